Context: an optimization exercise on an open-source flow, tuned for small area and a short achievable clock period. The choices shown serve that exercise and are no tape-out recipe.
At most, simulation tests tie the RTL to the original design; equivalence was not proved.
The runs stand in the order in which they began. Some may have run side by side, so a run need not build on the results above it, and the first need not be the original design.
Not every run is shown, and edits may drop behaviour that the tests do not exercise.
The RTL of runs 2 to 5 was laid out without a check of its function.
Power and IR drop assume default switching activity.

## design/flow/design.v

```verilog
module marduk_irq_arb (
    input  wire       rx,
    input  wire       tx,
    input  wire       key,
    input  wire       vblank,
    input  wire [7:0] mask,
    output wire       active,
    output reg  [2:0] vector,
    output wire [7:0] portb
);
    wire [7:0] raw = {rx, tx, key, vblank, 4'b0000};
    wire [7:0] req = raw & mask;
    assign active = (req != 8'd0);
    integer i;
    always @(*) begin
        vector = 3'd0;
        for (i = 0; i < 8; i = i + 1)
            if (req[i])
                vector = i[2:0];
    end
    assign portb = {4'b0000, vector, active};
endmodule
module marduk_kbd_queue (
    input  wire       clk,
    input  wire       rst,
    input  wire       push,
    input  wire [7:0] push_data,
    input  wire       pop,
    output wire [7:0] head,
    output wire       empty
);
    reg [7:0] mem [0:255];
    reg [7:0] rd_ptr;
    reg [7:0] wr_ptr;
    assign empty = (rd_ptr == wr_ptr);
    assign head  = mem[rd_ptr];
    always @(posedge clk) begin
        if (push)
            mem[wr_ptr] <= push_data;
    end
    always @(posedge clk) begin
        if (rst) begin
            rd_ptr <= 8'd0;
            wr_ptr <= 8'd0;
        end else begin
            if (pop && !empty)
                rd_ptr <= rd_ptr + 8'd1;
            if (push)
                wr_ptr <= wr_ptr + 8'd1;
        end
    end
endmodule
module marduk_fdc (
    input  wire       clk,
    input  wire       rst,
    input  wire       rd_status,
    input  wire       rd_track,
    input  wire       rd_sector,
    input  wire       rd_data,
    input  wire       wr_cmd,
    input  wire       wr_track,
    input  wire       wr_sector,
    input  wire       wr_data,
    input  wire       wr_sel,
    input  wire [7:0] wdata,
    output reg  [7:0] rdata,
    input  wire       tick,
    input  wire [1:0] disk_present,
    input  wire [1:0] disk_size0,
    input  wire [1:0] disk_size1,
    input  wire [7:0] disk_rdata,
    output wire       disk_drive,
    output wire [10:0] disk_lba,
    output wire [9:0] disk_offset
);
    localparam [7:0]  RATE_CODE    = 8'h02;
    localparam [11:0] INDEX_PERIOD = 12'd3144;
    localparam [2:0]  SPT          = 3'd5;
    localparam [1:0] K_SECTOR = 2'd0;
    localparam [1:0] K_STATUS = 2'd1;
    localparam [1:0] K_DIAG   = 2'd2;
    localparam IDLE      = 1'b0;
    localparam STREAMING = 1'b1;
    reg        mode;
    reg        busy, drq, seek_err, not_ready;
    reg [7:0]  track, sector, data, drive_select;
    reg        stream_valid;      
    reg        stream_id;         
    reg [1:0]  stream_kind;
    reg [9:0]  cursor;
    reg [10:0] stream_lba;
    reg [7:0]  snap_track, snap_sector;
    reg [11:0] rot;
    reg [1:0]  present_q;
    wire [7:0] status = {not_ready, 2'b00, seek_err, 2'b00, drq, busy};
    function [7:0] sync_pattern(input [5:0] idx);
        begin
            if (idx < 6'd16)      sync_pattern = 8'h4E;
            else if (idx < 6'd28) sync_pattern = 8'h00;
            else if (idx < 6'd31) sync_pattern = 8'hA1;
            else case (idx)
                6'd31:   sync_pattern = 8'hFE;
                6'd32:   sync_pattern = 8'h00;
                6'd33:   sync_pattern = 8'h00;
                6'd34:   sync_pattern = 8'h01;
                6'd35:   sync_pattern = 8'h03;
                default: sync_pattern = 8'hF7;
            endcase
        end
    endfunction
    wire [1:0] disk_size_sel = drive_select[0] ? disk_size1 : disk_size0;
    wire       sel_valid     = (drive_select == 8'd0) || (drive_select == 8'd1);
    wire       sel_present   = sel_valid && disk_present[drive_select[0]];
    reg [10:0] image_sectors;
    always @(*) begin
        case (disk_size_sel)
            2'd0:    image_sectors = 11'd200;
            2'd1:    image_sectors = 11'd400;
            default: image_sectors = 11'd800;
        endcase
    end
    wire [10:0] req_lba = {3'd0, track} * {8'd0, SPT} + {3'd0, sector} - 11'd1;
    reg [9:0] stream_len;
    always @(*) begin
        case (stream_kind)
            K_SECTOR: stream_len = 10'd1023;    
            K_STATUS: stream_len = 10'd5;
            default:  stream_len = 10'd37;
        endcase
    end
    reg [7:0] stream_byte;
    always @(*) begin
        case (stream_kind)
            K_SECTOR: stream_byte = disk_rdata;
            K_STATUS: begin
                case (cursor[2:0])
                    3'd0:    stream_byte = snap_track;
                    3'd2:    stream_byte = snap_sector;
                    3'd3:    stream_byte = RATE_CODE;
                    default: stream_byte = 8'h00;
                endcase
            end
            default:  stream_byte = sync_pattern(cursor[5:0]);
        endcase
    end
    assign disk_drive  = stream_id;
    assign disk_lba    = stream_lba;
    assign disk_offset = cursor;
    wire [1:0] ejected   = present_q & ~disk_present;
    wire       abort     = (mode == STREAMING) && stream_valid && ejected[stream_id];
    wire       streaming = (mode == STREAMING) && !abort;
    wire index_active = !streaming && (rot == 12'd0) && sel_present;
    always @(*) begin
        rdata = 8'hFF;
        if (rd_status)
            rdata = streaming ? status : {status[7:2], index_active, abort ? 1'b0 : status[0]};
        else if (rd_track)
            rdata = track;
        else if (rd_sector)
            rdata = sector;
        else if (rd_data)
            rdata = streaming ? stream_byte : data;
    end
    reg        n_mode, n_busy, n_drq, n_seek_err, n_not_ready;
    reg [7:0]  n_track, n_sector, n_data, n_drive_select;
    reg        n_stream_valid, n_stream_id;
    reg [1:0]  n_stream_kind;
    reg [9:0]  n_cursor;
    reg [10:0] n_stream_lba;
    reg [7:0]  n_snap_track, n_snap_sector;
    task enter_idle;
        begin
            n_mode         = IDLE;
            n_busy         = 1'b0;
            n_drq          = 1'b0;
            n_stream_valid = 1'b0;
        end
    endtask
    task load_stream(input [1:0] kind);
        begin
            n_stream_kind  = kind;
            n_cursor       = 10'd0;
            n_busy         = 1'b1;
            n_drq          = 1'b1;
            n_mode         = STREAMING;
            n_stream_valid = sel_valid;
            n_stream_id    = drive_select[0];
        end
    endtask
    always @(*) begin
        n_mode         = mode;
        n_busy         = busy;
        n_drq          = drq;
        n_seek_err     = seek_err;
        n_not_ready    = not_ready;
        n_track        = track;
        n_sector       = sector;
        n_data         = data;
        n_drive_select = drive_select;
        n_stream_valid = stream_valid;
        n_stream_id    = stream_id;
        n_stream_kind  = stream_kind;
        n_cursor       = cursor;
        n_stream_lba   = stream_lba;
        n_snap_track   = snap_track;
        n_snap_sector  = snap_sector;
        if (abort)
            enter_idle();
        if (rd_data && n_mode == STREAMING) begin
            n_data   = stream_byte;
            n_cursor = cursor + 10'd1;
            if (cursor == stream_len)
                enter_idle();
        end
        if (wr_track)  n_track        = wdata;
        if (wr_sector) n_sector       = wdata;
        if (wr_data)   n_data         = wdata;
        if (wr_sel)    n_drive_select = wdata;
        if (wr_cmd) begin
            case (wdata[7:4])
                4'h0: begin                          
                    n_track     = 8'd0;
                    n_busy      = 1'b0;
                    n_not_ready = 1'b0;
                    enter_idle();
                end
                4'h8, 4'h9: begin                    
                    enter_idle();
                    n_seek_err  = 1'b0;
                    n_not_ready = 1'b0;
                    if (!sel_valid || !sel_present)
                        n_not_ready = 1'b1;
                    else if (sector < 8'd1 || sector > {5'd0, SPT})
                        n_seek_err = 1'b1;
                    else if (req_lba >= image_sectors)
                        n_seek_err = 1'b1;
                    else begin
                        load_stream(K_SECTOR);
                        n_stream_lba = req_lba;
                    end
                end
                4'hC: begin                          
                    enter_idle();
                    load_stream(K_STATUS);
                    n_snap_track  = track;
                    n_snap_sector = sector;
                end
                4'hD: begin                          
                    n_busy      = 1'b0;
                    n_not_ready = 1'b0;
                end
                4'hE: begin                          
                    enter_idle();
                    load_stream(K_DIAG);
                end
                default: ;                           
            endcase
        end
    end
    always @(posedge clk) begin
        if (rst) begin
            mode         <= IDLE;
            busy         <= 1'b0;
            drq          <= 1'b0;
            seek_err     <= 1'b0;
            not_ready    <= 1'b0;
            track        <= 8'd0;
            sector       <= 8'd0;
            data         <= 8'd0;
            drive_select <= 8'd0;
            stream_valid <= 1'b0;
            stream_id    <= 1'b0;
            stream_kind  <= K_SECTOR;
            cursor       <= 10'd0;
            stream_lba   <= 11'd0;
            snap_track   <= 8'd0;
            snap_sector  <= 8'd0;
            rot          <= 12'd0;
            present_q    <= 2'b00;
        end else begin
            mode         <= n_mode;
            busy         <= n_busy;
            drq          <= n_drq;
            seek_err     <= n_seek_err;
            not_ready    <= n_not_ready;
            track        <= n_track;
            sector       <= n_sector;
            data         <= n_data;
            drive_select <= n_drive_select;
            stream_valid <= n_stream_valid;
            stream_id    <= n_stream_id;
            stream_kind  <= n_stream_kind;
            cursor       <= n_cursor;
            stream_lba   <= n_stream_lba;
            snap_track   <= n_snap_track;
            snap_sector  <= n_snap_sector;
            present_q    <= disk_present;
            if (tick)
                rot <= (rot == INDEX_PERIOD - 12'd1) ? 12'd0 : rot + 12'd1;
        end
    end
endmodule
module marduk_io (
    input  wire        clk,
    input  wire        rst,
    input  wire        io_rd,
    input  wire        io_wr,
    input  wire [7:0]  io_addr,
    input  wire [7:0]  io_wdata,
    output reg  [7:0]  io_rdata,
    output wire        irq_active,
    output wire [2:0]  irq_vector,
    output wire        romdis,
    output wire [2:0]  leds,
    output wire        par_strobe,
    output wire [7:0]  par_data,
    output wire        psg_rd,
    output wire        psg_wr,
    output wire [3:0]  psg_reg,
    input  wire [7:0]  psg_rdata,
    output wire        modem_rd,
    output wire        modem_wr,
    input  wire [7:0]  modem_rdata,
    input  wire        modem_avail,
    output wire        vdp_data_rd,
    output wire        vdp_data_wr,
    output wire        vdp_ctrl_rd,
    output wire        vdp_ctrl_wr,
    input  wire [7:0]  vdp_rdata,
    input  wire        vblank_en,
    input  wire        txe,
    input  wire        key_push,
    input  wire [7:0]  key_code,
    input  wire        slice_tick,
    output wire        render,
    output wire [8:0]  render_row,
    output wire        frame_done,
    input  wire [1:0]  disk_present,
    input  wire [1:0]  disk_size0,
    input  wire [1:0]  disk_size1,
    input  wire [7:0]  disk_rdata,
    output wire        disk_drive,
    output wire [10:0] disk_lba,
    output wire [9:0]  disk_offset
);
    localparam [7:0] UNMAPPED_READ = 8'hFF;
    localparam [7:0] KEEPALIVE     = 8'h94;
    localparam [5:0] WATCHDOG      = 6'd50;
    localparam [8:0] SLICES        = 9'd262;
    localparam [8:0] VIS_FIRST     = 9'd1;
    localparam [8:0] VIS_COUNT     = 9'd192;
    localparam [7:0] P_CTRL    = 8'h00;
    localparam [7:0] P_PSG_DAT = 8'h40;
    localparam [7:0] P_PSG_ADR = 8'h41;
    localparam [7:0] P_HCCA    = 8'h80;
    localparam [7:0] P_KBD     = 8'h90;
    localparam [7:0] P_VDP_DAT = 8'hA0;
    localparam [7:0] P_VDP_CTL = 8'hA1;
    localparam [7:0] P_PAR     = 8'hB0;
    localparam [7:0] P_FDC_CS  = 8'hC0;
    localparam [7:0] P_FDC_TRK = 8'hC1;
    localparam [7:0] P_FDC_SEC = 8'hC2;
    localparam [7:0] P_FDC_DAT = 8'hC3;
    localparam [7:0] P_FDC_SEL = 8'hCF;
    reg [7:0] ctrl;
    reg [7:0] par_latch;
    reg [3:0] psg_latch;
    reg [7:0] mask;
    reg       rx, tx, key, vblank;
    reg [8:0] slice;
    reg [5:0] kbd_idle;
    wire rd_ctrl  = io_rd && io_addr == P_CTRL;
    wire rd_psgd  = io_rd && io_addr == P_PSG_DAT;
    wire rd_hcca  = io_rd && io_addr == P_HCCA;
    wire rd_kbd   = io_rd && io_addr == P_KBD;
    wire rd_vdpd  = io_rd && io_addr == P_VDP_DAT;
    wire rd_vdpc  = io_rd && io_addr == P_VDP_CTL;
    wire rd_fcs   = io_rd && io_addr == P_FDC_CS;
    wire rd_ftrk  = io_rd && io_addr == P_FDC_TRK;
    wire rd_fsec  = io_rd && io_addr == P_FDC_SEC;
    wire rd_fdat  = io_rd && io_addr == P_FDC_DAT;
    wire wr_ctrl  = io_wr && io_addr == P_CTRL;
    wire wr_psgd  = io_wr && io_addr == P_PSG_DAT;
    wire wr_psga  = io_wr && io_addr == P_PSG_ADR;
    wire wr_hcca  = io_wr && io_addr == P_HCCA;
    wire wr_vdpd  = io_wr && io_addr == P_VDP_DAT;
    wire wr_vdpc  = io_wr && io_addr == P_VDP_CTL;
    wire wr_par   = io_wr && io_addr == P_PAR;
    wire wr_fcs   = io_wr && io_addr == P_FDC_CS;
    wire wr_ftrk  = io_wr && io_addr == P_FDC_TRK;
    wire wr_fsec  = io_wr && io_addr == P_FDC_SEC;
    wire wr_fdat  = io_wr && io_addr == P_FDC_DAT;
    wire wr_fsel  = io_wr && io_addr == P_FDC_SEL;
    wire [7:0] portb;
    marduk_irq_arb u_arb (
        .rx     (rx),
        .tx     (tx),
        .key    (key),
        .vblank (vblank),
        .mask   (mask),
        .active (irq_active),
        .vector (irq_vector),
        .portb  (portb)
    );
    wire [7:0] kq_head;
    wire       kq_empty;
    wire       watchdog_fire = slice_tick && kq_empty && (kbd_idle + 6'd1 == WATCHDOG);
    marduk_kbd_queue u_kq (
        .clk       (clk),
        .rst       (rst),
        .push      (key_push || watchdog_fire),
        .push_data (watchdog_fire ? KEEPALIVE : key_code),
        .pop       (rd_kbd),
        .head      (kq_head),
        .empty     (kq_empty)
    );
    wire [7:0] fdc_rdata;
    marduk_fdc u_fdc (
        .clk          (clk),
        .rst          (rst),
        .rd_status    (rd_fcs),
        .rd_track     (rd_ftrk),
        .rd_sector    (rd_fsec),
        .rd_data      (rd_fdat),
        .wr_cmd       (wr_fcs),
        .wr_track     (wr_ftrk),
        .wr_sector    (wr_fsec),
        .wr_data      (wr_fdat),
        .wr_sel       (wr_fsel),
        .wdata        (io_wdata),
        .rdata        (fdc_rdata),
        .tick         (slice_tick),
        .disk_present (disk_present),
        .disk_size0   (disk_size0),
        .disk_size1   (disk_size1),
        .disk_rdata   (disk_rdata),
        .disk_drive   (disk_drive),
        .disk_lba     (disk_lba),
        .disk_offset  (disk_offset)
    );
    always @(*) begin
        if (rd_psgd)
            io_rdata = (psg_latch == 4'd14) ? mask :
                       (psg_latch == 4'd15) ? portb : psg_rdata;
        else if (rd_hcca)
            io_rdata = modem_rdata;
        else if (rd_kbd)
            io_rdata = kq_empty ? 8'h00 : kq_head;
        else if (rd_vdpd || rd_vdpc)
            io_rdata = vdp_rdata;
        else if (rd_fcs || rd_ftrk || rd_fsec || rd_fdat)
            io_rdata = fdc_rdata;
        else
            io_rdata = UNMAPPED_READ;
    end
    assign psg_rd      = rd_psgd && psg_latch != 4'd14 && psg_latch != 4'd15;
    assign psg_wr      = wr_psgd;
    assign psg_reg     = psg_latch;
    assign modem_rd    = rd_hcca;
    assign modem_wr    = wr_hcca;
    assign vdp_data_rd = rd_vdpd;
    assign vdp_data_wr = wr_vdpd;
    assign vdp_ctrl_rd = rd_vdpc;
    assign vdp_ctrl_wr = wr_vdpc;
    assign romdis     = ctrl[0];
    assign leds       = ctrl[5:3];
    assign par_strobe = wr_ctrl && ctrl[2] && !io_wdata[2];
    assign par_data   = par_latch;
    wire [8:0] slice_inc = slice + 9'd1;
    assign render     = slice_tick && slice_inc >= VIS_FIRST && slice_inc < VIS_FIRST + VIS_COUNT;
    assign render_row = slice_inc;
    assign frame_done = slice_tick && slice_inc == SLICES;
    always @(posedge clk) begin
        if (rst) begin
            ctrl      <= 8'd0;
            par_latch <= 8'd0;
            psg_latch <= 4'd0;
            mask      <= 8'd0;
            rx        <= 1'b0;
            tx        <= 1'b0;
            key       <= 1'b0;
            vblank    <= 1'b0;
            slice     <= 9'd0;
            kbd_idle  <= 6'd0;
        end else begin
            tx <= txe;
            if (wr_ctrl) ctrl      <= io_wdata;
            if (wr_par)  par_latch <= io_wdata;
            if (wr_psga && io_wdata <= 8'd15) psg_latch <= io_wdata[3:0];
            if (wr_psgd && psg_latch == 4'd14) mask <= io_wdata;
            if (rd_hcca) rx     <= 1'b0;
            if (rd_kbd)  key    <= 1'b0;
            if (rd_vdpc) vblank <= 1'b0;
            if (slice_tick) begin
                if (modem_avail)
                    rx <= 1'b1;
                if (!kq_empty && !key)
                    key <= 1'b1;
                if (kq_empty)
                    kbd_idle <= (kbd_idle + 6'd1 == WATCHDOG) ? 6'd0 : kbd_idle + 6'd1;
                else
                    kbd_idle <= 6'd0;
                if (slice_inc == SLICES) begin
                    slice <= 9'd0;
                    if (vblank_en)
                        vblank <= 1'b1;
                end else begin
                    slice <= slice_inc;
                end
            end
        end
    end
endmodule
```

## design/flow/run.sh

```bash
#!/bin/bash
# synth_recipe.tcl (not shown) runs the flow's synth.tcl, then flattens the netlist and writes it again
# the make line also repeats each setting of config.mk as NAME=value (left out here)
make -C /OpenROAD-flow-scripts/flow DESIGN_CONFIG=/design/flow/config.mk WORK_HOME=/design/flow/orfs CLKGATE_MAP_FILE= SYNTH_SCRIPT=/design/flow/synth_recipe.tcl finish
```

## design/flow/config.mk

```make
export PLATFORM = sky130hd
export DESIGN_NAME = marduk_io
export DESIGN_NICKNAME = marduk_io
export VERILOG_FILES = /design/flow/design.v
export SDC_FILE = /design/flow/constraint.sdc
export NUM_CORES = 4
export LEC_CHECK = 0
export CAP_MARGIN = 20
export CORE_MARGIN = 2
export CORE_UTILIZATION = 40
export PLACE_DENSITY = 0.6
export SLEW_MARGIN = 20
```

## design/flow/constraint.sdc

```tcl
create_clock -name core_clock -period 7.0 [get_ports {clk}]
set_input_delay 1.4000 -clock core_clock [delete_from_list [all_inputs] [get_ports {clk}]]
set_output_delay 1.4000 -clock core_clock [all_outputs]
set_load 0.01 [all_outputs]
```

==> impl_metrics.ini, run 1 <==
[die]
io_pins = 141
initial_utilization = 0.4011
core_mm2 = 0.2217
rows = 173
dieWidth_um = 475.4
die_area_mm2 = 0.2260
die_h_um = 475.4

[final_layout]
register_area_mm2 = 0.06472
area_growth_pct = 14.00
drive_gt1_frac = 0.2004
multiInputGateArea_mm2 = 0.02240
layout.nets = 5162
fillers = 18870
fin_util = 0.4572
final_area_mm2 = 0.1013

[clock_tree]
clockBufferDepth = 3
cts_sinks = 2208
cts_tree = built
holdBufCountCts = 0
postCtsSetupBuffers = 0
htreeDepth = 4
insertion_delay_ns = 0.89
cts_buffers = 218
clockRootBuffer = clkbuf_16
clkTransAtPathRegs_ns = 0.06

[pwr]
total_leakage_power_uw = 0.03108
p_total_uw = 26670
powerDensity_mw_per_mm2 = 263.2
ir_worst_vdd_mv = 0.2709

[detailed_routing]
first_iter_violations = 5796
postRouteAntennaNets = 0
post-route-drc-count = 0
vias = 48150
wl_per_cell_um = 30.58
routed_via_density = 5.876
wirelength_um = 250600
first_pass_iters = 6

[flow_run]
maxCapViolations = 0

[global_routing]
grt_pass1_wl_um = 354500
grt_usage = 0.2190
overflow = 0
antenna_found_initial = 8
grt_max_degree = 173
grt_pass1_vias = 47610

[placement]
dp_slack_ns = 0.1233
gp_congestion = 0.9091
portBuffers = 140
place_hpwl_um = 160900
placed_cell_area_mm2 = 0.09410

[sta]
period_share = 0.9832
setup_viol = 0
finalClockSkew_ns = 0.06667
worstMarginPinSlew_ns = 1.209
layout_setup_ws_ns = 0.1177
fmax_mhz = 145.3
report.final.slew_viol_count = 0
finalSetupTns_ns = 0
min_period_ns = 6.882
grt_setup_unrepaired = false
slew_headroom = 0.1840
hold_violations = 0

[setup_path]
cp.arrival_ns = 5.48
timing.rr.end = u_fdc.stream_kind[0]
worstPathMaxFanout = 44
cp-start-kind = flop
rr_worst_depth = 19
criticalPathCategory = reg -> out
timing.rr.start = u_fdc.track[3]
reg2reg_slack_ns = 1.33
endpoint_kind = output port
worstPathRequired_ns = 5.60

[min_path]
hold_path_depth = 2
min-delay-start = par_latch[2]
hp-class = reg -> reg
holdPathEnd = par_latch[2]

[logic_synthesis]
synthTopCellsByCount = edfxtp_1 (2048), mux4_2 (489), nor2_1 (472), mux2i_1 (207), dfxtp_1 (160)
yosysTopAreaCellShare = 0.6918
synth.most_common_cell = edfxtp_1
synth_edf_count = 2048
ys_async_sr_fraction = 0
synth_cell_types = 88
syn_area_per_cell_um2 = 18.54
yosysTopAreaCell = edfxtp_1
synth_warnings = 4
ys.flop_type = edfxtp_1
synth_area_leaders = edfxtp_1 (69%), mux4_2 (12%), dfxtp_1 (3.6%)
synth_cells = 4794
synth_area_mm2 = 0.08890
seq_area_frac_synth = 0.7278
synth-seq-cells = 2208

[status]
status = no timing/DRC/antenna violations
## per-stage QoR
step	std cells	hold slack, ns
global placement	7794	0.4379
global route	8194	0.4748
floorplan	4794	0.4313
detailed placement	7794	0.4483
CTS	8194	0.4563
finish	8195	0.4522
## where the power goes
part	total (µW)	switching [µW]	internal, µW
logic	443	338	105
registers	14400	10.2	14400
clock network	11800	5140	6660
## cells in the final DEF (no fill, tap or decap), types with 36 or more instances in the layout
master / count
ha_1: 39
o21ai_0: 48
xor2_1: 36
nand3_1: 60
clkinv_2: 36
nor3_1: 55
nand2_1: 156
clkdlybuf4s50_1: 137
buf_4: 138
clkbuf_16: 219
inv_1: 70
mux4_2: 489
edfxtp_1: 2048
nor2_1: 465
a22oi_1: 39
a21oi_1: 93
o22ai_1: 60
mux2i_1: 207
clkinv_1: 58
dfxtp_1: 154
## cell families after synthesis
logic type      count (synthesis)  synth area share
simple gates                  953           0.04909
fa+ha+maj                      52          0.008416
buf+inv                       353           0.02135
xor+xnor                       57          0.005616
compound gates                443           0.03475
mux                           728            0.1530
flops                        2208            0.7278
## final cells by class
cell class / count / area share
multi-input combinational: 2233 / 0.2210
clock inverter: 142 / 0.01515
inverter: 73 / 0.002728
antenna: 1 / 0.00002469
sequential: 2208 / 0.6386
timing repair buffer: 305 / 0.02968
clock buffer: 258 / 0.05601
tap: 2975 / 0.03673
## repair_timing
action,CTS,global route
endpoints found under the setup margin,2,1
gates cloned,0,0
gates resized for setup,2,2
pin swaps,0,0
## how the worst max path moves through the flow
stage,start,endpoint,slack (ns),cells past startpoint
final,flop,io_rdata[1],0.12,11
after floorplan,slice_tick,u_kq.mem[0][0],-2.39,3
after global routing,disk_present[1],io_rdata[5],0.007,11
after global placement,io_addr[2],io_rdata[0],0.13,8
after CTS,flop,io_rdata[1],0.03,11
after detailed placement,io_addr[2],io_rdata[1],0.12,11
## sequential cells by signal (all words and copies together), names as in the netlist, 9 cells and up, named ones only
register,cells
slice,9
u_fdc.cursor,10
u_fdc.rot,12
u_fdc.stream_lba,11
u_kq.mem,2048
## routing by layer
layer,part of all wire,wire (µm),track usage
met5,0.00020,50,0
met4,0.038,9628,0.07761
met3,0.088,22060,0.04814
met2,0.47,117000,0.3427
met1,0.41,101900,0.3028
## critical path, stage by stage, from the launching register on
cell and delay, ns:
dfxtp_4 0.91, buf_4 0.60, mux4_2 0.32, mux2_2 0.17, o22ai_1 0.10, a211oi_1 0.36, a311oi_1 0.16, buf_4 0.20
nor4_1 0.76, buf_4 0.27, a211o_1 0.11, clkdlybuf4s50_1 0.53
==> run 2: changes to the inputs <==
==> design/flow/design.v (replaced) <==
module marduk_irq_arb (
    input  wire       rx,
    input  wire       tx,
    input  wire       key,
    input  wire       vblank,
    input  wire [7:0] mask,
    output wire       active,
    output wire [2:0] vector,
    output wire [7:0] portb
);
    wire r7 = rx     & mask[7];
    wire r6 = tx     & mask[6];
    wire r5 = key    & mask[5];
    wire r4 = vblank & mask[4];
    assign active = r7 | r6 | r5 | r4;
    assign vector[2] = active;
    assign vector[1] = r7 | r6;
    assign vector[0] = r7 | (!r6 & r5);
    assign portb = {4'b0000, vector, active};
endmodule
module marduk_kbd_queue (
    input  wire       clk,
    input  wire       rst,
    input  wire       push,
    input  wire [7:0] push_data,
    input  wire       pop,
    output reg  [7:0] head,
    output wire       empty
);
    localparam SLOTS = 255;
    reg [8*SLOTS-1:0] sr;       
    reg [7:0]         count;
    assign empty = (count == 8'd0);
    always @(posedge clk) begin
        if (push)
            sr <= {sr[8*SLOTS-9:0], push_data};
    end
    wire [15:0] lo = 16'd1 << count[3:0];
    wire [15:0] hi = 16'd1 << count[7:4];
    wire [255:0] dec;
    genvar g;
    generate
        for (g = 0; g < 256; g = g + 1) begin : g_dec
            assign dec[g] = hi[g >> 4] & lo[g & 15];
        end
    endgenerate
    localparam GROUPS = 85;                   
    wire [8*SLOTS+7:0] srx = {8'd0, sr};      
    wire [7:0] next_head;
    genvar b, k;
    generate
        for (b = 0; b < 8; b = b + 1) begin : g_bit
            wire [GROUPS-1:0] nt;
            for (k = 0; k < GROUPS; k = k + 1) begin : g_grp
                marduk_aoi222 u_aoi (
                    .a1 (dec[3*k+2]), .a2 (srx[8*(3*k)   + b]),
                    .b1 (dec[3*k+3]), .b2 (srx[8*(3*k+1) + b]),
                    .c1 (k == GROUPS-1 ? 1'b0 : dec[3*k+4]),
                    .c2 (k == GROUPS-1 ? 1'b0 : srx[8*(3*k+2) + b]),
                    .y  (nt[k])
                );
            end
            assign next_head[b] = ~&nt;
        end
    endgenerate
    wire pop_eff = pop && !empty;
    wire one     = (count == 8'd1);
    wire full    = (count == 8'd255);
    always @(posedge clk) begin
        if (rst) begin
            count <= 8'd0;
            head  <= 8'd0;
        end else begin
            if (push && !pop_eff)
                count <= count + 8'd1;
            else if (pop_eff && !push)
                count <= count - 8'd1;
            if (pop_eff) begin
                if (one)
                    head <= push ? push_data : 8'd0;
                else
                    head <= next_head;
            end else if (push) begin
                if (empty)
                    head <= push_data;
                else if (full)
                    head <= 8'd0;
            end
        end
    end
endmodule
module marduk_aoi222 (
    input  wire a1, a2, b1, b2, c1, c2,
    output wire y
);
    assign y = ~((a1 & a2) | (b1 & b2) | (c1 & c2));
endmodule
module marduk_fdc (
    input  wire       clk,
    input  wire       rst,
    input  wire       rd_data,
    input  wire       wr_cmd,
    input  wire       wr_track,
    input  wire       wr_sector,
    input  wire       wr_data,
    input  wire       wr_sel,
    input  wire [7:0] wdata,
    input  wire [1:0] raddr,       
    output reg  [7:0] rdata,
    input  wire       tick,
    input  wire [1:0] disk_present,
    input  wire [1:0] disk_size0,
    input  wire [1:0] disk_size1,
    input  wire [7:0] disk_rdata,
    output wire       disk_drive,
    output wire [10:0] disk_lba,
    output wire [9:0] disk_offset
);
    localparam [7:0]  RATE_CODE    = 8'h02;
    localparam [11:0] INDEX_PERIOD = 12'd3144;
    reg        strm;              
    reg        busy, seek_err, not_ready;
    reg [7:0]  track, sector, data;
    reg        sel_ok, sel_b0;    
    reg        stream_valid;      
    reg        stream_id;         
    reg        k_sec, k_diag;     
    reg [9:0]  cursor;
    reg [15:0] snap;
    reg [11:0] rot;
    reg [1:0]  present_q;
    function [7:0] sync_pattern(input [5:0] idx);
        begin
            if (idx < 6'd16)      sync_pattern = 8'h4E;
            else if (idx < 6'd28) sync_pattern = 8'h00;
            else if (idx < 6'd31) sync_pattern = 8'hA1;
            else case (idx)
                6'd31:   sync_pattern = 8'hFE;
                6'd34:   sync_pattern = 8'h01;
                6'd35:   sync_pattern = 8'h03;
                6'd36,
                6'd37:   sync_pattern = 8'hF7;
                default: sync_pattern = 8'h00;
            endcase
        end
    endfunction
    wire [1:0] size_sel    = sel_b0 ? disk_size1 : disk_size0;
    wire       sel_present = sel_ok && (sel_b0 ? disk_present[1] : disk_present[0]);
    wire sector_ok = (sector != 8'd0) && (sector <= 8'd5);
    reg  track_ok;
    always @(*) begin
        case (size_sel)
            2'd0:    track_ok = track < 8'd40;
            2'd1:    track_ok = track < 8'd80;
            default: track_ok = track < 8'd160;
        endcase
    end
    wire [9:0] req_lba = {track, 2'b00} + {2'b00, track} + {7'd0, sector[2:0]} - 10'd1;
    wire last = k_sec  ? (cursor == 10'd1023) :
                k_diag ? (cursor[5:0] == 6'd37) : (cursor[2:0] == 3'd5);
    reg [7:0] stream_byte;
    always @(*) begin
        if (k_sec)
            stream_byte = disk_rdata;
        else if (k_diag)
            stream_byte = sync_pattern(cursor[5:0]);
        else begin
            case (cursor[2:0])
                3'd0:    stream_byte = snap[7:0];
                3'd2:    stream_byte = snap[15:8];
                3'd3:    stream_byte = RATE_CODE;
                default: stream_byte = 8'h00;
            endcase
        end
    end
    assign disk_drive  = stream_id;
    assign disk_lba    = {1'b0, snap[9:0]};
    assign disk_offset = cursor;
    wire [1:0] ejected   = present_q & ~disk_present;
    wire       abort     = strm && stream_valid && (stream_id ? ejected[1] : ejected[0]);
    wire       streaming = strm && !abort;
    wire index_active = (rot == 12'd0) && sel_present;
    always @(*) begin
        case (raddr)
            2'd0:    rdata = {not_ready, 2'b00, seek_err, 2'b00,
                              streaming || index_active, streaming && busy};
            2'd1:    rdata = track;
            2'd2:    rdata = sector;
            default: rdata = streaming ? stream_byte : data;
        endcase
    end
    wire cmd_restore = wr_cmd && wdata[7:4] == 4'h0;
    wire cmd_read    = wr_cmd && wdata[7:5] == 3'b100;
    wire cmd_status  = wr_cmd && wdata[7:4] == 4'hC;
    wire cmd_ack     = wr_cmd && wdata[7:4] == 4'hD;
    wire cmd_diag    = wr_cmd && wdata[7:4] == 4'hE;
    wire read_ok     = sel_present && sector_ok && track_ok;
    wire load        = (cmd_read && read_ok) || cmd_status || cmd_diag;
    wire end_stream  = abort || (rd_data && streaming && last) ||
                       cmd_restore || cmd_read || cmd_status || cmd_diag;
    always @(posedge clk) begin
        if (rst) begin
            strm         <= 1'b0;
            busy         <= 1'b0;
            seek_err     <= 1'b0;
            not_ready    <= 1'b0;
            track        <= 8'd0;
            sector       <= 8'd0;
            data         <= 8'd0;
            sel_ok       <= 1'b1;
            sel_b0       <= 1'b0;
            stream_valid <= 1'b0;
            stream_id    <= 1'b0;
            k_sec        <= 1'b1;
            k_diag       <= 1'b0;
            cursor       <= 10'd0;
            snap         <= 16'd0;
            rot          <= 12'd0;
            present_q    <= 2'b00;
        end else begin
            present_q <= disk_present;
            if (tick)
                rot <= (rot == INDEX_PERIOD - 12'd1) ? 12'd0 : rot + 12'd1;
            if (load) begin
                strm         <= 1'b1;
                busy         <= 1'b1;
                stream_valid <= sel_ok;
                stream_id    <= sel_b0;
                cursor       <= 10'd0;
                k_sec        <= cmd_read;
                k_diag       <= cmd_diag;
                snap         <= cmd_read ? {sector[7:2], req_lba} : {sector, track};
            end else if (end_stream) begin
                strm         <= 1'b0;
                busy         <= 1'b0;
                stream_valid <= 1'b0;
            end else if (cmd_ack) begin
                busy         <= 1'b0;
            end
            if (rd_data && streaming) begin
                data   <= stream_byte;
                cursor <= cursor + 10'd1;
            end
            if (cmd_restore || cmd_ack)
                not_ready <= 1'b0;
            else if (cmd_read)
                not_ready <= !sel_present;
            if (cmd_read)
                seek_err <= sel_present && !(sector_ok && track_ok);
            if (cmd_restore)    track <= 8'd0;
            else if (wr_track)  track <= wdata;
            if (wr_sector) sector <= wdata;
            if (wr_data)   data   <= wdata;
            if (wr_sel) begin
                sel_ok <= (wdata[7:1] == 7'd0);
                sel_b0 <= wdata[0];
            end
        end
    end
endmodule
module marduk_io (
    input  wire        clk,
    input  wire        rst,
    input  wire        io_rd,
    input  wire        io_wr,
    input  wire [7:0]  io_addr,
    input  wire [7:0]  io_wdata,
    output reg  [7:0]  io_rdata,
    output wire        irq_active,
    output wire [2:0]  irq_vector,
    output wire        romdis,
    output wire [2:0]  leds,
    output wire        par_strobe,
    output wire [7:0]  par_data,
    output wire        psg_rd,
    output wire        psg_wr,
    output wire [3:0]  psg_reg,
    input  wire [7:0]  psg_rdata,
    output wire        modem_rd,
    output wire        modem_wr,
    input  wire [7:0]  modem_rdata,
    input  wire        modem_avail,
    output wire        vdp_data_rd,
    output wire        vdp_data_wr,
    output wire        vdp_ctrl_rd,
    output wire        vdp_ctrl_wr,
    input  wire [7:0]  vdp_rdata,
    input  wire        vblank_en,
    input  wire        txe,
    input  wire        key_push,
    input  wire [7:0]  key_code,
    input  wire        slice_tick,
    output wire        render,
    output wire [8:0]  render_row,
    output wire        frame_done,
    input  wire [1:0]  disk_present,
    input  wire [1:0]  disk_size0,
    input  wire [1:0]  disk_size1,
    input  wire [7:0]  disk_rdata,
    output wire        disk_drive,
    output wire [10:0] disk_lba,
    output wire [9:0]  disk_offset
);
    localparam [7:0] KEEPALIVE = 8'h94;
    reg       romdis_q, strobe_q;
    reg [2:0] leds_q;
    reg [7:0] par_latch;
    reg [3:0] psg_latch;
    reg [7:0] mask;
    reg       rx, tx, key, vblank;
    reg [8:0] row;         
    reg [5:0] kbd_idle;
    wire a_ctrl = io_addr == 8'h00;
    wire a_psgd = io_addr == 8'h40;
    wire a_psga = io_addr == 8'h41;
    wire a_hcca = io_addr == 8'h80;
    wire a_kbd  = io_addr == 8'h90;
    wire a_vdpd = io_addr == 8'hA0;
    wire a_vdpc = io_addr == 8'hA1;
    wire a_par  = io_addr == 8'hB0;
    wire a_fdc  = io_addr[7:2] == 6'b110000;    
    wire a_fsel = io_addr == 8'hCF;
    wire rd_kbd  = io_rd && a_kbd;
    wire rd_fdat = io_rd && io_addr == 8'hC3;
    wire wr_fdc  = io_wr && a_fdc;
    wire [7:0] portb;
    marduk_irq_arb u_arb (
        .rx     (rx),
        .tx     (tx),
        .key    (key),
        .vblank (vblank),
        .mask   (mask),
        .active (irq_active),
        .vector (irq_vector),
        .portb  (portb)
    );
    wire [7:0] kq_head;
    wire       kq_empty;
    wire       watchdog_fire = slice_tick && kq_empty && (kbd_idle == 6'd49);
    marduk_kbd_queue u_kq (
        .clk       (clk),
        .rst       (rst),
        .push      (key_push || watchdog_fire),
        .push_data (watchdog_fire ? KEEPALIVE : key_code),
        .pop       (rd_kbd),
        .head      (kq_head),
        .empty     (kq_empty)
    );
    wire [7:0] fdc_rdata;
    marduk_fdc u_fdc (
        .clk          (clk),
        .rst          (rst),
        .rd_data      (rd_fdat),
        .wr_cmd       (wr_fdc && io_addr[1:0] == 2'd0),
        .wr_track     (wr_fdc && io_addr[1:0] == 2'd1),
        .wr_sector    (wr_fdc && io_addr[1:0] == 2'd2),
        .wr_data      (wr_fdc && io_addr[1:0] == 2'd3),
        .wr_sel       (io_wr && a_fsel),
        .wdata        (io_wdata),
        .raddr        (io_addr[1:0]),
        .rdata        (fdc_rdata),
        .tick         (slice_tick),
        .disk_present (disk_present),
        .disk_size0   (disk_size0),
        .disk_size1   (disk_size1),
        .disk_rdata   (disk_rdata),
        .disk_drive   (disk_drive),
        .disk_lba     (disk_lba),
        .disk_offset  (disk_offset)
    );
    wire       psg_int  = psg_latch[3:1] == 3'b111;      
    wire [7:0] psg_own  = psg_latch[0] ? portb : mask;
    always @(*) begin
        if (a_psgd)
            io_rdata = psg_int ? psg_own : psg_rdata;
        else if (a_hcca)
            io_rdata = modem_rdata;
        else if (a_kbd)
            io_rdata = kq_head;
        else if (a_vdpd || a_vdpc)
            io_rdata = vdp_rdata;
        else if (a_fdc)
            io_rdata = fdc_rdata;
        else
            io_rdata = 8'hFF;
    end
    assign psg_rd      = io_rd && a_psgd && !psg_int;
    assign psg_wr      = io_wr && a_psgd;
    assign psg_reg     = psg_latch;
    assign modem_rd    = io_rd && a_hcca;
    assign modem_wr    = io_wr && a_hcca;
    assign vdp_data_rd = io_rd && a_vdpd;
    assign vdp_data_wr = io_wr && a_vdpd;
    assign vdp_ctrl_rd = io_rd && a_vdpc;
    assign vdp_ctrl_wr = io_wr && a_vdpc;
    assign romdis     = romdis_q;
    assign leds       = leds_q;
    assign par_strobe = io_wr && a_ctrl && strobe_q && !io_wdata[2];
    assign par_data   = par_latch;
    assign render     = slice_tick && row <= 9'd192;
    assign render_row = row;
    assign frame_done = slice_tick && row == 9'd262;
    always @(posedge clk) begin
        if (rst) begin
            romdis_q  <= 1'b0;
            strobe_q  <= 1'b0;
            leds_q    <= 3'd0;
            par_latch <= 8'd0;
            psg_latch <= 4'd0;
            mask      <= 8'd0;
            rx        <= 1'b0;
            tx        <= 1'b0;
            key       <= 1'b0;
            vblank    <= 1'b0;
            row       <= 9'd1;
            kbd_idle  <= 6'd0;
        end else begin
            tx <= txe;
            if (io_wr && a_ctrl) begin
                romdis_q <= io_wdata[0];
                strobe_q <= io_wdata[2];
                leds_q   <= io_wdata[5:3];
            end
            if (io_wr && a_par)  par_latch <= io_wdata;
            if (io_wr && a_psga && io_wdata[7:4] == 4'd0) psg_latch <= io_wdata[3:0];
            if (io_wr && a_psgd && psg_latch == 4'd14) mask <= io_wdata;
            if (io_rd && a_hcca) rx     <= 1'b0;
            if (rd_kbd)          key    <= 1'b0;
            if (io_rd && a_vdpc) vblank <= 1'b0;
            if (slice_tick) begin
                if (modem_avail)
                    rx <= 1'b1;
                if (!kq_empty)
                    key <= 1'b1;
                if (kq_empty && kbd_idle != 6'd49)
                    kbd_idle <= kbd_idle + 6'd1;
                else
                    kbd_idle <= 6'd0;
                if (row == 9'd262) begin
                    row <= 9'd1;
                    if (vblank_en)
                        vblank <= 1'b1;
                end else begin
                    row <= row + 9'd1;
                end
            end
        end
    end
endmodule
--- a/design/flow/config.mk
+++ b/design/flow/config.mk
@@ -10,3 +10,4 @@
 export CORE_UTILIZATION = 40
 export PLACE_DENSITY = 0.6
 export SLEW_MARGIN = 20
+export SYNTH_HIERARCHICAL = 1
==> run 2 against run 1 <==
Still clean on timing, DRC and antenna. Worst hold slack got worse by 0.053 ns. Synthesized area fell by 11%. First-iteration DRC count rose by 69%. Flip-flop and latch count fell by 42. Clock-buffer cell count fell by 10. Die area fell by 11%. Sequential share of layout area rose by 6.1 points. Combinational power rose by 93%. Wire length fell by 16%. Critical path type unchanged.
==> impl_metrics.ini, run 2 <==
[setup_path]
cp.arrival_ns = 4.45
cp-start-kind = flop
timing.rr.start = u_kq.count[2]
cp-startpoint = u_fdc.cursor[1]
endpoint_kind = output port
worstPathMaxFanout = 11
reg2reg_slack_ns = 1.79
criticalPathCategory = reg -> out
worstPathRequired_ns = 5.60
timing.critical_path.to = io_rdata[7]
timing.rr.end = u_kq.head[2]
rr_worst_depth = 9

[flow_run]
maxCapViolations = 0

[logic_synthesis]
seq_area_frac_synth = 0.8057
synth_cell_types = 77
synth-seq-cells = 2166
yosysTopAreaCellShare = 0.7717
synth_cells = 4330
synthTopCellsByCount = edfxtp_1 (2032), a222oi_1 (680), nor2_1 (378), nand4_1 (189), dfxtp_1 (134)
synth.most_common_cell = edfxtp_1
synth_edf_count = 2032
ys_async_sr_fraction = 0
synth_area_mm2 = 0.07907
synth_area_leaders = edfxtp_1 (77%), a222oi_1 (8.6%), dfxtp_1 (3.4%)
synth_warnings = 9
syn_area_per_cell_um2 = 18.26
yosysTopAreaCell = edfxtp_1
ys.flop_type = edfxtp_1

[placement]
portBuffers = 139
place_hpwl_um = 142900
placed_cell_area_mm2 = 0.08413
gp_congestion = 0.9089
dp_slack_ns = 1.165

[sta]
period_share = 0.8362
fmax_mhz = 170.8
report.final.slew_viol_count = 0
hold_violations = 0
worstMarginPinSlew_ns = 1.244
grt_setup_unrepaired = false
finalSetupTns_ns = 0
setup_viol = 0
slew_headroom = 0.1630
layout_setup_ws_ns = 1.147
finalClockSkew_ns = 0.07751
whs_ns = 0.3995
min_period_ns = 5.853

[detailed_routing]
first_pass_iters = 14
postRouteAntennaNets = 0
wirelength_um = 209500
wl_per_cell_um = 28.04
vias = 46140
post-route-drc-count = 0
routed_via_density = 6.177
first_iter_violations = 9776

[die]
io_pins = 141
rows = 163
dieWidth_um = 448.6
core_mm2 = 0.1968
die_h_um = 448.6
initial_utilization = 0.4017
die_area_mm2 = 0.2012

[global_routing]
grt_usage = 0.1995
overflow = 0
grt_pass1_vias = 43360
antenna_found_initial = 8
grt_pass1_wl_um = 300200
grt_max_degree = 194

[final_layout]
drive_gt1_frac = 0.09183
area_growth_pct = 15.15
top_regs = u_kq.sr: 2032 flops, u_fdc.snap: 16 flops, u_fdc.rot: 12 flops
final_area_mm2 = 0.09104
regMostFlops = u_kq.sr
final_cell_mix = edfxtp_1 (2032), a222oi_1 (680), nor2_1 (374)
layout.nets = 4778
largest_reg_flops = 2032
layout_commonest_cell = edfxtp_1

[pwr]
total_leakage_power_uw = 0.02939
p_total_uw = 27530
powerDensity_mw_per_mm2 = 302.4
ir_worst_vdd_mv = 0.2607

[clock_tree]
clockRootBuffer = clkbuf_16
post_cts_resized = 0
cts_sinks = 2166
htreeDepth = 4
clkTransAtPathRegs_ns = 0.07
clockBufferDepth = 3
insertion_delay_ns = 0.87
cts_tree = built
holdBufCountCts = 0
cts_buffers = 207
postCtsSetupBuffers = 0

[min_path]
hp-class = reg -> reg

[status]
status = no timing/DRC/antenna violations
-- run 2: report_power, final --
part           total (µW)  switching (µW)  internal, µW
logic                 853             635           218
clock network       11300            4950          6330
registers           15400             422         15000
total               27500            6010         21500
-- run 2: area by class of cell --
cell class | instances | area (µm²)
inverter | 54 | 202.7
fill | 16560 | 105800
antenna | 5 | 12.51
multi-input combinational | 2001 | 14720
clock buffer | 248 | 5334
clock inverter | 127 | 1541
tap | 2640 | 3303
sequential | 2166 | 63700
timing repair buffer | 228 | 2230
-- run 2: metal layers --
| layer | track usage | wire (µm) | vias up |
|---|---|---|---|
| met1 | 0.2901 | 88510 | 23700 |
| met2 | 0.3053 | 96120 | 2448 |
| met4 | 0.05970 | 5828 | 2 |
| met3 | 0.03738 | 18990 | 302 |
| met5 | 0 | 11 | - |
| li1 | - | - | 19680 |
-- run 2: kinds of logic after synthesis --
family / Yosys count / synth area share
XOR/XNOR: 29 / 0.003212
adder cells (fa/ha/maj): 49 / 0.007944
AO/OA/AOI/OAI: 925 / 0.1073
other: 3 / 0.0001424
AND/OR/NAND/NOR: 918 / 0.05751
flip-flops: 2166 / 0.8057
multiplexers: 59 / 0.007817
buffers and inverters: 181 / 0.01046
-- run 2: worst max-delay path: stages, from the launching register on --
cell	delay [ns]
dfxtp_1	0.50
inv_1	0.14
ha_1	0.37
o21ai_0	0.40
o22ai_1	0.16
a221oi_1	0.54
a21oi_1	0.14
mux4_2	0.51
o221ai_1	0.25
a22oi_1	0.10
clkdlybuf4s50_1	0.52
-- run 2: modules after synthesis (local to each module, per instance) --
module | cell area (µm²) | cells inside | times used
marduk_fdc | 4693 | 588 | 1
marduk_aoi222 | 10.01 | 1 | 680
marduk_io | 2738 | 337 | 1
marduk_kbd_queue | 64730 | 2711 | 1
marduk_irq_arb | 103.8 | 14 | 1
-- run 2: worst min-delay path by stage --
stage / startpoint / end / slack (ns) / depth (start not counted)
4_1_cts: u_kq.sr[1638] / u_kq.sr[1646] / 0.39 / 0
5_1_grt: u_kq.sr[1638] / u_kq.sr[1646] / 0.40 / 0
3_3_place_gp: u_kq.sr[1381] / u_kq.sr[1389] / 0.43 / 0
6_report: u_kq.sr[1638] / u_kq.sr[1646] / 0.40 / 0
3_5_place_dp: u_kq.sr[1546] / u_kq.sr[1554] / 0.43 / 0
2_1_floorplan: u_kq.sr[1008] / u_kq.sr[1016] / 0.43 / 0
-- run 2: stage by stage --
step	instances	util
global placement	7088	0.4274
CTS	7464	0.4624
global route	7465	0.4625
finish	7469	0.4626
detailed placement	7089	0.4275
floorplan	4348	-
==> run 3: changes to the inputs <==
--- a/design/flow/config.mk
+++ b/design/flow/config.mk
@@ -9,5 +9,6 @@
 export CORE_MARGIN = 2
 export CORE_UTILIZATION = 40
 export PLACE_DENSITY = 0.6
+export SETUP_SLACK_MARGIN = 3.0
 export SLEW_MARGIN = 20
 export SYNTH_HIERARCHICAL = 1
==> run 3 against run 2 <==
Clock skew increased by 0.0060 ns. Sequential share of layout area decreased by 1.2 points. Register-to-register slack improved by 1.2 ns. Wire length increased by 1.5%. Synthesized area unchanged. Flip-flop and latch count unchanged. Total power increased by 0.38%. Final cell count increased by 0.96%. Setup slack improved by 1.0 ns. Global-route usage increased by 0.25 points. Critical path type unchanged. Critical endpoint unchanged. Largest cell class unchanged.
==> impl_metrics.ini, run 3 <==
[global_routing]
grt_max_degree = 194
overflow = 0
antenna_found_initial = 8
grt_pass1_vias = 43910
grt_util_met1 = 0.2942
gr-max-usage-layer = met2
grt_usage = 0.2020
met2_usage = 0.3094
grt_pass1_wl_um = 304000
use_met3 = 0.03633

[placement]
placed_cell_area_mm2 = 0.08413
place_hpwl_um = 142900
gp_congestion = 0.9089
portBuffers = 139

[logic_synthesis]
synth_cell_types = 77
synth_edf_count = 2032
ys_async_sr_fraction = 0
synth_warnings = 9
synth_area_leaders = edfxtp_1 (77%), a222oi_1 (8.6%), dfxtp_1 (3.4%)
syn_area_per_cell_um2 = 18.26
synthTopCellsByCount = edfxtp_1 (2032), a222oi_1 (680), nor2_1 (378), nand4_1 (189), dfxtp_1 (134)
synth-seq-cells = 2166
yosysTopAreaCellShare = 0.7717
seq_area_frac_synth = 0.8057
yosysTopAreaCell = edfxtp_1
ys.flop_type = edfxtp_1
synth_cells = 4330
synth_area_mm2 = 0.07907
synth.most_common_cell = edfxtp_1

[final_layout]
layout_commonest_cell = edfxtp_1
area_growth_pct = 17.21
layout.nets = 4854
regMostFlops = u_kq.sr
drive_gt1_frac = 0.1339
largest_reg_flops = 2032
fin_util = 0.4709
top_regs = u_kq.sr: 2032 flops, u_fdc.snap: 16 flops, u_fdc.rot: 12 flops
final_area_mm2 = 0.09267
final_cell_mix = edfxtp_1 (2032), a222oi_1 (680), nor2_1 (368)

[clock_tree]
cts_buffers = 207
clockBufferDepth = 3
clkTransAtPathRegs_ns = 0.07
cts_tree = built
htreeDepth = 4
insertion_delay_ns = 0.87
cts_sinks = 2166
clockRootBuffer = clkbuf_16

[pwr]
switching_share = 0.2189
combPwrFrac = 0.035
p_total_uw = 27630
seqPwrFrac = 0.557
total_leakage_power_uw = 0.03020
ir_worst_vdd_mv = 0.2597
powerDensity_mw_per_mm2 = 298.2
clock_power_share = 0.408
internal_power_uw = 21580
power.switching_uw = 6049

[sta]
min_period_ns = 4.817
finalSetupTns_ns = 0
grt_setup_unrepaired = true
hold_violations = 0
finalClockSkew_ns = 0.08355
period_share = 0.6882
report.final.slew_viol_count = 0
setup_viol = 0
fmax_mhz = 207.6
worstMarginPinSlew_ns = 1.162
slew_headroom = 0.2256

[detailed_routing]
postRouteAntennaNets = 0
vias = 46840
first_iter_violations = 9427
wl_per_cell_um = 28.20
wirelength_um = 212600
routed_via_density = 6.212
first_pass_iters = 10
post-route-drc-count = 0

[flow_run]
maxCapViolations = 0

[setup_path]
reg2reg_slack_ns = 2.98
cp.arrival_ns = 3.42
slowest_delay_ns = 0.52
cp_top_family = compound AO/OA/AOI/OAI gates
criticalPathCategory = reg -> out
critPathBufInv = 3
cp-start-kind = flop
slowest_stage = mux4_2
endpoint_kind = output port
crit_chain = inv_6, ha_4, or2_4, o21ai_4, buf_6, nor3_2, a221oi_2, a21oi_1, mux4_2, o221ai_2, a22oi_1, buf_2
worstPathRequired_ns = 5.60
worstPathMaxFanout = 5

[die]
die_h_um = 448.6
rows = 163
core_mm2 = 0.1968
io_pins = 141
initial_utilization = 0.4017
die_area_mm2 = 0.2012
dieWidth_um = 448.6

[min_path]
hp-class = reg -> reg

[status]
status = no timing/DRC/antenna violations
-- run 3: cell counts after synthesis --
No cell type changed its count.
-- run 3: logic make-up after synthesis --
logic type,share of synthesized area
other cells,0.0001424
fa+ha+maj,0.007944
xor+xnor,0.003212
simple gates,0.05751
buf+inv,0.01046
flops,0.8057
compound gates,0.1073
mux,0.007817
-- run 3: final timing paths --
path / cells after the start / startpoint / end
setup / recovery: 12 / u_fdc.cursor[0] / io_rdata[7]
hold reg to reg: 0 / u_kq.sr[1638] / u_kq.sr[1646]
setup reg to reg: 11 / u_kq.count[0] / u_kq.head[6]
hold / removal: 0 / u_kq.sr[1638] / u_kq.sr[1646]
-- run 3: final cells by class --
type | count | area (µm²)
Fill cell | 16400 | 104100
Sequential cell | 2166 | 63730
Multi-Input combinational cell | 2002 | 15550
Clock buffer | 248 | 5334
Tap cell | 2640 | 3303
Timing Repair Buffer | 303 | 3003
Clock inverter | 127 | 1541
Inverter | 54 | 210.2
Antenna cell | 1 | 2.502
-- run 3: what timing repair did --
item,4_1_cts,5_1_grt
gates cloned,4,0
gates resized for setup,297,67
setup buffers,42,30
pin swaps,70,49
setup endpoints to repair,2013,251
hold buffers,0,0
hold endpoints to repair,0,0
-- run 3: metrics by stage --
step | hold slack [ns] | setup slack [ns] | instances
global placement | 0.4272 | 1.180 | 7088
floorplan | 0.4252 | -11.70 | 4348
CTS | 0.3927 | 2.134 | 7510
global route | 0.3981 | 2.105 | 7541
finish | 0.3995 | 2.183 | 7541
detailed placement | 0.4316 | 1.165 | 7089
-- run 3: routing by layer --
layer / share of wire / wire (µm)
met3: 0.092 / 19580
met5: 0.000061 / 13
met1: 0.42 / 89200
met2: 0.46 / 97920
met4: 0.028 / 5917
-- run 3: Yosys stat by module, one instance, submodules excluded --
| module | flops+latches | area, µm² |
|---|---|---|
| marduk_aoi222 | 0 | 10.01 |
| marduk_fdc | 74 | 4693 |
| marduk_io | 44 | 2738 |
| marduk_irq_arb | 0 | 103.8 |
| marduk_kbd_queue | 2048 | 64730 |
-- run 3: power groups by stage --
stage | Sequential [µW] | Clock [µW] | Combinational [µW]
after CTS | 15400 | 11500 | 927
final | 15400 | 11300 | 955
after global placement | 15600 | 0 | 839
after global routing | 15500 | 12000 | 1000
after floorplan | 15800 | 0 | 454
after detailed placement | 15600 | 0 | 849
==> run 4: changes to the inputs <==
--- a/design/flow/design.v
+++ b/design/flow/design.v
@@ -105,8 +105,10 @@
     input  wire       wr_data,
     input  wire       wr_sel,
     input  wire [7:0] wdata,
-    input  wire [1:0] raddr,       
-    output reg  [7:0] rdata,
+    output wire [7:0] status,
+    output reg  [7:0] track,
+    output reg  [7:0] sector,
+    output wire [7:0] dport,
     input  wire       tick,
     input  wire [1:0] disk_present,
     input  wire [1:0] disk_size0,
@@ -116,19 +118,21 @@
     output wire [10:0] disk_lba,
     output wire [9:0] disk_offset
 );
-    localparam [7:0]  RATE_CODE    = 8'h02;
-    localparam [11:0] INDEX_PERIOD = 12'd3144;
+    localparam [7:0]  RATE_CODE = 8'h02;
+    localparam [11:0] ROT_FIRST = 12'h001;    
+    localparam [11:0] ROT_LAST  = 12'h737;    
     reg        strm;              
     reg        busy, seek_err, not_ready;
-    reg [7:0]  track, sector, data;
-    reg        sel_ok, sel_b0;    
-    reg        stream_valid;      
-    reg        stream_id;         
+    reg [7:0]  data;
+    reg        sel0, sel1;        
+    reg [1:0]  on;                
+    reg [1:0]  watch;
     reg        k_sec, k_diag;     
     reg [9:0]  cursor;
-    reg [15:0] snap;
+    reg [9:0]  snap;
+    reg [7:0]  sbyte;
     reg [11:0] rot;
-    reg [1:0]  present_q;
+    reg        rot_zero;
     function [7:0] sync_pattern(input [5:0] idx);
         begin
             if (idx < 6'd16)      sync_pattern = 8'h4E;
@@ -144,8 +148,17 @@
             endcase
         end
     endfunction
-    wire [1:0] size_sel    = sel_b0 ? disk_size1 : disk_size0;
-    wire       sel_present = sel_ok && (sel_b0 ? disk_present[1] : disk_present[0]);
+    function [7:0] status_pattern(input [2:0] idx, input [7:0] sec);
+        begin
+            case (idx)
+                3'd2:    status_pattern = sec;
+                3'd3:    status_pattern = RATE_CODE;
+                default: status_pattern = 8'h00;
+            endcase
+        end
+    endfunction
+    wire [1:0] size_sel    = sel1 ? disk_size1 : disk_size0;
+    wire       sel_present = (sel0 && disk_present[0]) || (sel1 && disk_present[1]);
     wire sector_ok = (sector != 8'd0) && (sector <= 8'd5);
     reg  track_ok;
     always @(*) begin
@@ -158,37 +171,16 @@
     wire [9:0] req_lba = {track, 2'b00} + {2'b00, track} + {7'd0, sector[2:0]} - 10'd1;
     wire last = k_sec  ? (cursor == 10'd1023) :
                 k_diag ? (cursor[5:0] == 6'd37) : (cursor[2:0] == 3'd5);
-    reg [7:0] stream_byte;
-    always @(*) begin
-        if (k_sec)
-            stream_byte = disk_rdata;
-        else if (k_diag)
-            stream_byte = sync_pattern(cursor[5:0]);
-        else begin
-            case (cursor[2:0])
-                3'd0:    stream_byte = snap[7:0];
-                3'd2:    stream_byte = snap[15:8];
-                3'd3:    stream_byte = RATE_CODE;
-                default: stream_byte = 8'h00;
-            endcase
-        end
-    end
-    assign disk_drive  = stream_id;
-    assign disk_lba    = {1'b0, snap[9:0]};
+    wire [9:0] cursor_inc  = cursor + 10'd1;
+    wire [7:0] stream_byte = k_sec ? disk_rdata : sbyte;
+    assign disk_drive  = on[1];
+    assign disk_lba    = {1'b0, snap};
     assign disk_offset = cursor;
-    wire [1:0] ejected   = present_q & ~disk_present;
-    wire       abort     = strm && stream_valid && (stream_id ? ejected[1] : ejected[0]);
-    wire       streaming = strm && !abort;
-    wire index_active = (rot == 12'd0) && sel_present;
-    always @(*) begin
-        case (raddr)
-            2'd0:    rdata = {not_ready, 2'b00, seek_err, 2'b00,
-                              streaming || index_active, streaming && busy};
-            2'd1:    rdata = track;
-            2'd2:    rdata = sector;
-            default: rdata = streaming ? stream_byte : data;
-        endcase
-    end
+    wire abort     = (watch[0] && !disk_present[0]) || (watch[1] && !disk_present[1]);
+    wire streaming = strm && !abort;
+    assign status = {not_ready, 2'b00, seek_err, 2'b00,
+                     streaming || (rot_zero && sel_present), streaming && busy};
+    assign dport  = streaming ? stream_byte : data;
     wire cmd_restore = wr_cmd && wdata[7:4] == 4'h0;
     wire cmd_read    = wr_cmd && wdata[7:5] == 3'b100;
     wire cmd_status  = wr_cmd && wdata[7:4] == 4'hC;
@@ -200,46 +192,54 @@
                        cmd_restore || cmd_read || cmd_status || cmd_diag;
     always @(posedge clk) begin
         if (rst) begin
-            strm         <= 1'b0;
-            busy         <= 1'b0;
-            seek_err     <= 1'b0;
-            not_ready    <= 1'b0;
-            track        <= 8'd0;
-            sector       <= 8'd0;
-            data         <= 8'd0;
-            sel_ok       <= 1'b1;
-            sel_b0       <= 1'b0;
-            stream_valid <= 1'b0;
-            stream_id    <= 1'b0;
-            k_sec        <= 1'b1;
-            k_diag       <= 1'b0;
-            cursor       <= 10'd0;
-            snap         <= 16'd0;
-            rot          <= 12'd0;
-            present_q    <= 2'b00;
+            strm      <= 1'b0;
+            busy      <= 1'b0;
+            seek_err  <= 1'b0;
+            not_ready <= 1'b0;
+            track     <= 8'd0;
+            sector    <= 8'd0;
+            data      <= 8'd0;
+            sel0      <= 1'b1;
+            sel1      <= 1'b0;
+            on        <= 2'b00;
+            watch     <= 2'b00;
+            k_sec     <= 1'b1;
+            k_diag    <= 1'b0;
+            cursor    <= 10'd0;
+            snap      <= 10'd0;
+            sbyte     <= 8'd0;
+            rot       <= ROT_FIRST;
+            rot_zero  <= 1'b1;
         end else begin
-            present_q <= disk_present;
-            if (tick)
-                rot <= (rot == INDEX_PERIOD - 12'd1) ? 12'd0 : rot + 12'd1;
+            if (tick) begin
+                rot      <= (rot == ROT_LAST) ? ROT_FIRST : {rot[10:0], rot[11] ^ rot[10] ^ rot[9] ^ rot[3]};
+                rot_zero <= (rot == ROT_LAST);
+            end
             if (load) begin
-                strm         <= 1'b1;
-                busy         <= 1'b1;
-                stream_valid <= sel_ok;
-                stream_id    <= sel_b0;
-                cursor       <= 10'd0;
-                k_sec        <= cmd_read;
-                k_diag       <= cmd_diag;
-                snap         <= cmd_read ? {sector[7:2], req_lba} : {sector, track};
+                strm      <= 1'b1;
+                busy      <= 1'b1;
+                on        <= {sel1, sel0};
+                watch     <= {sel1 && disk_present[1], sel0 && disk_present[0]};
+                cursor    <= 10'd0;
+                k_sec     <= cmd_read;
+                k_diag    <= cmd_diag;
+                snap      <= cmd_read ? req_lba : {2'b00, sector};
+                sbyte     <= cmd_diag ? 8'h4E : track;
             end else if (end_stream) begin
-                strm         <= 1'b0;
-                busy         <= 1'b0;
-                stream_valid <= 1'b0;
-            end else if (cmd_ack) begin
-                busy         <= 1'b0;
+                strm      <= 1'b0;
+                busy      <= 1'b0;
+                on        <= 2'b00;
+                watch     <= 2'b00;
+            end else begin
+                watch     <= on & disk_present;
+                if (cmd_ack)
+                    busy  <= 1'b0;
             end
             if (rd_data && streaming) begin
                 data   <= stream_byte;
-                cursor <= cursor + 10'd1;
+                cursor <= cursor_inc;
+                sbyte  <= k_diag ? sync_pattern(cursor_inc[5:0])
+                                 : status_pattern(cursor_inc[2:0], snap[7:0]);
             end
             if (cmd_restore || cmd_ack)
                 not_ready <= 1'b0;
@@ -252,8 +252,8 @@
             if (wr_sector) sector <= wdata;
             if (wr_data)   data   <= wdata;
             if (wr_sel) begin
-                sel_ok <= (wdata[7:1] == 7'd0);
-                sel_b0 <= wdata[0];
+                sel0 <= (wdata == 8'd0);
+                sel1 <= (wdata == 8'd1);
             end
         end
     end
@@ -302,6 +302,8 @@
     output wire [9:0]  disk_offset
 );
     localparam [7:0] KEEPALIVE = 8'h94;
+    localparam [5:0] KBD_IDLE0  = 6'h01;     
+    localparam [5:0] KBD_IDLE49 = 6'h1A;     
     reg       romdis_q, strobe_q;
     reg [2:0] leds_q;
     reg [7:0] par_latch;
@@ -309,7 +311,9 @@
     reg [7:0] mask;
     reg       rx, tx, key, vblank;
     reg [8:0] row;         
-    reg [5:0] kbd_idle;
+    reg       row_vis;     
+    reg       row_last;    
+    reg [5:0] kbd_idle;    
     wire a_ctrl = io_addr == 8'h00;
     wire a_psgd = io_addr == 8'h40;
     wire a_psga = io_addr == 8'h41;
@@ -336,7 +340,7 @@
     );
     wire [7:0] kq_head;
     wire       kq_empty;
-    wire       watchdog_fire = slice_tick && kq_empty && (kbd_idle == 6'd49);
+    wire       watchdog_fire = slice_tick && kq_empty && (kbd_idle == KBD_IDLE49);
     marduk_kbd_queue u_kq (
         .clk       (clk),
         .rst       (rst),
@@ -346,7 +350,7 @@
         .head      (kq_head),
         .empty     (kq_empty)
     );
-    wire [7:0] fdc_rdata;
+    wire [7:0] fdc_status, fdc_track, fdc_sector, fdc_dport;
     marduk_fdc u_fdc (
         .clk          (clk),
         .rst          (rst),
@@ -357,8 +361,10 @@
         .wr_data      (wr_fdc && io_addr[1:0] == 2'd3),
         .wr_sel       (io_wr && a_fsel),
         .wdata        (io_wdata),
-        .raddr        (io_addr[1:0]),
-        .rdata        (fdc_rdata),
+        .status       (fdc_status),
+        .track        (fdc_track),
+        .sector       (fdc_sector),
+        .dport        (fdc_dport),
         .tick         (slice_tick),
         .disk_present (disk_present),
         .disk_size0   (disk_size0),
@@ -380,7 +386,12 @@
         else if (a_vdpd || a_vdpc)
             io_rdata = vdp_rdata;
         else if (a_fdc)
-            io_rdata = fdc_rdata;
+            case (io_addr[1:0])
+                2'd0:    io_rdata = fdc_status;
+                2'd1:    io_rdata = fdc_track;
+                2'd2:    io_rdata = fdc_sector;
+                default: io_rdata = fdc_dport;
+            endcase
         else
             io_rdata = 8'hFF;
     end
@@ -397,9 +408,9 @@
     assign leds       = leds_q;
     assign par_strobe = io_wr && a_ctrl && strobe_q && !io_wdata[2];
     assign par_data   = par_latch;
-    assign render     = slice_tick && row <= 9'd192;
+    assign render     = slice_tick && row_vis;
     assign render_row = row;
-    assign frame_done = slice_tick && row == 9'd262;
+    assign frame_done = slice_tick && row_last;
     always @(posedge clk) begin
         if (rst) begin
             romdis_q  <= 1'b0;
@@ -413,7 +424,9 @@
             key       <= 1'b0;
             vblank    <= 1'b0;
             row       <= 9'd1;
-            kbd_idle  <= 6'd0;
+            row_vis   <= 1'b1;
+            row_last  <= 1'b0;
+            kbd_idle  <= KBD_IDLE0;
         end else begin
             tx <= txe;
             if (io_wr && a_ctrl) begin
@@ -432,11 +445,13 @@
                     rx <= 1'b1;
                 if (!kq_empty)
                     key <= 1'b1;
-                if (kq_empty && kbd_idle != 6'd49)
-                    kbd_idle <= kbd_idle + 6'd1;
+                if (kq_empty && kbd_idle != KBD_IDLE49)
+                    kbd_idle <= {kbd_idle[4:0], kbd_idle[5] ^ kbd_idle[4]};
                 else
-                    kbd_idle <= 6'd0;
-                if (row == 9'd262) begin
+                    kbd_idle <= KBD_IDLE0;
+                row_vis  <= row_last || row <= 9'd191;
+                row_last <= row == 9'd261;
+                if (row_last) begin
                     row <= 9'd1;
                     if (vblank_en)
                         vblank <= 1'b1;
==> run 4 against run 3 <==
Clock-buffer cell count grew 10. Core utilization shrank 0.34 points. Final cell count shrank 0.17%. First-iteration DRC count grew 4.5%. Critical path type is now in -> out. Critical endpoint is now io_rdata[3].
==> impl_metrics.ini, run 4 <==
[placement]
gp_congestion = 0.8812
dp_slack_ns = 1.116
portBuffers = 139
place_hpwl_um = 145100
placed_cell_area_mm2 = 0.08437

[setup_path]
worstPathRequired_ns = 5.60
cp.arrival_ns = 3.18
criticalPathCategory = in -> out
worstPathMaxFanout = 7
crit_top_cell = o22ai_2
cp-start-kind = input pin
endpoint_kind = output port
cp_top_family = simple AND/OR/NAND/NOR gates
slowest_stage = mux4_2
slowest_delay_ns = 0.51
crit_chain = buf_8, nor2b_4, or3b_4, buf_6, nand2_2, o21ai_1, mux4_2, o22ai_2, o22ai_2, buf_2
critPathBufInv = 3

[detailed_routing]
wl_met3_um = 19990
first_iter_violations = 9847
post-route-drc-count = 0
wirelength_um = 216900
wl_met2_um = 101200
routed_via_density = 6.223
first_pass_iters = 11
postRouteAntennaNets = 0
maxUsedRoutingLayer = met5
wl_per_cell_um = 28.81
wl_met1_um = 88590
vias = 46840

[global_routing]
antenna_found_initial = 13
grt_usage = 0.2071
grt_pass1_vias = 44340
grt_max_degree = 206
overflow = 0
grt_pass1_wl_um = 311900

[die]
io_pins = 141
core_mm2 = 0.1972
die_area_mm2 = 0.2019
dieWidth_um = 449.4
rows = 163
die_h_um = 449.4
initial_utilization = 0.4023

[pwr]
switching_share = 0.2172
ir_worst_vdd_mv = 0.2260
clock_power_share = 0.402
power.switching_uw = 5945
powerDensity_mw_per_mm2 = 297.0
combPwrFrac = 0.034
internal_power_uw = 21430
total_leakage_power_uw = 0.03020
seqPwrFrac = 0.564

[final_layout]
regMostFlops = u_kq.sr
layout_commonest_cell = edfxtp_1
final_cell_mix = edfxtp_1 (2032), a222oi_1 (680), nor2_1 (390)
largest_reg_flops = 2032
fin_util = 0.4675
drive_gt1_frac = 0.1238
layout.nets = 4828
final_area_mm2 = 0.09219
top_regs = u_kq.sr: 2032 flops, u_fdc.rot: 12 flops
area_growth_pct = 16.20

[logic_synthesis]
yosysTopAreaCellShare = 0.7691
ys.flop_type = edfxtp_1
synthTopCellsByCount = edfxtp_1 (2032), a222oi_1 (680), nor2_1 (405), nand4_1 (183), dfxtp_1 (139)
synth-seq-cells = 2171
syn_area_per_cell_um2 = 18.35
seq_area_frac_synth = 0.8042
synth_area_mm2 = 0.07933
synth_cell_types = 93
yosysTopAreaCell = edfxtp_1
synth_area_leaders = edfxtp_1 (77%), a222oi_1 (8.6%), dfxtp_1 (3.5%)
synth_cells = 4324
synth_warnings = 9
ys_async_sr_fraction = 0
synth.most_common_cell = edfxtp_1
synth_edf_count = 2032

[clock_tree]
holdBufCountCts = 0
insertion_delay_ns = 0.84
htreeDepth = 4
clockRootBuffer = clkbuf_16
clkTransAtPathRegs_ns = 0.06
cts_buffers = 209
cts_sinks = 2171
cts_tree = built
clockBufferDepth = 3

[status]
status = no timing/DRC/antenna violations

[sta]
slew_headroom = 0.2197
finalSetupTns_ns = 0
hold_violations = 0
worstMarginPinSlew_ns = 1.170
setup_viol = 0
report.final.slew_viol_count = 0
min_period_ns = 4.576
finalClockSkew_ns = 0.02818
layout_setup_ws_ns = 2.424
fmax_mhz = 218.5
grt_setup_unrepaired = true
period_share = 0.6537

[flow_run]
maxCapViolations = 0

[min_path]
hp-class = reg -> reg
-- run 4: power by group through the flow --
stage	sequential [µW]	clock (µW)	combinational [µW]
2_1_floorplan	15800	0	465
6_report	15400	11000	928
3_3_place_gp	15700	0	844
3_5_place_dp	15700	0	851
4_1_cts	15400	11200	906
5_1_grt	15500	11700	975
-- run 4: stage by stage --
step | power, µW | hold slack (ns) | std cells
after CTS | 27550 | 0.4296 | 7504
after floorplan | 16250 | 0.4252 | 4346
after global routing | 28170 | 0.4448 | 7527
after global placement | 16510 | 0.4253 | 7075
final | 27380 | 0.4342 | 7528
after detailed placement | 16530 | 0.4317 | 7075
-- run 4: what timing repair did --
action,CTS,global route
pin swaps,62,41
endpoints found under the hold margin,0,0
gates resized for setup,250,57
cloned,2,0
setup buffers,43,20
endpoints found under the setup margin,1847,23
-- run 4: modules after synthesis, one instance, submodules excluded --
module            cell area [µm²]  flip-flops and latches  times used  cells inside
marduk_kbd_queue            64730                    2048           1          2711
marduk_fdc                   4708                      77           1           565
marduk_io                    2990                      46           1           354
marduk_irq_arb              103.8                       0           1            14
marduk_aoi222               10.01                       0         680             1
-- run 4: cell type report --
| class | instances | area [µm²] |
|---|---|---|
| fillers | 16510 | 105000 |
| flip-flops and latches | 2171 | 63810 |
| multi-input cells | 2009 | 15650 |
| clock buffers | 258 | 5478 |
| well taps | 2640 | 3303 |
| repair buffers | 270 | 2626 |
| clock inverters | 126 | 1111 |
| inverters | 51 | 198.9 |
| diodes | 3 | 7.507 |
-- run 4: cells by family after synthesis --
group,share of synthesized area
flops,0.8042
simple gates,0.05867
compound gates,0.1055
buf+inv,0.009573
mux,0.01249
fa+ha+maj,0.007286
xor+xnor,0.002098
other cells,0.0001419
-- run 4: worst paths after layout --
| check | depth (start not counted) | end | slack, ns | startpoint |
|---|---|---|---|---|
| max | 10 | io_rdata[3] | 2.42 | disk_present[1] |
| min | 0 | u_kq.sr[859] | 0.43 | u_kq.sr[851] |
| max reg2reg | 11 | u_kq.head[3] | 3.06 | u_kq.count[1] |
| min reg2reg | 0 | u_kq.sr[859] | 0.43 | u_kq.sr[851] |
-- run 4: layer usage --
layer,vias to the layer above,global-route usage
li1,19800,-
met3,351,0.03775
met4,5,0.06624
met2,2659,0.3241
met5,-,0
met1,24030,0.2936
==> run 5: changes to the inputs <==
--- a/design/flow/config.mk
+++ b/design/flow/config.mk
@@ -7,8 +7,9 @@
 export LEC_CHECK = 0
 export CAP_MARGIN = 20
 export CORE_MARGIN = 2
-export CORE_UTILIZATION = 40
-export PLACE_DENSITY = 0.6
+export CORE_UTILIZATION = 50
+export CTS_BUF_LIST = sky130_fd_sc_hd__clkbuf_4 sky130_fd_sc_hd__clkbuf_8
+export PLACE_DENSITY = 0.65
 export SETUP_SLACK_MARGIN = 3.0
 export SLEW_MARGIN = 20
 export SYNTH_HIERARCHICAL = 1
==> run 5 against run 4 <==
Still clean. Synthesized cell count unchanged. First-iteration DRC count up 4.6%. Register-to-register slack worse by 0.19 ns. Combinational power about the same. Core utilization up 11 points. Largest cell class unchanged. Largest power group unchanged.
==> impl_metrics.ini, run 5 <==
[final_layout]
final_area_mm2 = 0.09155
area_growth_pct = 15.39
drive_gt1_frac = 0.1679
top_regs = u_kq.sr: 2032 flops, u_fdc.rot: 12 flops
layout.nets = 4994
regMostFlops = u_kq.sr
final_cell_mix = edfxtp_1 (2032), a222oi_1 (680), nor2_1 (400)
layout_commonest_cell = edfxtp_1
largest_reg_flops = 2032

[setup_path]
timing.critical_path.to = io_rdata[3]
timing.rr.end = u_kq.head[1]
cp-start-kind = input pin
criticalPathCategory = in -> out
cp.arrival_ns = 3.11
reg2reg_slack_ns = 2.87
timing.rr.start = u_kq.count[0]
worstPathRequired_ns = 5.60
rr_worst_depth = 10
cp-startpoint = disk_rdata[3]
worstPathMaxFanout = 2
endpoint_kind = output port

[sta]
fmax_mhz = 221.6
min_period_ns = 4.513
period_share = 0.6447
finalClockSkew_ns = 0.06381
grt_setup_unrepaired = true
finalSetupTns_ns = 0
hold_violations = 0
report.final.slew_viol_count = 0
setup_viol = 0
slew_headroom = 0.1676
worstMarginPinSlew_ns = 1.249

[logic_synthesis]
synth_area_mm2 = 0.07933
seq_area_frac_synth = 0.8042
synth-seq-cells = 2171
yosysTopAreaCellShare = 0.7691
synthTopCellsByCount = edfxtp_1 (2032), a222oi_1 (680), nor2_1 (405), nand4_1 (183), dfxtp_1 (139)
synth_edf_count = 2032
yosysTopAreaCell = edfxtp_1
syn_area_per_cell_um2 = 18.35
synth_cell_types = 93
synth_area_leaders = edfxtp_1 (77%), a222oi_1 (8.6%), dfxtp_1 (3.5%)
synth.most_common_cell = edfxtp_1
ys_async_sr_fraction = 0
synth_cells = 4324
synth_warnings = 9
ys.flop_type = edfxtp_1

[global_routing]
overflow = 0
grt_usage = 0.2594
grt_pass1_wl_um = 309100
grt_max_degree = 187
antenna_found_initial = 11
grt_pass1_vias = 45780

[clock_tree]
clockBufferDepth = 4
cts_sinks = 2171
cts_tree = built
clockRootBuffer = clkbuf_8
cts_buffers = 360
clkTransAtPathRegs_ns = 0.06
htreeDepth = 5
insertion_delay_ns = 1.01

[detailed_routing]
vias = 48150
wirelength_um = 216400
post-route-drc-count = 0
first_pass_iters = 13
routed_via_density = 6.707
wl_per_cell_um = 30.15
first_iter_violations = 10300
postRouteAntennaNets = 0

[pwr]
power.switching_uw = 5961
ir_worst_vdd_mv = 0.2329
switching_share = 0.2218
seqPwrFrac = 0.575
total_leakage_power_uw = 0.03048
powerDensity_mw_per_mm2 = 293.5
internal_power_uw = 20910
clock_power_share = 0.390
combPwrFrac = 0.034

[min_path]
hp-class = reg -> reg

[die]
dieWidth_um = 402.3
io_pins = 141
core_mm2 = 0.1580
rows = 146
die_h_um = 402.3
die_area_mm2 = 0.1619
initial_utilization = 0.5021

[placement]
placed_cell_area_mm2 = 0.08379
portBuffers = 139
place_hpwl_um = 143600
gp_congestion = 0.9138

[flow_run]
maxCapViolations = 0

[status]
status = no timing/DRC/antenna violations
-- run 5: cell count changes in the layout (fill, tap and decap cells not counted), moves of 14 or more --
cell	previous run	this run
bufinv_16	17	3
clkbuf_1	46	0
clkbuf_16	212	0
clkbuf_4	1	128
clkbuf_8	0	371
clkinv_2	30	16
-- run 5: power groups by stage --
stage / Sequential [µW] / Clock [µW] / Combinational, µW
5_1_grt: 15500 / 11200 / 969
4_1_cts: 15400 / 10700 / 890
3_5_place_dp: 15700 / 0 / 836
3_3_place_gp: 15700 / 0 / 824
6_report: 15500 / 10500 / 926
2_1_floorplan: 15800 / 0 / 465
-- run 5: logic make-up after synthesis --
family                   share of synthesized area
AO/OA/AOI/OAI                               0.1055
XOR/XNOR                                  0.002098
adder cells (fa/ha/maj)                   0.007286
buffers and inverters                     0.009573
flip-flops                                  0.8042
multiplexers                               0.01249
other                                    0.0001419
AND/OR/NAND/NOR                            0.05867
-- run 5: layer usage --
metal | share of wire | global-route usage
met1 | 0.40 | 0.3702
met4 | 0.037 | 0.09741
met3 | 0.11 | 0.06331
met5 | 0.000092 | 0
met2 | 0.45 | 0.3888
-- run 5: critical path, cell delays in order --
cell and delay (ns):
clkdlybuf4s50_1 0.41, mux2i_2 0.22, o21ai_1 0.08, mux4_2 0.53, o22ai_2 0.21, o22ai_1 0.11, buf_2 0.15
-- run 5: through the flow --
stage          setup slack [ns]  cells  total power [µW]  hold slack (ns)  utilization
2_1_floorplan            -11.52   4346             16250           0.4252            -
3_3_place_gp              1.340   6522             16490           0.4268       0.5300
3_5_place_dp              1.301   6527             16520           0.4316       0.5303
4_1_cts                   2.466   7147             27000           0.4112       0.5763
5_1_grt                   2.433   7177             27700           0.4165       0.5793
6_report                  2.487   7179             26870           0.4061       0.5794
-- run 5: final cells by class --
class / count / area, µm²
clock buffer: 497 / 6052
timing repair buffer: 283 / 2699
tap: 2072 / 2592
sequential: 2171 / 63820
antenna: 4 / 10.01
fill: 11730 / 66470
inverter: 51 / 198.9
clock inverter: 90 / 478.0
multi-input combinational: 2011 / 15700
-- run 5: repair_timing --
item,4_1_cts,5_1_grt
cloned,4,0
resized for setup,201,103
hold endpoints to repair,0,0
hold buffers,0,0
pin swaps,44,52
endpoints found under the setup margin,1902,270
setup buffers,29,23
-- run 5: how the worst min path moves through the flow --
stage | from | end | slack, ns | depth (start not counted)
2_1_floorplan | u_kq.sr[1008] | u_kq.sr[1016] | 0.43 | 0
3_3_place_gp | u_kq.sr[829] | u_kq.sr[837] | 0.43 | 0
3_5_place_dp | u_kq.sr[1401] | u_kq.sr[1409] | 0.43 | 0
4_1_cts | u_kq.sr[1401] | u_kq.sr[1409] | 0.41 | 0
5_1_grt | u_kq.sr[294] | u_kq.sr[302] | 0.42 | 0
6_report | u_kq.sr[650] | u_kq.sr[658] | 0.41 | 0
-- run 5: Yosys stat by module (local to each module, per instance) --
module / flip-flops and latches / area, µm² / cells / times used
marduk_io: 46 / 2990 / 354 / 1
marduk_fdc: 77 / 4708 / 565 / 1
marduk_kbd_queue: 2048 / 64730 / 2711 / 1
marduk_irq_arb: 0 / 103.8 / 14 / 1
marduk_aoi222: 0 / 10.01 / 1 / 680
==> run 6: changes to the inputs <==
--- a/design/flow/design.v
+++ b/design/flow/design.v
@@ -105,10 +105,19 @@
     input  wire       wr_data,
     input  wire       wr_sel,
     input  wire [7:0] wdata,
-    output wire [7:0] status,
+    output reg        strm,
+    output reg        busy,
+    output reg        seek_err,
+    output reg        not_ready,
     output reg  [7:0] track,
     output reg  [7:0] sector,
-    output wire [7:0] dport,
+    output reg  [7:0] data,
+    output reg  [7:0] sbyte,
+    output reg        k_sec,
+    output reg        sel0,
+    output reg        sel1,
+    output reg  [1:0] watch,
+    output reg        rot_zero,
     input  wire       tick,
     input  wire [1:0] disk_present,
     input  wire [1:0] disk_size0,
@@ -121,18 +130,11 @@
     localparam [7:0]  RATE_CODE = 8'h02;
     localparam [11:0] ROT_FIRST = 12'h001;    
     localparam [11:0] ROT_LAST  = 12'h737;    
-    reg        strm;              
-    reg        busy, seek_err, not_ready;
-    reg [7:0]  data;
-    reg        sel0, sel1;        
     reg [1:0]  on;                
-    reg [1:0]  watch;
-    reg        k_sec, k_diag;     
+    reg        k_diag;
     reg [9:0]  cursor;
     reg [9:0]  snap;
-    reg [7:0]  sbyte;
     reg [11:0] rot;
-    reg        rot_zero;
     function [7:0] sync_pattern(input [5:0] idx);
         begin
             if (idx < 6'd16)      sync_pattern = 8'h4E;
@@ -178,9 +180,6 @@
     assign disk_offset = cursor;
     wire abort     = (watch[0] && !disk_present[0]) || (watch[1] && !disk_present[1]);
     wire streaming = strm && !abort;
-    assign status = {not_ready, 2'b00, seek_err, 2'b00,
-                     streaming || (rot_zero && sel_present), streaming && busy};
-    assign dport  = streaming ? stream_byte : data;
     wire cmd_restore = wr_cmd && wdata[7:4] == 4'h0;
     wire cmd_read    = wr_cmd && wdata[7:5] == 3'b100;
     wire cmd_status  = wr_cmd && wdata[7:4] == 4'hC;
@@ -265,7 +264,7 @@
     input  wire        io_wr,
     input  wire [7:0]  io_addr,
     input  wire [7:0]  io_wdata,
-    output reg  [7:0]  io_rdata,
+    output wire [7:0]  io_rdata,
     output wire        irq_active,
     output wire [2:0]  irq_vector,
     output wire        romdis,
@@ -327,7 +326,6 @@
     wire rd_kbd  = io_rd && a_kbd;
     wire rd_fdat = io_rd && io_addr == 8'hC3;
     wire wr_fdc  = io_wr && a_fdc;
-    wire [7:0] portb;
     marduk_irq_arb u_arb (
         .rx     (rx),
         .tx     (tx),
@@ -336,8 +334,11 @@
         .mask   (mask),
         .active (irq_active),
         .vector (irq_vector),
-        .portb  (portb)
+        .portb  ()
     );
+    wire [3:0] req   = {rx, tx, key, vblank} & mask[7:4];
+    wire [7:0] portb = {4'b0000, |req, req[3] | req[2],
+                        req[3] | (!req[2] & req[1]), |req};
     wire [7:0] kq_head;
     wire       kq_empty;
     wire       watchdog_fire = slice_tick && kq_empty && (kbd_idle == KBD_IDLE49);
@@ -350,7 +351,10 @@
         .head      (kq_head),
         .empty     (kq_empty)
     );
-    wire [7:0] fdc_status, fdc_track, fdc_sector, fdc_dport;
+    wire       f_strm, f_busy, f_seek_err, f_not_ready, f_k_sec;
+    wire       f_sel0, f_sel1, f_rot_zero;
+    wire [1:0] f_watch;
+    wire [7:0] f_track, f_sector, f_data, f_sbyte;
     marduk_fdc u_fdc (
         .clk          (clk),
         .rst          (rst),
@@ -361,10 +365,19 @@
         .wr_data      (wr_fdc && io_addr[1:0] == 2'd3),
         .wr_sel       (io_wr && a_fsel),
         .wdata        (io_wdata),
-        .status       (fdc_status),
-        .track        (fdc_track),
-        .sector       (fdc_sector),
-        .dport        (fdc_dport),
+        .strm         (f_strm),
+        .busy         (f_busy),
+        .seek_err     (f_seek_err),
+        .not_ready    (f_not_ready),
+        .track        (f_track),
+        .sector       (f_sector),
+        .data         (f_data),
+        .sbyte        (f_sbyte),
+        .k_sec        (f_k_sec),
+        .sel0         (f_sel0),
+        .sel1         (f_sel1),
+        .watch        (f_watch),
+        .rot_zero     (f_rot_zero),
         .tick         (slice_tick),
         .disk_present (disk_present),
         .disk_size0   (disk_size0),
@@ -374,39 +387,98 @@
         .disk_lba     (disk_lba),
         .disk_offset  (disk_offset)
     );
-    wire       psg_int  = psg_latch[3:1] == 3'b111;      
-    wire [7:0] psg_own  = psg_latch[0] ? portb : mask;
-    always @(*) begin
-        if (a_psgd)
-            io_rdata = psg_int ? psg_own : psg_rdata;
-        else if (a_hcca)
-            io_rdata = modem_rdata;
-        else if (a_kbd)
-            io_rdata = kq_head;
-        else if (a_vdpd || a_vdpc)
-            io_rdata = vdp_rdata;
-        else if (a_fdc)
-            case (io_addr[1:0])
-                2'd0:    io_rdata = fdc_status;
-                2'd1:    io_rdata = fdc_track;
-                2'd2:    io_rdata = fdc_sector;
-                default: io_rdata = fdc_dport;
-            endcase
-        else
-            io_rdata = 8'hFF;
-    end
-    assign psg_rd      = io_rd && a_psgd && !psg_int;
-    assign psg_wr      = io_wr && a_psgd;
-    assign psg_reg     = psg_latch;
-    assign modem_rd    = io_rd && a_hcca;
-    assign modem_wr    = io_wr && a_hcca;
-    assign vdp_data_rd = io_rd && a_vdpd;
-    assign vdp_data_wr = io_wr && a_vdpd;
-    assign vdp_ctrl_rd = io_rd && a_vdpc;
-    assign vdp_ctrl_wr = io_wr && a_vdpc;
+    wire       psg_int = psg_latch[3:1] == 3'b111;      
+    wire       psg_ext = !psg_int;
+    wire [7:0] psg_own = psg_latch[0] ? portb : mask;
+    wire [7:0] a_n;
+    wire       rd_n, wr_n, wd2_n;
+    genvar gi;
+    generate
+        for (gi = 0; gi < 8; gi = gi + 1) begin : g_ainv
+            marduk_g_inv u_i (.a(io_addr[gi]), .y(a_n[gi]));
+        end
+    endgenerate
+    marduk_g_inv u_rdn  (.a(io_rd),       .y(rd_n));
+    marduk_g_inv u_wrn  (.a(io_wr),       .y(wr_n));
+    marduk_g_inv u_wd2n (.a(io_wdata[2]), .y(wd2_n));
+    wire hN_0, hN_4, hN_8, hN_9, hN_A, hN_B, hN_C;
+    wire lN_0, lN_1, lN_2, lN_3, lN_01, lN_03;
+    marduk_g_nand4 u_h0 (.a(a_n[7]),    .b(a_n[6]),    .c(a_n[5]),    .d(a_n[4]),    .y(hN_0));
+    marduk_g_nand4 u_h4 (.a(a_n[7]),    .b(io_addr[6]), .c(a_n[5]),   .d(a_n[4]),    .y(hN_4));
+    marduk_g_nand4 u_h8 (.a(io_addr[7]), .b(a_n[6]),   .c(a_n[5]),    .d(a_n[4]),    .y(hN_8));
+    marduk_g_nand4 u_h9 (.a(io_addr[7]), .b(a_n[6]),   .c(a_n[5]),    .d(io_addr[4]), .y(hN_9));
+    marduk_g_nand4 u_hA (.a(io_addr[7]), .b(a_n[6]),   .c(io_addr[5]), .d(a_n[4]),    .y(hN_A));
+    marduk_g_nand4 u_hB (.a(io_addr[7]), .b(a_n[6]),   .c(io_addr[5]), .d(io_addr[4]), .y(hN_B));
+    marduk_g_nand4 u_hC (.a(io_addr[7]), .b(io_addr[6]), .c(a_n[5]),  .d(a_n[4]),    .y(hN_C));
+    marduk_g_nand4 u_l0 (.a(a_n[3]),    .b(a_n[2]),    .c(a_n[1]),    .d(a_n[0]),    .y(lN_0));
+    marduk_g_nand4 u_l1 (.a(a_n[3]),    .b(a_n[2]),    .c(a_n[1]),    .d(io_addr[0]), .y(lN_1));
+    marduk_g_nand4 u_l2 (.a(a_n[3]),    .b(a_n[2]),    .c(io_addr[1]), .d(a_n[0]),    .y(lN_2));
+    marduk_g_nand4 u_l3 (.a(a_n[3]),    .b(a_n[2]),    .c(io_addr[1]), .d(io_addr[0]), .y(lN_3));
+    marduk_g_nand3 u_l01 (.a(a_n[3]),   .b(a_n[2]),    .c(a_n[1]),    .y(lN_01));
+    marduk_g_nand2 u_l03 (.a(a_n[3]),   .b(a_n[2]),    .y(lN_03));
+    wire f_streaming, f_ks_n, f_kb_n, f_st1, f_st0_n;
+    marduk_g_o221a u_strm (.a1(!f_watch[0]), .a2(disk_present[0]),
+                           .b1(!f_watch[1]), .b2(disk_present[1]),
+                           .c1(f_strm), .y(f_streaming));
+    marduk_g_nand2 u_ks  (.a(f_streaming), .b(f_k_sec),  .y(f_ks_n));
+    marduk_g_nand2 u_kb  (.a(f_streaming), .b(!f_k_sec), .y(f_kb_n));
+    marduk_g_nand2 u_st0 (.a(f_streaming), .b(f_busy),   .y(f_st0_n));
+    wire f_index_n = !(f_rot_zero && ((f_sel0 && disk_present[0]) || (f_sel1 && disk_present[1])));
+    marduk_g_nand2 u_st1 (.a(!f_streaming), .b(f_index_n), .y(f_st1));
+    wire s_pe, s_pi, m_80, m_90, m_A01, m_C0, m_C1, m_C2, s_dat, s_dsk, s_sby, s_c0b;
+    marduk_g_nor3 u_spe (.a(hN_4), .b(lN_0), .c(psg_int), .y(s_pe));
+    marduk_g_nor3 u_spi (.a(hN_4), .b(lN_0), .c(psg_ext), .y(s_pi));
+    marduk_g_nor2 u_m80 (.a(hN_8), .b(lN_0),  .y(m_80));
+    marduk_g_nor2 u_m90 (.a(hN_9), .b(lN_0),  .y(m_90));
+    marduk_g_nor2 u_mA  (.a(hN_A), .b(lN_01), .y(m_A01));
+    marduk_g_nor2 u_mC0 (.a(hN_C), .b(lN_0),  .y(m_C0));
+    marduk_g_nor2 u_mC1 (.a(hN_C), .b(lN_1),  .y(m_C1));
+    marduk_g_nor2 u_mC2 (.a(hN_C), .b(lN_2),  .y(m_C2));
+    marduk_g_nor3 u_sdt (.a(hN_C), .b(lN_3), .c(f_streaming), .y(s_dat));
+    marduk_g_nor3 u_sdk (.a(hN_C), .b(lN_3), .c(f_ks_n),      .y(s_dsk));
+    marduk_g_nor3 u_ssb (.a(hN_C), .b(lN_3), .c(f_kb_n),      .y(s_sby));
+    marduk_g_nor3 u_sc0 (.a(hN_C), .b(lN_0), .c(f_st0_n),     .y(s_c0b));
+    wire h489, l0, u1, u2;
+    marduk_g_nand3 u_h489 (.a(hN_4), .b(hN_8), .c(hN_9), .y(h489));
+    marduk_g_inv   u_l0i  (.a(lN_0), .y(l0));
+    marduk_g_nand2 u_u1   (.a(h489), .b(l0), .y(u1));
+    marduk_g_o22a  u_u2   (.a1(hN_A), .a2(lN_01), .b1(hN_C), .b2(lN_03), .y(u2));
+    wire [7:0] f_status = {f_not_ready, 2'b00, f_seek_err, 2'b00, f_st1, 1'b0};
+    generate
+        for (gi = 0; gi < 8; gi = gi + 1) begin : g_rd
+            wire g1, g2, g3, g4;
+            marduk_aoi222 u_g1 (.a1(s_pe), .a2(psg_rdata[gi]), .b1(s_pi), .b2(psg_own[gi]),
+                                .c1(m_80), .c2(modem_rdata[gi]), .y(g1));
+            marduk_aoi222 u_g2 (.a1(m_90), .a2(kq_head[gi]), .b1(m_A01), .b2(vdp_rdata[gi]),
+                                .c1(m_C1), .c2(f_track[gi]), .y(g2));
+            marduk_aoi222 u_g3 (.a1(m_C2), .a2(f_sector[gi]), .b1(s_dat), .b2(f_data[gi]),
+                                .c1(s_dsk), .c2(disk_rdata[gi]), .y(g3));
+            if (gi == 0) begin : g_b0
+                marduk_g_aoi221 u_g4 (.a1(s_sby), .a2(f_sbyte[gi]), .b1(u1), .b2(u2),
+                                      .c1(s_c0b), .y(g4));
+            end else if (gi == 1 || gi == 4 || gi == 7) begin : g_bs
+                marduk_aoi222 u_g4 (.a1(s_sby), .a2(f_sbyte[gi]), .b1(u1), .b2(u2),
+                                    .c1(m_C0), .c2(f_status[gi]), .y(g4));
+            end else begin : g_bn
+                marduk_g_aoi22 u_g4 (.a1(s_sby), .a2(f_sbyte[gi]), .b1(u1), .b2(u2), .y(g4));
+            end
+            marduk_g_nand4 u_o (.a(g1), .b(g2), .c(g3), .d(g4), .y(io_rdata[gi]));
+        end
+    endgenerate
+    wire par_n;
+    marduk_g_nand2 u_parn (.a(strobe_q), .b(wd2_n), .y(par_n));
+    marduk_g_nor4 u_psgrd (.a(hN_4), .b(lN_0), .c(rd_n), .d(psg_int), .y(psg_rd));
+    marduk_g_nor3 u_psgwr (.a(hN_4), .b(lN_0), .c(wr_n), .y(psg_wr));
+    marduk_g_nor3 u_mrd   (.a(hN_8), .b(lN_0), .c(rd_n), .y(modem_rd));
+    marduk_g_nor3 u_mwr   (.a(hN_8), .b(lN_0), .c(wr_n), .y(modem_wr));
+    marduk_g_nor3 u_vdrd  (.a(hN_A), .b(lN_0), .c(rd_n), .y(vdp_data_rd));
+    marduk_g_nor3 u_vdwr  (.a(hN_A), .b(lN_0), .c(wr_n), .y(vdp_data_wr));
+    marduk_g_nor3 u_vcrd  (.a(hN_A), .b(lN_1), .c(rd_n), .y(vdp_ctrl_rd));
+    marduk_g_nor3 u_vcwr  (.a(hN_A), .b(lN_1), .c(wr_n), .y(vdp_ctrl_wr));
+    marduk_g_nor4 u_pars  (.a(hN_0), .b(lN_0), .c(wr_n), .d(par_n), .y(par_strobe));
+    assign psg_reg = psg_latch;
     assign romdis     = romdis_q;
     assign leds       = leds_q;
-    assign par_strobe = io_wr && a_ctrl && strobe_q && !io_wdata[2];
     assign par_data   = par_latch;
     assign render     = slice_tick && row_vis;
     assign render_row = row;
@@ -462,3 +534,36 @@
         end
     end
 endmodule
+module marduk_g_inv (input wire a, output wire y);
+    assign y = ~a;
+endmodule
+module marduk_g_nand2 (input wire a, b, output wire y);
+    assign y = ~(a & b);
+endmodule
+module marduk_g_nand3 (input wire a, b, c, output wire y);
+    assign y = ~(a & b & c);
+endmodule
+module marduk_g_nand4 (input wire a, b, c, d, output wire y);
+    assign y = ~(a & b & c & d);
+endmodule
+module marduk_g_nor2 (input wire a, b, output wire y);
+    assign y = ~(a | b);
+endmodule
+module marduk_g_nor3 (input wire a, b, c, output wire y);
+    assign y = ~(a | b | c);
+endmodule
+module marduk_g_nor4 (input wire a, b, c, d, output wire y);
+    assign y = ~(a | b | c | d);
+endmodule
+module marduk_g_o22a (input wire a1, a2, b1, b2, output wire y);
+    assign y = (a1 | a2) & (b1 | b2);
+endmodule
+module marduk_g_o221a (input wire a1, a2, b1, b2, c1, output wire y);
+    assign y = (a1 | a2) & (b1 | b2) & c1;
+endmodule
+module marduk_g_aoi22 (input wire a1, a2, b1, b2, output wire y);
+    assign y = ~((a1 & a2) | (b1 & b2));
+endmodule
+module marduk_g_aoi221 (input wire a1, a2, b1, b2, c1, output wire y);
+    assign y = ~((a1 & a2) | (b1 & b2) | c1);
+endmodule
==> run 6 against run 5 <==
Design area is essentially flat. Clock skew increased by 0.035 ns. Core utilization increased by 0.066 points. Maximum frequency grew 6.7%. Die area shrank 0.13%. Flip-flop and latch count did not move. Worst hold slack worse by 0.036 ns. Synthesized cell count decreased by 0.53%. First-iteration DRC count grew 0.79%. Setup slack improved by 0.28 ns.
==> impl_metrics.ini, run 6 <==
[die]
core_mm2 = 0.1578
die_h_um = 402.1
initial_utilization = 0.5020
io_pins = 141
die_area_mm2 = 0.1617
dieWidth_um = 402.1
rows = 146

[detailed_routing]
wl_per_cell_um = 29.84
vias = 48310
post-route-drc-count = 0
wirelength_um = 213800
first_iter_violations = 10380
postRouteAntennaNets = 0
first_pass_iters = 13
routed_via_density = 6.741

[final_layout]
layout_commonest_cell = edfxtp_1
drive_gt1_frac = 0.1625
fin_util = 0.5800
area_growth_pct = 15.54
layout.nets = 4959
register_area_mm2 = 0.06381
multiInputGateArea_mm2 = 0.01543
fillers = 11800
largest_reg_flops = 2032
final_cell_mix = edfxtp_1 (2032), a222oi_1 (707), clkbuf_8 (368)
top_regs = u_kq.sr: 2032 flops, u_fdc.rot: 12 flops
regMostFlops = u_kq.sr

[setup_path]
cp-start-kind = input pin
endpoint_kind = output port
criticalPathCategory = in -> out
worstPathRequired_ns = 5.60
worstPathMaxFanout = 8
cp.arrival_ns = 2.83

[clock_tree]
cts_tree = built
holdBufCountCts = 0
cts_buffers = 351
clockBufferDepth = 4
insertion_delay_ns = 1.04
clockRootBuffer = clkbuf_8
htreeDepth = 5
clkTransAtPathRegs_ns = 0.06
cts_sinks = 2171

[placement]
portBuffers = 139
place_hpwl_um = 142700
gp_congestion = 0.8868
dp_slack_ns = 1.149

[pwr]
powerDensity_mw_per_mm2 = 295.0
total_leakage_power_uw = 0.03036
p_total_uw = 27000
ir_worst_vdd_mv = 0.2460

[status]
status = no timing/DRC/antenna violations

[global_routing]
grt_pass1_vias = 45420
antenna_found_initial = 10
grt_max_degree = 195
grt_pass1_wl_um = 307400
grt_usage = 0.2564
overflow = 0

[sta]
report.final.slew_viol_count = 0
min_period_ns = 4.232
fmax_mhz = 236.3
period_share = 0.6045
grt_setup_unrepaired = true
layout_setup_ws_ns = 2.768
worstMarginPinSlew_ns = 1.249
setup_viol = 0
finalClockSkew_ns = 0.09880
finalSetupTns_ns = 0
slew_headroom = 0.1677
hold_violations = 0

[flow_run]
maxCapViolations = 0

[logic_synthesis]
synth_warnings = 9
synth_area_mm2 = 0.07923
synth_cells = 4301
syn_area_per_cell_um2 = 18.42

[min_path]
hp-class = reg -> reg
[run 6: layout make-up]
| class | instances | share of cell area |
|---|---|---|
| tap | 2072 | 0.02832 |
| inverter | 72 | 0.003499 |
| antenna | 6 | 0.0001640 |
| multi-input combinational | 1979 | 0.1686 |
| clock buffer | 459 | 0.06279 |
| sequential | 2171 | 0.6971 |
| clock inverter | 139 | 0.009895 |
| timing repair buffer | 268 | 0.02967 |
[run 6: what timing repair did]
action,CTS,global route
gates cloned,3,0
resized for setup,228,64
endpoints found under the hold margin,0,0
setup endpoints to repair,1843,581
setup buffers,31,19
pin swaps,57,44
[run 6: per-layer routing]
| layer | track usage | vias to the layer above | routed length, µm |
|---|---|---|---|
| met5 | 0 | - | 43 |
| met4 | 0.08350 | 6 | 6492 |
| met3 | 0.05202 | 372 | 22810 |
| met2 | 0.3892 | 3169 | 98670 |
| met1 | 0.3740 | 24610 | 85790 |
| li1 | - | 20160 | - |
[run 6: critical path, cell delays in order]
cell      delay [ns]
buf_8           0.10
o221a_4         0.28
nand2_4         0.08
nor3_4          0.04
buf_6           0.13
a222oi_1        0.39
nand4_1         0.21
buf_2           0.19
[run 6: worst paths after layout]
| check | start | to | slack [ns] | depth (start not counted) |
|---|---|---|---|---|
| max | disk_present[0] | io_rdata[3] | 2.77 | 8 |
| min | u_kq.sr[681] | u_kq.sr[689] | 0.37 | 0 |
| max reg2reg | u_kq.count[3] | u_kq.head[4] | 2.82 | 10 |
| min reg2reg | u_kq.sr[681] | u_kq.sr[689] | 0.37 | 0 |
[run 6: where the power goes]
group | switching, µW | internal, µW
registers | 440 | 15000
logic | 644 | 258
clock network | 4900 | 5760
total | 5980 | 21000
[run 6: per-stage QoR]
| step | hold slack (ns) | area, µm² | std cells |
|---|---|---|---|
| after floorplan | 0.4252 | 79400 | 4316 |
| after global placement | 0.4268 | 83680 | 6504 |
| after detailed placement | 0.4316 | 83760 | 6509 |
| after CTS | 0.3733 | 91140 | 7141 |
| after global routing | 0.3895 | 91540 | 7165 |
| final | 0.3697 | 91550 | 7166 |
==> run 7: changes to the inputs <==
--- a/design/flow/design.v
+++ b/design/flow/design.v
@@ -446,23 +446,22 @@
     wire [7:0] f_status = {f_not_ready, 2'b00, f_seek_err, 2'b00, f_st1, 1'b0};
     generate
         for (gi = 0; gi < 8; gi = gi + 1) begin : g_rd
-            wire g1, g2, g3, g4;
-            marduk_aoi222 u_g1 (.a1(s_pe), .a2(psg_rdata[gi]), .b1(s_pi), .b2(psg_own[gi]),
-                                .c1(m_80), .c2(modem_rdata[gi]), .y(g1));
-            marduk_aoi222 u_g2 (.a1(m_90), .a2(kq_head[gi]), .b1(m_A01), .b2(vdp_rdata[gi]),
-                                .c1(m_C1), .c2(f_track[gi]), .y(g2));
-            marduk_aoi222 u_g3 (.a1(m_C2), .a2(f_sector[gi]), .b1(s_dat), .b2(f_data[gi]),
-                                .c1(s_dsk), .c2(disk_rdata[gi]), .y(g3));
+            wire g1, g2, g3, g4, g5, g6, o1, o2;
+            marduk_g_aoi22 u_g1 (.a1(s_pe), .a2(psg_rdata[gi]), .b1(s_pi), .b2(psg_own[gi]), .y(g1));
+            marduk_g_aoi22 u_g2 (.a1(m_80), .a2(modem_rdata[gi]), .b1(m_90), .b2(kq_head[gi]), .y(g2));
+            marduk_g_aoi22 u_g3 (.a1(m_A01), .a2(vdp_rdata[gi]), .b1(m_C1), .b2(f_track[gi]), .y(g3));
+            marduk_g_aoi22 u_g4 (.a1(m_C2), .a2(f_sector[gi]), .b1(s_dat), .b2(f_data[gi]), .y(g4));
+            marduk_g_aoi22 u_g5 (.a1(s_dsk), .a2(disk_rdata[gi]), .b1(s_sby), .b2(f_sbyte[gi]), .y(g5));
             if (gi == 0) begin : g_b0
-                marduk_g_aoi221 u_g4 (.a1(s_sby), .a2(f_sbyte[gi]), .b1(u1), .b2(u2),
-                                      .c1(s_c0b), .y(g4));
+                marduk_g_aoi211 u_g6 (.a1(u1), .a2(u2), .b1(s_c0b), .y(g6));
             end else if (gi == 1 || gi == 4 || gi == 7) begin : g_bs
-                marduk_aoi222 u_g4 (.a1(s_sby), .a2(f_sbyte[gi]), .b1(u1), .b2(u2),
-                                    .c1(m_C0), .c2(f_status[gi]), .y(g4));
+                marduk_g_aoi22 u_g6 (.a1(u1), .a2(u2), .b1(m_C0), .b2(f_status[gi]), .y(g6));
             end else begin : g_bn
-                marduk_g_aoi22 u_g4 (.a1(s_sby), .a2(f_sbyte[gi]), .b1(u1), .b2(u2), .y(g4));
+                marduk_g_nand2 u_g6 (.a(u1), .b(u2), .y(g6));
             end
-            marduk_g_nand4 u_o (.a(g1), .b(g2), .c(g3), .d(g4), .y(io_rdata[gi]));
+            marduk_g_nand3 u_o1 (.a(g1), .b(g2), .c(g3), .y(o1));
+            marduk_g_nand3 u_o2 (.a(g4), .b(g5), .c(g6), .y(o2));
+            marduk_g_or2   u_o  (.a(o1), .b(o2), .y(io_rdata[gi]));
         end
     endgenerate
     wire par_n;
@@ -567,3 +566,9 @@
 module marduk_g_aoi221 (input wire a1, a2, b1, b2, c1, output wire y);
     assign y = ~((a1 & a2) | (b1 & b2) | c1);
 endmodule
+module marduk_g_aoi211 (input wire a1, a2, b1, output wire y);
+    assign y = ~((a1 & a2) | b1);
+endmodule
+module marduk_g_or2 (input wire a, b, output wire y);
+    assign y = a | b;
+endmodule
--- a/design/flow/config.mk
+++ b/design/flow/config.mk
@@ -8,7 +8,9 @@
 export CAP_MARGIN = 20
 export CORE_MARGIN = 2
 export CORE_UTILIZATION = 50
-export CTS_BUF_LIST = sky130_fd_sc_hd__clkbuf_4 sky130_fd_sc_hd__clkbuf_8
+export CTS_BUF_LIST = sky130_fd_sc_hd__clkbuf_8 sky130_fd_sc_hd__clkbuf_16
+export CTS_CLUSTER_DIAMETER = 80
+export CTS_CLUSTER_SIZE = 32
 export PLACE_DENSITY = 0.65
 export SETUP_SLACK_MARGIN = 3.0
 export SLEW_MARGIN = 20
==> run 7 against run 6 <==
Core utilization down 1.8 points. Setup slack worse by 0.025 ns. Sequential power about the same. First-iteration DRC count down 1.2%. Via count down 3.3%. Sequential share of layout area up 2.1 points. Critical path type unchanged. Critical endpoint unchanged. Largest cell class unchanged. Highest routed layer unchanged.
==> impl_metrics.ini, run 7 <==
[status]
status = no timing/DRC/antenna violations

[final_layout]
drive_gt1_frac = 0.1130
largest_reg_flops = 2032
register_area_mm2 = 0.06381
final_area_mm2 = 0.08883
fillers = 11990
multiInputGateArea_mm2 = 0.01581
layout_commonest_cell = edfxtp_1
area_growth_pct = 11.69
regMostFlops = u_kq.sr
fin_util = 0.5615
layout.nets = 4742
top_regs = u_kq.sr: 2032 flops, u_fdc.rot: 12 flops
final_cell_mix = edfxtp_1 (2032), a222oi_1 (680), nor2_1 (348)

[sta]
fmax_mhz = 234.9
min_period_ns = 4.257
slew_headroom = 0.08202
period_share = 0.6081
worstMarginPinSlew_ns = 1.377
whs_ns = 0.4326
hold_violations = 0
finalClockSkew_ns = 0.07362
finalSetupTns_ns = 0
setup_viol = 0
grt_setup_unrepaired = true
report.final.slew_viol_count = 0

[placement]
place_hpwl_um = 147700
placed_cell_area_mm2 = 0.08393
gp_congestion = 0.9287
portBuffers = 139

[global_routing]
antenna_found_initial = 13
met2_usage = 0.3910
grt_pass1_vias = 43140
use_met3 = 0.03743
gr-max-usage-layer = met2
grt_pass1_wl_um = 305000
grt_max_degree = 185
overflow = 0
grt_util_met1 = 0.3768
grt_usage = 0.2558

[detailed_routing]
routed_via_density = 6.892
first_iter_violations = 10250
wl_per_cell_um = 31.65
wirelength_um = 214400
first_pass_iters = 13
vias = 46700
post-route-drc-count = 0
postRouteAntennaNets = 0

[pwr]
powerDensity_mw_per_mm2 = 267.5
ir_worst_vdd_mv = 0.2329
total_leakage_power_uw = 0.02875

[setup_path]
worstPathMaxFanout = 8
worstPathRequired_ns = 5.60
cp.arrival_ns = 2.86
timing.rr.start = u_kq.count[0]
endpoint_kind = output port
cp-start-kind = input pin
criticalPathCategory = in -> out
cp-startpoint = io_addr[5]

[clock_tree]
cts_buffers = 98
clockRootBuffer = clkbuf_16
holdBufCountCts = 0
clkTransAtPathRegs_ns = 0.11
clockBufferDepth = 3
cts_tree = built
insertion_delay_ns = 0.78
htreeDepth = 3
cts_sinks = 2171

[die]
initial_utilization = 0.5028
dieWidth_um = 402.8
die_h_um = 402.8
io_pins = 141
die_area_mm2 = 0.1623
rows = 146
core_mm2 = 0.1582

[flow_run]
maxCapViolations = 0

[min_path]
hp-class = reg -> reg
min-delay-start = u_kq.sr[2011]

[logic_synthesis]
syn_area_per_cell_um2 = 18.36
synth_warnings = 9
synth_cells = 4333
synth_area_mm2 = 0.07954
## run 7: critical path: stages
cell and delay (ns):
buf_6 0.07, buf_6 0.11, inv_4 0.04, nand4_1 0.09, buf_6 0.15, buf_6 0.12, nor3_4 0.03, buf_6 0.15
a22oi_2 0.15, nand3_1 0.09, or2_1 0.28, buf_2 0.16
## run 7: power breakdown
part / total (µW) / switching, µW / leakage, µW / internal, µW
sequential: 15400 / 454 / 0.0210 / 15000
clock: 7410 / 4290 / 0.00171 / 3120
combinational: 921 / 655 / 0.00602 / 266
total: 23800 / 5400 / 0.0287 / 18400
## run 7: path summary, 6_finish.rpt
kind,depth (start not counted),slack [ns],end
worst max-delay path,12,2.74,io_rdata[3]
worst min-delay path,0,0.43,u_kq.sr[2019]
worst max register to register,11,2.97,u_kq.head[0]
worst min register to register,0,0.43,u_kq.sr[2019]
## run 7: final cells by class
cell class / count / share of cell area
clock buffer: 102 / 0.02861
tap: 2072 / 0.02918
clock inverter: 71 / 0.01132
sequential: 2171 / 0.7183
multi-input combinational: 2011 / 0.1780
inverter: 72 / 0.003578
timing repair buffer: 272 / 0.03090
antenna: 5 / 0.0001408
## run 7: per-layer routing
metal,routed length [µm],share of wire
met5,27,0.00013
met4,8290,0.039
met3,20660,0.096
met2,98700,0.46
met1,86760,0.40
## run 7: timing repair
item | CTS | global route
pin swaps | 82 | 48
setup buffers | 33 | 24
gates cloned | 3 | 2
gates resized for setup | 240 | 77
endpoints found under the setup margin | 2036 | 55
## run 7: metrics by stage
step,instances,power (µW),worst slack [ns]
final,6776,23770,2.743
after CTS,6742,23840,2.762
after global routing,6775,24410,2.708
after detailed placement,6533,16520,1.118
after global placement,6531,16490,1.122
after floorplan,4348,16240,-11.67
==> run 8: changes to the inputs <==
==> design/flow/flow/run.sh (new file) <==
#!/bin/bash
# Own flow: the standard layout (standard.sh, synthesis included,
# unchanged) with two settings of the layout steps changed:
#  - clock tree synthesis adds no dummy load cells (-dont_use_dummy_load);
#    its clustering and buffer list are those of config.mk;
#  - the port buffers that global placement inserts are buf_2 cells.
set -o pipefail
cp standard.sh standard_sh_copy.txt
export CTS_ARGS="-sink_clustering_enable -repair_clock_nets -dont_use_dummy_load -sink_clustering_size 32 -sink_clustering_max_diameter 80 -buf_list {sky130_fd_sc_hd__clkbuf_8 sky130_fd_sc_hd__clkbuf_16}"
export BUFFER_PORTS_ARGS="-buffer_cell sky130_fd_sc_hd__buf_2"
bash standard.sh > standard.log 2>&1
==> design/flow/standard.sh (new file) <==
#!/bin/bash
# synth_recipe.tcl (not shown) runs the flow's synth.tcl, then flattens the netlist and writes it again
# the make line also repeats each setting of config.mk as NAME=value (left out here)
make -C /OpenROAD-flow-scripts/flow DESIGN_CONFIG=/design/flow/config.mk WORK_HOME=/design/flow/orfs CLKGATE_MAP_FILE= SYNTH_SCRIPT=/design/flow/synth_recipe.tcl "${@:-finish}"
removed: design/flow/run.sh
==> run 8 against run 7 <==
Clock-buffer cell count down 6. Clock skew rose by 0.053 ns. Synthesized area is the same. Register-to-register slack worse by 0.03 ns. Critical path depth shrank 1. Die area stayed put. Final cell count shrank 0.87%. Flip-flop and latch count did not move. Clock power decreased by 17%. Setup slack better by 0.026 ns.
==> impl_metrics.ini, run 8 <==
[status]
status = no timing/DRC/antenna violations

[die]
initial_utilization = 0.5028
die_h_um = 402.8
dieWidth_um = 402.8
io_pins = 141
rows = 146
core_mm2 = 0.1582
die_area_mm2 = 0.1623

[global_routing]
overflow = 0
grt_usage = 0.2552
grt_pass1_vias = 43370
grt_pass1_wl_um = 303900
antenna_found_initial = 5
grt_max_degree = 200

[sta]
worstMarginPinSlew_ns = 1.165
hold_violations = 0
period_share = 0.6044
finalClockSkew_ns = 0.1270
layout_setup_ws_ns = 2.769
min_period_ns = 4.231
slew_headroom = 0.2203
grt_setup_unrepaired = true
setup_viol = 0
report.final.slew_viol_count = 0
fmax_mhz = 236.4
finalSetupTns_ns = 0

[setup_path]
crit_chain = buf_12, inv_8, buf_6, nand4_1, buf_6, nor2_4, buf_12, a22oi_2, nand3_1, or2_1, buf_2
cp-start-kind = input pin
critPathBufInv = 6
timing.critical_path.to = io_rdata[3]
worstPathMaxFanout = 8
slowest_delay_ns = 0.28
reg2reg_slack_ns = 2.94
rr_worst_depth = 12
timing.rr.start = u_kq.count[0]
worstPathRequired_ns = 5.60
worst-path-stages = 11
criticalPathCategory = in -> out
cp-startpoint = io_addr[5]
cp_top_family = buffers and inverters
cp.arrival_ns = 2.83
endpoint_kind = output port
timing.rr.end = u_kq.head[3]
slowest_stage = or2_1

[clock_tree]
clkTransAtPathRegs_ns = 0.12
insertion_delay_ns = 0.80
cts_tree = built
cts_sinks = 2171
clockRootBuffer = clkbuf_16
clockBufferDepth = 3
cts_buffers = 96
htreeDepth = 3

[detailed_routing]
wl_per_cell_um = 31.94
post-route-drc-count = 0
wirelength_um = 214500
first_pass_iters = 10
vias = 46650
postRouteAntennaNets = 0
routed_via_density = 6.946
first_iter_violations = 10260

[placement]
place_hpwl_um = 148400
dpl.cell_count = 6544
dp_slack_ns = 1.684
gp_congestion = 0.9575
portBuffers = 139

[pwr]
powerDensity_mw_per_mm2 = 257.9
ir_worst_vdd_mv = 0.2364
total_leakage_power_uw = 0.02836

[flow_run]
maxCapViolations = 0

[final_layout]
final_cell_mix = edfxtp_1 (2032), a222oi_1 (680), nor2_1 (353)
top_regs = u_kq.sr: 2032 flops, u_fdc.rot: 12 flops
layout_commonest_cell = edfxtp_1
area_growth_pct = 9.717
regMostFlops = u_kq.sr
fillers = 12150
largest_reg_flops = 2032
drive_gt1_frac = 0.1255
fin_cells = 6717
layout.nets = 4762

[logic_synthesis]
synth_cells = 4333
synth_area_mm2 = 0.07954
synth_warnings = 9
syn_area_per_cell_um2 = 18.36

[min_path]
hp-class = reg -> reg
[run 8: timing repair]
action                     in CTS  in global routing
setup endpoints to repair    2040                603
setup buffers                  58                 14
cloned                          2                  2
hold buffers                    0                  0
resized for setup             151                 32
pin swaps                      64                 41
[run 8: cell type report]
cell class	instances	area, µm²	area share
Multi-Input combinational cell	2012	15790	0.1809
Inverter	72	297.8	0.003412
Antenna cell	1	2.502	0.00002868
Tap cell	2072	2592	0.02971
Timing Repair Buffer	293	2376	0.02723
Clock buffer	96	2402	0.02753
Sequential cell	2171	63810	0.7312
[run 8: worst reg2reg max path, cell delays in order (launching register included)]
cell	delay, ns
dfxtp_2	0.37
ha_1	0.26
ha_1	0.25
nand2_2	0.29
buf_4	0.21
buf_4	0.26
nor2_1	0.24
a222oi_1	0.60
nand4_1	0.46
nor4_1	0.51
nand4_1	0.13
o21ai_0	0.22
a311oi_1	0.12
[run 8: how the worst min path moves through the flow]
stage	start	slack (ns)	cells past startpoint	to
floorplan	u_kq.sr[1008]	0.43	0	u_kq.sr[1016]
global placement	u_kq.sr[1704]	0.43	0	u_kq.sr[1712]
detailed placement	u_kq.sr[1996]	0.43	0	u_kq.sr[2004]
CTS	u_kq.sr[1046]	0.39	0	u_kq.sr[1054]
global route	u_kq.sr[1181]	0.41	0	u_kq.sr[1189]
finish	u_kq.sr[1046]	0.37	0	u_kq.sr[1054]
[run 8: layer usage]
metal  track usage  up-vias  routed length (µm)
li1              -    19530                   -
met2        0.3899     2895               98210
met3       0.04049      367               21190
met4       0.09035        4                8564
met1        0.3749    23860               86520
met5             0        -                  34
[run 8: through the flow]
stage / area [µm²] / hold slack (ns) / util / total power, µW
after floorplan: 79710 / 0.4252 / - / 16240
after global routing: 87260 / 0.4078 / 0.5516 / 23130
after detailed placement: 83300 / 0.4312 / 0.5266 / 16490
after global placement: 83280 / 0.4257 / 0.5264 / 16460
final: 87270 / 0.3747 / 0.5516 / 22500
after CTS: 86950 / 0.3903 / 0.5496 / 22590
[run 8: power breakdown]
group | switching (µW) | internal, µW | leakage [µW] | total (µW)
registers | 448 | 15000 | 0.0210 | 15400
logic | 654 | 252 | 0.00616 | 906
clock network | 3720 | 2460 | 0.00118 | 6170
==> run 9: changes to the inputs <==
--- a/design/flow/design.v
+++ b/design/flow/design.v
@@ -202,11 +202,6 @@
             sel1      <= 1'b0;
             on        <= 2'b00;
             watch     <= 2'b00;
-            k_sec     <= 1'b1;
-            k_diag    <= 1'b0;
-            cursor    <= 10'd0;
-            snap      <= 10'd0;
-            sbyte     <= 8'd0;
             rot       <= ROT_FIRST;
             rot_zero  <= 1'b1;
         end else begin
@@ -219,11 +214,6 @@
                 busy      <= 1'b1;
                 on        <= {sel1, sel0};
                 watch     <= {sel1 && disk_present[1], sel0 && disk_present[0]};
-                cursor    <= 10'd0;
-                k_sec     <= cmd_read;
-                k_diag    <= cmd_diag;
-                snap      <= cmd_read ? req_lba : {2'b00, sector};
-                sbyte     <= cmd_diag ? 8'h4E : track;
             end else if (end_stream) begin
                 strm      <= 1'b0;
                 busy      <= 1'b0;
@@ -234,12 +224,8 @@
                 if (cmd_ack)
                     busy  <= 1'b0;
             end
-            if (rd_data && streaming) begin
-                data   <= stream_byte;
-                cursor <= cursor_inc;
-                sbyte  <= k_diag ? sync_pattern(cursor_inc[5:0])
-                                 : status_pattern(cursor_inc[2:0], snap[7:0]);
-            end
+            if (rd_data && streaming)
+                data <= stream_byte;
             if (cmd_restore || cmd_ack)
                 not_ready <= 1'b0;
             else if (cmd_read)
@@ -256,6 +242,19 @@
             end
         end
     end
+    always @(posedge clk) begin
+        if (load) begin
+            cursor <= 10'd0;
+            k_sec  <= cmd_read;
+            k_diag <= cmd_diag;
+            snap   <= cmd_read ? req_lba : {2'b00, sector};
+            sbyte  <= cmd_diag ? 8'h4E : track;
+        end else if (rd_data && streaming) begin
+            cursor <= cursor_inc;
+            sbyte  <= k_diag ? sync_pattern(cursor_inc[5:0])
+                             : status_pattern(cursor_inc[2:0], snap[7:0]);
+        end
+    end
 endmodule
 module marduk_io (
     input  wire        clk,
==> run 9 against run 8 <==
Core utilization barely moved. Highest routed layer unchanged. Setup slack better by 0.022 ns. Final cell count decreased by 1.1%. Worst hold slack gained 0.014 ns. Clock power grew 1%. Still clean on timing, DRC and antenna. Die area decreased by 0.22%. Maximum frequency up 0.53%. Global-route usage rose by 0.11 points. Flip-flop and latch count stayed put. Clock-buffer cell count increased by 3. Register-to-register slack better by 0.08 ns.
==> impl_metrics.ini, run 9 <==
[status]
status = no timing/DRC/antenna violations

[setup_path]
timing.rr.end = u_kq.head[5]
endpoint_kind = output port
cp.arrival_ns = 2.81
cp-start-kind = input pin
worstPathRequired_ns = 5.60
timing.rr.start = u_kq.count[0]
worstPathMaxFanout = 10
criticalPathCategory = in -> out
reg2reg_slack_ns = 3.02
rr_worst_depth = 12

[placement]
placed_cell_area_mm2 = 0.08311
portBuffers = 139
place_hpwl_um = 148400
gp_congestion = 0.9395

[sta]
grt_setup_unrepaired = true
min_period_ns = 4.208
setup_viol = 0
report.final.slew_viol_count = 0
finalSetupTns_ns = 0
fmax_mhz = 237.6
hold_violations = 0
worstMarginPinSlew_ns = 1.158
slew_headroom = 0.2254
finalClockSkew_ns = 0.1019
period_share = 0.6012

[detailed_routing]
first_iter_violations = 11440
wirelength_um = 214200
routed_via_density = 7.025
first_pass_iters = 14
vias = 46680
wl_per_cell_um = 32.23
post-route-drc-count = 0
postRouteAntennaNets = 0

[min_path]
hold_path_depth = 0
holdPathEnd = u_kq.sr[1885]
min-delay-start = u_kq.sr[1877]
hp-class = reg -> reg

[final_layout]
final_cell_mix = edfxtp_1 (2052), a222oi_1 (680), nor2_1 (341)
fillers = 12020
largest_reg_flops = 2032
final_area_mm2 = 0.08724
fin_util = 0.5521
layout.nets = 4687
area_growth_pct = 9.926
drive_gt1_frac = 0.1252
layout_commonest_cell = edfxtp_1
top_regs = u_kq.sr: 2032 flops, u_fdc.rot: 12 flops
regMostFlops = u_kq.sr

[pwr]
total_leakage_power_uw = 0.02835
powerDensity_mw_per_mm2 = 259.1
p_total_uw = 22610
ir_worst_vdd_mv = 0.2205

[clock_tree]
cts_tree = built
cts_sinks = 2171
cts_buffers = 99
insertion_delay_ns = 0.79
holdBufCountCts = 0
clockRootBuffer = clkbuf_16
clockBufferDepth = 3
clkTransAtPathRegs_ns = 0.12
htreeDepth = 3

[flow_run]
maxCapViolations = 0

[global_routing]
grt_pass1_wl_um = 303900
grt_max_degree = 183
antenna_found_initial = 5
grt_usage = 0.2563
overflow = 0
grt_pass1_vias = 42640

[die]
io_pins = 141
dieWidth_um = 402.4
core_mm2 = 0.1580
die_area_mm2 = 0.1619
initial_utilization = 0.5023
rows = 146
die_h_um = 402.4

[logic_synthesis]
synth_area_mm2 = 0.07936
syn_area_per_cell_um2 = 18.58
synth_cells = 4271
synth_warnings = 9
-- run 9: cell types whose count changed in the layout (fill, tap and decap cells not counted), sizes merged, moves of 5 or more --
cell    previous run  this run
nor2             362       355
a21oi             55        41
nand3             59        45
edfxtp          2032      2052
dfxtp            139       119
o21a               3         8
nand2            103        96
buf              292       264
a311oi            14         8
o221ai             8         1
-- run 9: worst max path at each step --
| stage | from | to | slack (ns) | cells after the start |
|---|---|---|---|---|
| final | io_addr[5] | io_rdata[2] | 2.79 | 11 |
| after global routing | io_addr[7] | io_rdata[1] | 2.72 | 10 |
| after CTS | io_addr[4] | io_rdata[1] | 2.86 | 9 |
| after detailed placement | io_addr[3] | io_rdata[1] | 1.80 | 8 |
| after global placement | io_addr[3] | io_rdata[1] | 1.74 | 8 |
| after floorplan | slice_tick | u_kq.count[5] | -11.67 | 10 |
-- run 9: cell type report --
cell class,instances,area [µm²],share of cell area
sequential,2171,64010,0.7337
antenna,3,7.507,0.00008605
inverter,71,311.5,0.003571
clock buffer,99,2477,0.02840
timing repair buffer,267,2245,0.02573
multi-input combinational,1961,15600,0.1788
tap,2072,2592,0.02972
-- run 9: report_power, final --
group	internal, µW	leakage [µW]	total (µW)	switching [µW]
Clock	2530	0.00122	6260	3730
Sequential	15000	0.0210	15500	463
Combinational	239	0.00610	890	651
Total	17800	0.0284	22600	4840
-- run 9: metal layers --
layer  global-route usage  vias to the layer above  wire [µm]
met3              0.03493                      319      24170
met4              0.07143                        6       6762
met1               0.4013                    23920      88220
met5                    0                        -         47
li1                     -                    19230          -
met2               0.3782                     3199      94970
-- run 9: metrics by stage --
stage	hold slack [ns]	worst slack (ns)	std cells
finish	0.3884	2.792	6644
global route	0.3932	2.721	6641
CTS	0.3722	2.858	6619
detailed placement	0.4314	1.802	6475
global placement	0.4265	1.743	6474
floorplan	0.4252	-11.67	4286
-- run 9: critical path, cell delays in order --
cell and delay (ns):
buf_12 0.11, inv_8 0.04, nand4_1 0.09, buf_6 0.17, buf_6 0.11, nor2_4 0.03
buf_12 0.14, a22oi_2 0.18, nand3_1 0.12, or2_1 0.25, buf_2 0.14
-- run 9: timing repair --
action	4_1_cts	5_1_grt
resized for setup	150	68
setup buffers	40	22
cloned	5	0
endpoints found under the setup margin	1964	42
pin swaps	73	53
==> run 10: changes to the inputs <==
==> design/flow/flow/run.sh (replaced) <==
#!/bin/bash
# Own flow: the standard layout (standard.sh, synthesis included,
# unchanged) with two settings of the layout steps changed:
#  - clock tree synthesis adds no dummy load cells (-dont_use_dummy_load);
#    its clustering and buffer list are those of config.mk;
#  - the port buffers that global placement inserts are buf_1 cells.
set -o pipefail
cp standard.sh standard_sh_copy.txt
export CTS_ARGS="-sink_clustering_enable -repair_clock_nets -dont_use_dummy_load -sink_clustering_size 32 -sink_clustering_max_diameter 80 -buf_list {sky130_fd_sc_hd__clkbuf_8 sky130_fd_sc_hd__clkbuf_16}"
export BUFFER_PORTS_ARGS="-buffer_cell sky130_fd_sc_hd__buf_1"
bash standard.sh > standard.log 2>&1
--- a/design/flow/config.mk
+++ b/design/flow/config.mk
@@ -12,6 +12,6 @@
 export CTS_CLUSTER_DIAMETER = 80
 export CTS_CLUSTER_SIZE = 32
 export PLACE_DENSITY = 0.65
-export SETUP_SLACK_MARGIN = 3.0
+export SETUP_SLACK_MARGIN = 3.2
 export SLEW_MARGIN = 20
 export SYNTH_HIERARCHICAL = 1
==> run 10 against run 9 <==
Still clean. Design area increased by 0.12%. Combinational power increased by 2%. Synthesized area unchanged. Maximum frequency increased by 0.47%. Via count decreased by 0.42%. Core utilization increased by 0.067 points. First-iteration DRC count decreased by 8.3%. Flip-flop and latch count unchanged. Critical path depth decreased by 2. Wire length decreased by 1.8%. Total power decreased by 0.16%. Critical path type unchanged. Largest cell class unchanged.
==> impl_metrics.ini, run 10 <==
[status]
status = no timing/DRC/antenna violations

[global_routing]
grt_pass1_wl_um = 299200
grt_max_degree = 216
grt_usage = 0.2513
grt_pass1_vias = 42350
antenna_found_initial = 6
overflow = 0

[clock_tree]
insertion_delay_ns = 0.79
cts_buffers = 97
clockRootBuffer = clkbuf_16
holdBufCountCts = 0
clkTransAtPathRegs_ns = 0.11
cts_tree = built
cts_sinks = 2171
htreeDepth = 3
clockBufferDepth = 3

[sta]
finalClockSkew_ns = 0.09245
worstMarginPinSlew_ns = 1.120
finalSetupTns_ns = 0
min_period_ns = 4.189
layout_setup_ws_ns = 2.811
period_share = 0.5984
hold_violations = 0
slew_headroom = 0.2533
whs_ns = 0.3896
setup_viol = 0
fmax_mhz = 238.7
grt_setup_unrepaired = true
report.final.slew_viol_count = 0

[pwr]
ir_worst_vdd_mv = 0.2138
clock_power_share = 0.275
total_leakage_power_uw = 0.02813
combPwrFrac = 0.040
switching_share = 0.2146
internal_power_uw = 17730
power.switching_uw = 4844
seqPwrFrac = 0.685
powerDensity_mw_per_mm2 = 258.4

[final_layout]
layout.nets = 4697
regMostFlops = u_kq.sr
fillers = 11910
layout_commonest_cell = edfxtp_1
top_regs = u_kq.sr: 2032 flops, u_fdc.rot: 12 flops
area_growth_pct = 10.06
register_area_mm2 = 0.06401
multiInputGateArea_mm2 = 0.01571
largest_reg_flops = 2032
final_area_mm2 = 0.08735
drive_gt1_frac = 0.1066
fin_cells = 6656
final_cell_mix = edfxtp_1 (2052), a222oi_1 (680), nor2_1 (322)

[setup_path]
cp.arrival_ns = 2.79
endpoint_kind = output port
timing.rr.start = u_kq.count[1]
worstPathRequired_ns = 5.60
worstPathMaxFanout = 8
criticalPathCategory = in -> out
cp-start-kind = input pin
cp-startpoint = disk_present[0]

[detailed_routing]
post-route-drc-count = 0
postRouteAntennaNets = 0
vias = 46480
wl_per_cell_um = 31.60
first_pass_iters = 11
wirelength_um = 210400
routed_via_density = 6.983
first_iter_violations = 10490

[logic_synthesis]
syn_area_per_cell_um2 = 18.58
synth_warnings = 9
synth_cells = 4271
synth_area_mm2 = 0.07936

[placement]
dpl.cell_count = 6469
gp_congestion = 0.9232
place_hpwl_um = 143600
portBuffers = 139
dp_slack_ns = 1.679
placed_cell_area_mm2 = 0.08282

[min_path]
min-delay-start = u_kq.sr[982]
hp-class = reg -> reg

[die]
io_pins = 141
rows = 146
core_mm2 = 0.1580
dieWidth_um = 402.4
die_area_mm2 = 0.1619
initial_utilization = 0.5023
die_h_um = 402.4

[flow_run]
maxCapViolations = 0
run 10: per-stage QoR:
stage | utilization | power [µW]
final | 0.5528 | 22570
after detailed placement | 0.5241 | 16500
after CTS | 0.5487 | 22650
after global placement | 0.5239 | 16470
after floorplan | - | 16250
after global routing | 0.5527 | 23190
run 10: path summary, 6_finish.rpt:
kind	end	slack (ns)	cells past startpoint
max	io_rdata[0]	2.81	9
min	u_kq.sr[990]	0.39	0
max reg2reg	u_kq.head[4]	3.22	11
min reg2reg	u_kq.sr[990]	0.39	0
run 10: metal layers:
layer  track usage  vias up  wire length, µm
met2        0.3686     2877            93500
met1        0.3908    23990            87980
met3       0.03803      323            21870
li1              -    19290                -
met4       0.07572        4             6980
met5             0        -               29
run 10: worst max-delay path: stages:
cell	delay, ns
buf_8	0.09
o221a_4	0.29
nand2_2	0.11
nor3_4	0.05
buf_12	0.14
a22oi_2	0.18
nand3_2	0.12
or2_1	0.25
buf_2	0.14
run 10: cell type report:
class / instances / share of cell area
Multi-Input combinational cell: 1961 / 0.1798
Sequential cell: 2171 / 0.7328
Timing Repair Buffer: 279 / 0.02636
Clock buffer: 97 / 0.02779
Tap cell: 2072 / 0.02968
Inverter: 71 / 0.003423
Antenna cell: 5 / 0.0001432
run 10: power groups by stage:
stage,registers (µW),logic [µW],clock network [µW]
CTS,15400,857,6350
global placement,15700,766,0
detailed placement,15700,780,0
global route,15500,948,6720
floorplan,15800,450,0
finish,15500,904,6210
run 10: repair_timing:
| action | 4_1_cts | 5_1_grt |
|---|---|---|
| gates resized for setup | 203 | 92 |
| endpoints found under the setup margin | 2078 | 363 |
| pin swaps | 89 | 75 |
| gates cloned | 1 | 2 |
| setup buffers | 51 | 31 |
==> run 11: changes to the inputs <==
--- a/design/flow/design.v
+++ b/design/flow/design.v
@@ -202,6 +202,11 @@
             sel1      <= 1'b0;
             on        <= 2'b00;
             watch     <= 2'b00;
+            k_sec     <= 1'b1;
+            k_diag    <= 1'b0;
+            cursor    <= 10'd0;
+            snap      <= 10'd0;
+            sbyte     <= 8'd0;
             rot       <= ROT_FIRST;
             rot_zero  <= 1'b1;
         end else begin
@@ -214,6 +219,11 @@
                 busy      <= 1'b1;
                 on        <= {sel1, sel0};
                 watch     <= {sel1 && disk_present[1], sel0 && disk_present[0]};
+                cursor    <= 10'd0;
+                k_sec     <= cmd_read;
+                k_diag    <= cmd_diag;
+                snap      <= cmd_read ? req_lba : {2'b00, sector};
+                sbyte     <= cmd_diag ? 8'h4E : track;
             end else if (end_stream) begin
                 strm      <= 1'b0;
                 busy      <= 1'b0;
@@ -224,8 +234,12 @@
                 if (cmd_ack)
                     busy  <= 1'b0;
             end
-            if (rd_data && streaming)
-                data <= stream_byte;
+            if (rd_data && streaming) begin
+                data   <= stream_byte;
+                cursor <= cursor_inc;
+                sbyte  <= k_diag ? sync_pattern(cursor_inc[5:0])
+                                 : status_pattern(cursor_inc[2:0], snap[7:0]);
+            end
             if (cmd_restore || cmd_ack)
                 not_ready <= 1'b0;
             else if (cmd_read)
@@ -242,19 +256,6 @@
             end
         end
     end
-    always @(posedge clk) begin
-        if (load) begin
-            cursor <= 10'd0;
-            k_sec  <= cmd_read;
-            k_diag <= cmd_diag;
-            snap   <= cmd_read ? req_lba : {2'b00, sector};
-            sbyte  <= cmd_diag ? 8'h4E : track;
-        end else if (rd_data && streaming) begin
-            cursor <= cursor_inc;
-            sbyte  <= k_diag ? sync_pattern(cursor_inc[5:0])
-                             : status_pattern(cursor_inc[2:0], snap[7:0]);
-        end
-    end
 endmodule
 module marduk_io (
     input  wire        clk,
==> run 11 against run 10 <==
Non-clock buffer count grew 11. Total power is essentially flat. Die area grew 0.22%. Setup slack lost 0.020 ns. Wire length grew 1.2%. Synthesized cell count grew 1.5%. Critical path type unchanged. Largest power group unchanged.
==> impl_metrics.ini, run 11 <==
[status]
status = no timing/DRC/antenna violations

[global_routing]
grt_util_met1 = 0.3722
grt_pass1_vias = 42890
met2_usage = 0.3934
overflow = 0
grt_pass1_wl_um = 303400
antenna_found_initial = 5
grt_max_degree = 190
use_met3 = 0.03934
grt_usage = 0.2543
gr-max-usage-layer = met2

[clock_tree]
cts_buffers = 99
htreeDepth = 3
clockRootBuffer = clkbuf_16
cts_sinks = 2171
cts_tree = built
clockBufferDepth = 3
clkTransAtPathRegs_ns = 0.12
insertion_delay_ns = 0.80

[min_path]
hp-class = reg -> reg

[logic_synthesis]
synth_area_mm2 = 0.07954
syn_area_per_cell_um2 = 18.36
synth_cells = 4333
synth_warnings = 9

[setup_path]
cp-start-kind = input pin
criticalPathCategory = in -> out
slowest_delay_ns = 0.27
endpoint_kind = output port
cp.arrival_ns = 2.81
worstPathRequired_ns = 5.60
slowest_stage = or2_1
crit_chain = buf_12, clkinv_8, nand4_1, buf_6, o22a_4, a22oi_2, nand3_1, or2_1, buf_2
worstPathMaxFanout = 8
critPathBufInv = 4
cp_top_family = simple AND/OR/NAND/NOR gates

[sta]
min_period_ns = 4.209
layout_setup_ws_ns = 2.791
slew_headroom = 0.1448
worstMarginPinSlew_ns = 1.283
period_share = 0.6013
fmax_mhz = 237.6
whs_ns = 0.3836
report.final.slew_viol_count = 0
finalSetupTns_ns = 0
hold_violations = 0
grt_setup_unrepaired = true
setup_viol = 0
finalClockSkew_ns = 0.1207

[flow_run]
maxCapViolations = 0

[placement]
gp_congestion = 0.9602
place_hpwl_um = 147600
dp_slack_ns = 1.860
dpl.cell_count = 6550
portBuffers = 139

[detailed_routing]
vias = 46560
first_pass_iters = 13
postRouteAntennaNets = 0
routed_via_density = 6.933
wirelength_um = 212900
wl_per_cell_um = 31.70
first_iter_violations = 10030
post-route-drc-count = 0

[final_layout]
area_growth_pct = 9.854
regMostFlops = u_kq.sr
top_regs = u_kq.sr: 2032 flops, u_fdc.rot: 12 flops
layout.nets = 4761
layout_commonest_cell = edfxtp_1
largest_reg_flops = 2032
final_cell_mix = edfxtp_1 (2032), a222oi_1 (680), nor2_1 (344)
drive_gt1_frac = 0.1047
fin_cells = 6716

[pwr]
total_leakage_power_uw = 0.02812
ir_worst_vdd_mv = 0.2240
powerDensity_mw_per_mm2 = 258.2

[die]
die_h_um = 402.8
dieWidth_um = 402.8
rows = 146
core_mm2 = 0.1582
die_area_mm2 = 0.1623
initial_utilization = 0.5028
io_pins = 141
## run 11: report_power, final
group          internal [µW]  switching [µW]
Combinational            243             643
Sequential             15000             447
Clock                   2530            3720
## run 11: per-stage QoR
step,total power (µW),util,cell area [µm²]
floorplan,16240,-,79710
global placement,16440,0.5256,83150
detailed placement,16470,0.5259,83190
CTS,22640,0.5497,86970
global route,23190,0.5523,87370
finish,22560,0.5523,87380
## run 11: worst paths after layout
kind | from | end | slack (ns) | cells after the start
max reg2reg | u_kq.count[3] | u_kq.head[5] | 3.16 | 10
min | u_kq.sr[1090] | u_kq.sr[1098] | 0.38 | 0
min reg2reg | u_kq.sr[1090] | u_kq.sr[1098] | 0.38 | 0
max | io_addr[4] | io_rdata[4] | 2.79 | 9
## run 11: cell type report
class	instances	area (µm²)
Clock buffer	99	2477
Inverter	72	327.8
Fill cell	12140	70820
Antenna cell	1	2.502
Tap cell	2072	2592
Sequential cell	2171	63810
Timing Repair Buffer	290	2345
Multi-Input combinational cell	2011	15820
## run 11: per-layer routing
metal | vias to the layer above | part of all wire
met3 | 324 | 0.10
met1 | 23870 | 0.40
met4 | 4 | 0.039
met5 | - | 0.00014
li1 | 19560 | -
met2 | 2810 | 0.46
## run 11: what timing repair did
| action | in CTS | in global routing |
|---|---|---|
| cloned | 4 | 0 |
| setup buffers | 45 | 16 |
| endpoints found under the setup margin | 2060 | 369 |
| gates resized for setup | 198 | 60 |
| pin swaps | 72 | 53 |
| hold buffers | 0 | 0 |

## afterwards: timing with drivers on the ports
Ports are ideal in the flow. The routed layouts listed here were re-timed in OpenROAD. Step 1, drivers: a clkbuf_16 drives clk and a buf_2 each remaining input, both assumed. Step 2, shift: input delay + t, output delay - t, t = (earliest + latest rising clock arrival at the registers) / 2. This alone moves slack from input paths to output paths. Three values: no drivers, after step 1, after step 2; two values: the first two.
run	t (ns)	setup WS [ns]	worst setup path at the end	cell pins on the clock port's net
run 1	0.947	0.118 / 0.029 / 0.136	input to output	1
run 2	0.924	1.147 / 1.058 / 1.124	input to output	1
run 3	0.923	2.183 / 2.093 / 2.242	input to output	1
run 4	0.927	2.424 / 2.364 / 2.364	input to output	1
run 5	1.072	2.487 / 2.438 / 2.362	input to register	1
run 6	1.068	2.768 / 2.704 / 2.240	input to register	1
run 7	0.834	2.743 / 2.691 / 2.532	input to register	1
run 8	0.822	2.769 / 2.692 / 2.293	input to register	1
run 9	0.826	2.792 / 2.721 / 2.364	input to register	1
run 10	0.823	2.811 / 2.733 / 2.436	input to register	1
run 11	0.829	2.791 / 2.727 / 2.575	input to register	1
After both steps every run listed still meets setup and hold. For run 6, which loses most, drivers alone change the setup slack by -0.064 ns; drivers and shift together by -0.528 ns.
